What follows belongs to an exercise in optimizing a design on an open flow for a short achievable clock period and few clock cycles; a production flow would make more cautious choices. RTL that was checked went through simulation tests only; none was proved equivalent to the original. Runs are listed by start time; runs that overlapped did not see each other's results, and the first one shown may already differ from the original design. The series may have gaps, and a smaller design here may also do less where the tests do not look. The RTL of runs 2 and 3 was laid out without a check of its function.

`design.v`:
```
module phony_cpu (
    input  wire        clk,
    input  wire        rst,
    input  wire [31:0] ps,
    input  wire [31:0] stack_start,
    input  wire [31:0] ivt,
    output reg         mem_req,
    output reg         mem_we,
    output reg  [15:0] mem_addr,
    output reg  [7:0]  mem_wdata,
    input  wire        mem_ready,
    input  wire [7:0]  mem_rdata,
    output wire        halted,
    output wire        faulted,
    output wire [2:0]  fault_code,
    input  wire [3:0]  dbg_sel,
    output reg  [31:0] dbg_data
);
    localparam [2:0] E_NONE     = 3'd0,
                     E_OPCODE   = 3'd1,
                     E_REGISTER = 3'd2,
                     E_ADDRESS  = 3'd3,
                     E_OVERFLOW = 3'd4,
                     E_UNDERFLOW= 3'd5;
    localparam [1:0] F_EQ = 2'd0, F_LT = 2'd1, F_GT = 2'd2;
    localparam [7:0] OP_MOVRR   = 8'h00, OP_MOVRU8  = 8'h01, OP_MOVRU16 = 8'h02,
                     OP_MOVRU32 = 8'h03, OP_MOVRM   = 8'h04, OP_MOVMR   = 8'h05,
                     OP_MOVMU8  = 8'h06, OP_MOVMU16 = 8'h07, OP_MOVMU32 = 8'h08,
                     OP_ADDRR   = 8'h09, OP_ADDRU8  = 8'h0A, OP_ADDRU16 = 8'h0B,
                     OP_ADDRU32 = 8'h0C, OP_ADDRM   = 8'h0D, OP_ADDMR   = 8'h0E,
                     OP_INCR    = 8'h0F, OP_INCM    = 8'h10, OP_PUSHR   = 8'h11,
                     OP_PUSHM   = 8'h12, OP_PUSHU8  = 8'h13, OP_PUSHU16 = 8'h14,
                     OP_PUSHU32 = 8'h15, OP_POPR    = 8'h16, OP_CMPR    = 8'h17,
                     OP_CMPU8   = 8'h18, OP_CMPU16  = 8'h19, OP_CMPU32  = 8'h1A,
                     OP_JMP     = 8'h1B, OP_JGE     = 8'h1C, OP_JGTE    = 8'h1D,
                     OP_JLT     = 8'h1E, OP_JLTE    = 8'h1F, OP_CALL    = 8'h20,
                     OP_LOAD    = 8'h21, OP_STORER  = 8'h22, OP_STOREU8 = 8'h23,
                     OP_STOREU16= 8'h24, OP_STOREU32= 8'h25, OP_INT     = 8'h26,
                     OP_INTR    = 8'h27, OP_HALT    = 8'h28, OP_RET     = 8'h29;
    localparam [3:0] S_FETCH = 4'd0,   
                     S_WIN   = 4'd1,   
                     S_EXEC  = 4'd2,   
                     S_RD    = 4'd3,   
                     S_POST  = 4'd4,   
                     S_WR    = 4'd5,   
                     S_WDONE = 4'd6,   
                     S_HALT  = 4'd7,
                     S_FAULT = 4'd8;
    reg [3:0]  state;
    reg [31:0] rf [0:10];
    reg [1:0]  flags;
    reg        in_int;
    reg [2:0]  fcode;
    reg [7:0]  op;
    reg [63:0] win;         
    reg [3:0]  cnt;         
    reg [15:0] maddr;       
    reg [1:0]  bidx;        
    reg [2:0]  wlen;        
    reg        wbe;         
    reg [31:0] wval;        
    reg [31:0] mdata;       
    reg [2:0]  fidx;        
    reg [31:0] tmp;         
    wire [31:0] ip = rf[0];
    wire [31:0] sp = rf[1];
    wire [31:0] fp = rf[2];
    function [3:0] op_len(input [7:0] o);
        case (o)
            OP_MOVRR, OP_MOVRU8, OP_ADDRR, OP_ADDRU8, OP_PUSHU16, OP_CMPR, OP_CMPU8: op_len = 4'd3;
            OP_MOVRU16, OP_ADDRU16: op_len = 4'd4;
            OP_MOVRU32, OP_MOVRM, OP_MOVMR, OP_MOVMU8, OP_ADDRU32, OP_ADDRM, OP_ADDMR,
            OP_LOAD, OP_STORER, OP_STOREU8: op_len = 4'd6;
            OP_MOVMU16, OP_STOREU16: op_len = 4'd7;
            OP_MOVMU32, OP_CMPU32, OP_STOREU32: op_len = 4'd9;
            OP_INCR, OP_PUSHR, OP_PUSHU8, OP_POPR, OP_INT, OP_INTR: op_len = 4'd2;
            OP_INCM, OP_PUSHM, OP_PUSHU32, OP_CMPU16, OP_JMP, OP_JGE, OP_JGTE, OP_JLT,
            OP_JLTE, OP_CALL: op_len = 4'd5;
            default: op_len = 4'd1;   
        endcase
    endfunction
    wire [3:0] len = op_len(op);
    wire [7:0] b1 = win[7:0];
    wire [7:0] b2 = win[15:8];
    wire [7:0] b3 = win[23:16];
    wire [7:0] b4 = win[31:24];
    wire [7:0] b5 = win[39:32];
    wire [7:0] b6 = win[47:40];
    wire [7:0] b7 = win[55:48];
    wire [7:0] b8 = win[63:56];
    wire [31:0] addr_at1 = {b4, b3, b2, b1};
    wire [31:0] addr_at2 = {b5, b4, b3, b2};
    wire        reg1_ok = (b1 <= 8'd10);
    wire        reg2_ok = (b2 <= 8'd10);
    wire        reg5_ok = (b5 <= 8'd10);
    wire [31:0] v1 = reg1_ok ? rf[b1[3:0]] : 32'd0;
    wire [31:0] v2 = reg2_ok ? rf[b2[3:0]] : 32'd0;
    wire [31:0] v5 = reg5_ok ? rf[b5[3:0]] : 32'd0;
    reg uses_r1, uses_r2, uses_r5;
    always @* begin
        uses_r1 = 1'b0; uses_r2 = 1'b0; uses_r5 = 1'b0;
        case (op)
            OP_MOVRR, OP_ADDRR, OP_CMPR: begin uses_r1 = 1'b1; uses_r2 = 1'b1; end
            OP_MOVRU8, OP_MOVRU16, OP_MOVRU32, OP_MOVRM, OP_ADDRU8, OP_ADDRU16, OP_ADDRU32,
            OP_ADDRM, OP_INCR, OP_PUSHR, OP_POPR, OP_LOAD, OP_STORER, OP_INTR: uses_r1 = 1'b1;
            OP_MOVMR, OP_ADDMR: uses_r5 = 1'b1;
            default: ;
        endcase
    end
    wire reg_bad = (uses_r1 && !reg1_ok) || (uses_r2 && !reg2_ok) || (uses_r5 && !reg5_ok);
    reg [31:0] aoff;
    always @* begin
        case (op)
            OP_MOVRM, OP_ADDRM, OP_LOAD, OP_STORER: aoff = addr_at2;
            default: aoff = addr_at1;
        endcase
    end
    wire [32:0] ea33 = {1'b0, ps} + {1'b0, aoff};
    wire [31:0] ea   = ea33[31:0];
    wire        ea_ovf = ea33[32];
    function in_mem(input [31:0] a, input [2:0] n);
        reg [32:0] last;
        begin
            last   = {1'b0, a} + {30'd0, n} - 33'd1;
            in_mem = (last[32:16] == 17'd0);
        end
    endfunction
    reg [31:0] imm_r;    
    always @* begin
        case (op)
            OP_MOVRU8, OP_ADDRU8:   imm_r = {24'd0, b2};
            OP_MOVRU16, OP_ADDRU16: imm_r = {16'd0, b3, b2};
            default:                imm_r = {b5, b4, b3, b2};
        endcase
    end
    reg [31:0] imm_m;    
    reg [2:0]  imm_m_n;
    always @* begin
        case (op)
            OP_MOVMU8, OP_STOREU8:   begin imm_m = {24'd0, b5};     imm_m_n = 3'd1; end
            OP_MOVMU16, OP_STOREU16: begin imm_m = {16'd0, b6, b5}; imm_m_n = 3'd2; end
            default:                 begin imm_m = {b8, b7, b6, b5}; imm_m_n = 3'd4; end
        endcase
    end
    reg [31:0] imm_p;    
    always @* begin
        case (op)
            OP_PUSHU8:  imm_p = {24'd0, b1};
            OP_PUSHU16: imm_p = {16'd0, b2, b1};
            default:    imm_p = {b4, b3, b2, b1};
        endcase
    end
    reg [31:0] cmp_a, cmp_b;
    always @* begin
        case (op)
            OP_CMPR:  begin cmp_a = v1;                 cmp_b = v2; end
            OP_CMPU8: begin cmp_a = {24'd0, b1};        cmp_b = {24'd0, b2}; end
            OP_CMPU16:begin cmp_a = {16'd0, b2, b1};    cmp_b = {16'd0, b4, b3}; end
            default:  begin cmp_a = {b4, b3, b2, b1};   cmp_b = {b8, b7, b6, b5}; end
        endcase
    end
    wire [1:0] cmp_res = (cmp_a > cmp_b) ? F_GT : (cmp_a < cmp_b) ? F_LT : F_EQ;
    wire push_under = (sp < 32'd4);
    wire push_addr  = (sp > 32'h0001_0000);
    wire frame_under0 = (sp == 32'd0);
    wire frame_under  = (sp < 32'd24);
    wire [31:0] int_idx = (op == OP_INT) ? {24'd0, b1} : v1;
    wire [34:0] int_t   = {3'd0, ivt} + {1'b0, int_idx, 2'b00};
    function [31:0] frame_word(input [2:0] k);
        case (k)
            3'd0: frame_word = rf[3];
            3'd1: frame_word = rf[4];
            3'd2: frame_word = rf[5];
            3'd3: frame_word = rf[6];
            3'd4: frame_word = ip + {28'd0, len};
            default: frame_word = 32'd24;
        endcase
    endfunction
    wire is_frame_op = (op == OP_CALL) || (op == OP_INT) || (op == OP_INTR);
    wire [32:0] win_addr33 = {1'b0, ip} + {29'd0, cnt};
    always @* begin
        mem_req   = 1'b0;
        mem_we    = 1'b0;
        mem_addr  = 16'd0;
        mem_wdata = 8'd0;
        case (state)
            S_FETCH: begin
                mem_req  = (ip[31:16] == 16'd0);
                mem_addr = ip[15:0];
            end
            S_WIN: begin
                mem_req  = (win_addr33[32:16] == 17'd0);
                mem_addr = win_addr33[15:0];
            end
            S_RD: begin
                mem_req  = 1'b1;
                mem_addr = maddr + {14'd0, bidx};
            end
            S_WR: begin
                mem_req   = 1'b1;
                mem_we    = 1'b1;
                mem_addr  = maddr + {14'd0, bidx};
                mem_wdata = wbe ? wval[8*(2'd3-bidx) +: 8] : wval[8*bidx +: 8];
            end
            default: ;
        endcase
    end
    wire [31:0] rd_word = wbe ? {mdata[23:0], mem_rdata} : {mem_rdata, mdata[31:8]};
    integer i;
    always @(posedge clk) begin
        if (rst) begin
            state  <= S_FETCH;
            rf[0]  <= ps;
            rf[1]  <= stack_start;
            rf[2]  <= stack_start;
            for (i = 3; i <= 10; i = i + 1)
                rf[i] <= 32'd0;
            flags  <= F_EQ;
            in_int <= 1'b0;
            fcode  <= E_NONE;
        end else begin
            case (state)
            S_FETCH: begin
                if (ip[31:16] != 16'd0) begin
                    fcode <= E_ADDRESS;
                    state <= S_FAULT;
                end else if (mem_ready) begin
                    op  <= mem_rdata;
                    cnt <= 4'd1;
                    if (mem_rdata > OP_RET) begin
                        fcode <= E_OPCODE;
                        state <= S_FAULT;
                    end else if (op_len(mem_rdata) == 4'd1)
                        state <= S_EXEC;
                    else
                        state <= S_WIN;
                end
            end
            S_WIN: begin
                if (win_addr33[32:16] != 17'd0) begin
                    fcode <= E_ADDRESS;
                    state <= S_FAULT;
                end else if (mem_ready) begin
                    win[8*(cnt-1) +: 8] <= mem_rdata;
                    cnt <= cnt + 4'd1;
                    if (cnt == len - 4'd1)
                        state <= S_EXEC;
                end
            end
            S_EXEC: begin
                bidx <= 2'd0;
                fidx <= 3'd0;
                if (reg_bad) begin
                    fcode <= E_REGISTER;
                    state <= S_FAULT;
                end else begin
                    case (op)
                    OP_MOVRR: begin
                        rf[0] <= ip + {28'd0, len};
                        rf[b1[3:0]] <= v2;
                        state <= S_FETCH;
                    end
                    OP_MOVRU8, OP_MOVRU16, OP_MOVRU32: begin
                        rf[0] <= ip + {28'd0, len};
                        rf[b1[3:0]] <= imm_r;
                        state <= S_FETCH;
                    end
                    OP_ADDRR: begin
                        rf[0] <= ip + {28'd0, len};
                        rf[b1[3:0]] <= v1 + v2;
                        state <= S_FETCH;
                    end
                    OP_ADDRU8, OP_ADDRU16, OP_ADDRU32: begin
                        rf[0] <= ip + {28'd0, len};
                        rf[b1[3:0]] <= v1 + imm_r;
                        state <= S_FETCH;
                    end
                    OP_INCR: begin
                        rf[0] <= ip + {28'd0, len};
                        rf[b1[3:0]] <= v1 + 32'd1;
                        state <= S_FETCH;
                    end
                    OP_CMPR, OP_CMPU8, OP_CMPU16, OP_CMPU32: begin
                        rf[0] <= ip + {28'd0, len};
                        flags <= cmp_res;
                        state <= S_FETCH;
                    end
                    OP_MOVRM, OP_LOAD, OP_ADDRM, OP_ADDMR, OP_INCM, OP_PUSHM: begin
                        if (ea_ovf) begin
                            fcode <= E_OVERFLOW;
                            state <= S_FAULT;
                        end else if (!in_mem(ea, 3'd4)) begin
                            fcode <= E_ADDRESS;
                            state <= S_FAULT;
                        end else begin
                            maddr <= ea[15:0];
                            wbe   <= 1'b0;
                            state <= S_RD;
                        end
                    end
                    OP_MOVMR, OP_STORER, OP_MOVMU8, OP_MOVMU16, OP_MOVMU32,
                    OP_STOREU8, OP_STOREU16, OP_STOREU32: begin
                        if (ea_ovf) begin
                            fcode <= E_OVERFLOW;
                            state <= S_FAULT;
                        end else if (!in_mem(ea, (op == OP_MOVMR || op == OP_STORER) ? 3'd4 : imm_m_n)) begin
                            fcode <= E_ADDRESS;
                            state <= S_FAULT;
                        end else begin
                            maddr <= ea[15:0];
                            wbe   <= 1'b0;
                            if (op == OP_MOVMR) begin
                                wval <= v5;
                                wlen <= 3'd4;
                            end else if (op == OP_STORER) begin
                                wval <= v1;
                                wlen <= 3'd4;
                            end else begin
                                wval <= imm_m;
                                wlen <= imm_m_n;
                            end
                            state <= S_WR;
                        end
                    end
                    OP_PUSHR, OP_PUSHU8, OP_PUSHU16, OP_PUSHU32: begin
                        if (push_under) begin
                            fcode <= E_UNDERFLOW;
                            state <= S_FAULT;
                        end else if (push_addr) begin
                            fcode <= E_ADDRESS;
                            state <= S_FAULT;
                        end else begin
                            maddr <= sp[15:0] - 16'd4;
                            wbe   <= 1'b1;
                            wlen  <= 3'd4;
                            wval  <= (op == OP_PUSHR) ? v1 : imm_p;
                            state <= S_WR;
                        end
                    end
                    OP_POPR: begin
                        if (!in_mem(sp, 3'd4)) begin
                            fcode <= E_ADDRESS;
                            state <= S_FAULT;
                        end else begin
                            maddr <= sp[15:0];
                            wbe   <= 1'b1;
                            state <= S_RD;
                        end
                    end
                    OP_JMP, OP_JGE, OP_JGTE, OP_JLT, OP_JLTE: begin
                        if ((op == OP_JMP) ||
                            ((op == OP_JGE || op == OP_JGTE) && flags == F_GT) ||
                            ((op == OP_JLT || op == OP_JLTE) && flags == F_LT)) begin
                            if (ea_ovf) begin
                                fcode <= E_OVERFLOW;
                                state <= S_FAULT;
                            end else begin
                                rf[0] <= ea;
                                state <= S_FETCH;
                            end
                        end else begin
                            rf[0] <= ip + {28'd0, len};
                            state <= S_FETCH;
                        end
                    end
                    OP_CALL: begin
                        if (frame_under0) begin
                            fcode <= E_UNDERFLOW;
                            state <= S_FAULT;
                        end else if (push_addr) begin
                            fcode <= E_ADDRESS;
                            state <= S_FAULT;
                        end else if (frame_under) begin
                            fcode <= E_UNDERFLOW;
                            state <= S_FAULT;
                        end else if (ea_ovf) begin
                            fcode <= E_OVERFLOW;
                            state <= S_FAULT;
                        end else begin
                            tmp   <= ea;
                            maddr <= sp[15:0] - 16'd4;
                            wbe   <= 1'b1;
                            wlen  <= 3'd4;
                            wval  <= frame_word(3'd0);
                            state <= S_WR;
                        end
                    end
                    OP_INT, OP_INTR: begin
                        if (!in_int && frame_under0) begin
                            fcode <= E_UNDERFLOW;
                            state <= S_FAULT;
                        end else if (!in_int && push_addr) begin
                            fcode <= E_ADDRESS;
                            state <= S_FAULT;
                        end else if (!in_int && frame_under) begin
                            fcode <= E_UNDERFLOW;
                            state <= S_FAULT;
                        end else if (int_t[34:32] != 3'd0) begin
                            fcode <= E_OVERFLOW;
                            state <= S_FAULT;
                        end else if (!in_mem(int_t[31:0], 3'd4)) begin
                            fcode <= E_ADDRESS;
                            state <= S_FAULT;
                        end else begin
                            tmp  <= int_t[31:0];
                            wlen <= 3'd4;
                            if (in_int) begin
                                maddr <= int_t[15:0];
                                wbe   <= 1'b0;
                                state <= S_RD;
                            end else begin
                                maddr <= sp[15:0] - 16'd4;
                                wbe   <= 1'b1;
                                wval  <= frame_word(3'd0);
                                state <= S_WR;
                            end
                        end
                    end
                    OP_RET: begin
                        if ((({1'b0, fp} + 33'd23) >> 16) != 33'd0) begin
                            fcode <= E_ADDRESS;
                            state <= S_FAULT;
                        end else begin
                            maddr <= fp[15:0];
                            wbe   <= 1'b1;
                            state <= S_RD;
                        end
                    end
                    default: begin  
                        state <= S_HALT;
                    end
                    endcase
                end
            end
            S_RD: begin
                if (mem_ready) begin
                    mdata <= rd_word;
                    bidx  <= bidx + 2'd1;
                    if (bidx == 2'd3)
                        state <= S_POST;
                end
            end
            S_POST: begin
                bidx <= 2'd0;
                case (op)
                OP_MOVRM, OP_LOAD: begin
                    rf[0] <= ip + {28'd0, len};
                    rf[b1[3:0]] <= mdata;
                    state <= S_FETCH;
                end
                OP_ADDRM: begin
                    rf[0] <= ip + {28'd0, len};
                    rf[b1[3:0]] <= v1 + mdata;
                    state <= S_FETCH;
                end
                OP_ADDMR, OP_INCM: begin
                    wval  <= mdata + ((op == OP_INCM) ? 32'd1 : v5);
                    wlen  <= 3'd4;
                    state <= S_WR;
                end
                OP_PUSHM: begin
                    if (push_under) begin
                        fcode <= E_UNDERFLOW;
                        state <= S_FAULT;
                    end else if (push_addr) begin
                        fcode <= E_ADDRESS;
                        state <= S_FAULT;
                    end else begin
                        maddr <= sp[15:0] - 16'd4;
                        wbe   <= 1'b1;
                        wlen  <= 3'd4;
                        wval  <= mdata;
                        state <= S_WR;
                    end
                end
                OP_POPR: begin
                    rf[0] <= ip + {28'd0, len};
                    rf[1] <= sp + 32'd4;
                    rf[b1[3:0]] <= mdata;
                    state <= S_FETCH;
                end
                OP_INT, OP_INTR: begin
                    rf[0] <= mdata;
                    state <= S_FETCH;
                end
                default: begin  
                    if (fidx == 3'd0) begin
                        if ((({1'b0, fp} + {1'b0, mdata}) >> 32) != 33'd0) begin
                            fcode <= E_OVERFLOW;
                            state <= S_FAULT;
                        end else begin
                            tmp   <= fp + mdata;
                            fidx  <= 3'd1;
                            maddr <= maddr + 16'd4;
                            state <= S_RD;
                        end
                    end else begin
                        if (fidx == 3'd1)
                            rf[0] <= mdata;
                        else
                            rf[4'd8 - {1'b0, fidx}] <= mdata;
                        fidx  <= fidx + 3'd1;
                        maddr <= maddr + 16'd4;
                        if (fidx == 3'd5) begin
                            rf[1] <= fp + 32'd24;
                            rf[2] <= tmp;
                            state <= S_FETCH;
                        end else
                            state <= S_RD;
                    end
                end
                endcase
            end
            S_WR: begin
                if (mem_ready) begin
                    bidx <= bidx + 2'd1;
                    if ({1'b0, bidx} == wlen - 3'd1)
                        state <= S_WDONE;
                end
            end
            S_WDONE: begin
                bidx <= 2'd0;
                if (is_frame_op) begin
                    if (fidx != 3'd5) begin
                        fidx  <= fidx + 3'd1;
                        maddr <= maddr - 16'd4;
                        wval  <= frame_word(fidx + 3'd1);
                        state <= S_WR;
                    end else begin
                        rf[1] <= sp - 32'd24;
                        rf[2] <= sp - 32'd24;
                        if (op == OP_CALL) begin
                            rf[0] <= tmp;
                            state <= S_FETCH;
                        end else begin
                            in_int <= 1'b1;
                            maddr  <= tmp[15:0];
                            wbe    <= 1'b0;
                            state  <= S_RD;
                        end
                    end
                end else begin
                    if (op == OP_PUSHR || op == OP_PUSHM || op == OP_PUSHU8 ||
                        op == OP_PUSHU16 || op == OP_PUSHU32)
                        rf[1] <= sp - 32'd4;
                    rf[0] <= ip + {28'd0, len};
                    state <= S_FETCH;
                end
            end
            default: ;  
            endcase
        end
    end
    assign halted     = (state == S_HALT);
    assign faulted    = (state == S_FAULT);
    assign fault_code = fcode;
    always @* begin
        if (dbg_sel <= 4'd10)
            dbg_data = rf[dbg_sel];
        else if (dbg_sel == 4'd11)
            dbg_data = {28'd0, in_int, (flags == F_GT) ? 3'd4 : (flags == F_LT) ? 3'd2 : 3'd0};
        else
            dbg_data = 32'd0;
    end
endmodule
```
`constraint.sdc`:
```
create_clock -name core_clock -period 10.0 [get_ports {clk}]
set_input_delay 2.0000 -clock core_clock [delete_from_list [all_inputs] [get_ports {clk}]]
set_output_delay 2.0000 -clock core_clock [all_outputs]
set_load 0.01 [all_outputs]
```
`config.mk`:
```
export PLATFORM = sky130hd
export DESIGN_NAME = phony_cpu
export DESIGN_NICKNAME = phony_cpu
export VERILOG_FILES = /design/flow/design.v
export SDC_FILE = /design/flow/constraint.sdc
export NUM_CORES = 8
export LEC_CHECK = 0
export CAP_MARGIN = 40
export CORE_MARGIN = 2
export CORE_UTILIZATION = 30
export SLEW_MARGIN = 30
```
`run.sh`:
```
#!/bin/bash
# synth_recipe.tcl (not shown) runs the flow's synth.tcl, then flattens the netlist and writes it again
# the make line also repeats each setting of config.mk as NAME=value (left out here)
make -C /OpenROAD-flow-scripts/flow DESIGN_CONFIG=/design/flow/config.mk WORK_HOME=/design/flow/orfs CLKGATE_MAP_FILE= SYNTH_SCRIPT=/design/flow/synth_recipe.tcl finish
```
==> results of run 1 <==
## metal layers
| metal | up-vias | global-route usage |
|---|---|---|
| li1 | 32300 | - |
| met1 | 41300 | 0.510 |
| met2 | 7749 | 0.552 |
| met3 | 1695 | 0.176 |
| met4 | 60 | 0.292 |
| met5 | - | 0.00389 |
## cell families after synthesis
| group | Yosys count | synth area share |
|---|---|---|
| buf+inv | 894 | 0.0475 |
| fa+ha+maj | 362 | 0.0606 |
| xor+xnor | 396 | 0.0459 |
| simple gates | 2686 | 0.166 |
| flops | 738 | 0.283 |
| mux | 778 | 0.195 |
| compound gates | 2321 | 0.202 |
## area by class of cell
class	instances	area share
Tap cell	3348	0.0471
Timing Repair Buffer	895	0.0846
Antenna cell	56	0.00158
Clock buffer	123	0.0289
Sequential cell	738	0.243
Multi-Input combinational cell	6543	0.578
Clock inverter	57	0.00656
Inverter	239	0.0101
## cell usage in the layout, fill, tap and decap left out, types with 163 or more instances in the layout
cell	synthesis	layout
clkdlybuf4s50_1	0	168
nor3_1	177	163
a21oi_1	529	523
buf_4	12	665
ha_1	352	352
o21ai_0	497	488
nand2_1	807	802
nand3_1	169	167
inv_1	229	227
edfxtp_1	677	677
mux4_2	547	547
nor2_1	831	810
xnor2_1	238	234
## tightest hold or removal path: stages, from the launching register on
cell and delay, ns:
dfxtp_1 0.34, nor2_1 0.11, a211oi_1 0.05
## worst paths after layout
path	from	end	slack [ns]	cells after the start
min	rf[10][29]	rf[10][29]	0.54	2
max	op[2]	wval[11]	0.41	35
min reg2reg	rf[10][29]	rf[10][29]	0.54	2
max reg2reg	op[2]	wval[11]	0.41	35
## flip-flops by register name, indices dropped and copies added, names as in the netlist, 4 cells and up, named ones only
register  flops
tmp          32
win          64
wval         32
maddr        16
cnt           4
rf          512
state         4
op            8
mdata        32
## stage by stage
step	setup slack (ns)	TNS (ns)	area [µm²]
detailed placement	0.0506	0	85400
floorplan	0.195	0	76000
finish	0.408	0	88900
global placement	-0.273	-8.78	84600
global route	0.0918	0	88800
CTS	0.275	0	88600
==> results by group, run 1 <==
Yosys
  • Synth Flop Type: edfxtp_1
  • Syn_nets: 8648
  • Synth Cell Area: 76000 µm²
  • Synth cell count leaders: nor2_1, nand2_1, edfxtp_1, mux4_2, a21oi_1
  • Leading cell type by number of instances after synthesis: nor2_1
  • Async set-reset flop share out of synthesis: 0
  • Mapped Cells: 8175
  • Area contributors post-synth: edfxtp_1, mux4_2, ha_1
  • Synth Register Bits: 738
  • Synthesized area per cell: 9.30 µm²
  • Post-synthesis sequential area ratio: 0.283
  • Post-synth top area cell: edfxtp_1
  • Post-synth EDFFs: 677
  • Synth unique cells: 125
  • Share of the synthesized area in the top cell type: 0.267
  • Ys Warns: 1

Cells and area
  • Nets: 8986
  • Multi-input logic area: 51400 µm²
  • FF/Latch Area: 21600 µm²
  • Core Util, Final: 0.353
  • Area grow syn2layout: 17.0%
  • Layout cell share with drive strength beyond 1: 0.206
  • Layout fillers: 25600
  • Final std cells w/o fill: 12000

Clocking
  • Number of CTS-inserted buffers: 96
  • H-tree depth: 3
  • CTS tree: built
  • Clk Tree Root Cell: clkbuf_16
  • Hold-fix buffers, CTS: 0
  • Clk sinks: 738
  • Bufs on Longest Clock Path: 3
  • # resized after CTS: 0
  • Clock slew at reported path FFs: 0.07 ns
  • Post CTS Setup Buffer Count: 0
  • Clk latency of the worst-skew pair: 0.81 ns

Global route
  • Total track usage: 0.407
  • Antenna violations before repair: 95
  • Pin count of the biggest net entering global routing: 76
  • GRT Residual Overflow: 0
  • Number of global-route vias before repair: 75500
  • First-pass GRT wire length: 709 mm

Route
  • Residual DRC count: 0
  • Antenna viol nets, final: 0
  • Initial drt markers: 15900
  • Via/cell ratio: 6.92
  • Via count: 83100
  • Detailed Routing Iterations Pass 1: 10
  • Met3 wire length: 84.0 mm
  • Routed WL: 544 mm
  • Met1 wire length: 200 mm
  • Max Used Layer: met5
  • WL met2: 211 mm
  • WL/cell: 45.3 µm

Floorplan
  • Top Ports: 174
  • CORE AREA: 252000 µm²
  • Die height: 507 µm
  • Die footprint: 257000 µm²
  • Rows: 184
  • Die Wd: 507 µm
  • Starting Density: 0.302

Place
  • Placed insts: 11700
  • Placer congestion estimate: 1.10
  • Port Buf Inserts: 173
  • DP HPWL: 422 mm

Timing
  • Clock period minus worst slack: 9.59 ns
  • Hold_ws: 0.544 ns
  • Period utilisation layout: 0.959
  • Final Hold Vio Count: 0
  • RSZ-0062 raised after global routing: no
  • Fmax: 104 MHz
  • Final setup viols: 0
  • Worst-Margin Slew: 1.06 ns
  • Pins over their slew limit: 0
  • Final Skew: 0.0821 ns
  • Worst slew margin: 0.288

Setup path
  • Crit Path Category: flop to flop
  • Worst EP required: 10.44 ns
  • Slowest CP cell: nor4_4
  • Critical Path End Type: flop
  • CP most frequent cell: buf_4
  • Worst path buffer plus inverter count: 9
  • CP startpoint kind: flop
  • Crit-path max cell delay: 0.49 ns
  • Crit path arrival time: 10.03 ns
  • Crit path max-delay family: simple AND/OR/NAND/NOR gates
  • Crit-path max FO: 32

Min path
  • Hold WC Path Type: flop to flop

Job
  • Max-cap violations: 0

Status
  • Status: complete, no violations
Testbench counts, summed over its fixed seeds: cycles 133,298.
Power of run 1 is not shown: the default activity estimate is doubtful for this run.
==> run 2: changes to the inputs <==
==> design.v (replaced) <==
module phony_cpu (
    input  wire        clk,
    input  wire        rst,
    input  wire [31:0] ps,
    input  wire [31:0] stack_start,
    input  wire [31:0] ivt,
    output reg         mem_req,
    output reg         mem_we,
    output reg  [15:0] mem_addr,
    output reg  [7:0]  mem_wdata,
    input  wire        mem_ready,
    input  wire [7:0]  mem_rdata,
    output wire        halted,
    output wire        faulted,
    output wire [2:0]  fault_code,
    input  wire [3:0]  dbg_sel,
    output reg  [31:0] dbg_data
);
    localparam [2:0] E_NONE     = 3'd0,
                     E_OPCODE   = 3'd1,
                     E_REGISTER = 3'd2,
                     E_ADDRESS  = 3'd3,
                     E_OVERFLOW = 3'd4,
                     E_UNDERFLOW= 3'd5;
    localparam [1:0] F_EQ = 2'd0, F_LT = 2'd1, F_GT = 2'd2;
    localparam [7:0] OP_MOVRR   = 8'h00, OP_MOVRU8  = 8'h01, OP_MOVRU16 = 8'h02,
                     OP_MOVRU32 = 8'h03, OP_MOVRM   = 8'h04, OP_MOVMR   = 8'h05,
                     OP_MOVMU8  = 8'h06, OP_MOVMU16 = 8'h07, OP_MOVMU32 = 8'h08,
                     OP_ADDRR   = 8'h09, OP_ADDRU8  = 8'h0A, OP_ADDRU16 = 8'h0B,
                     OP_ADDRU32 = 8'h0C, OP_ADDRM   = 8'h0D, OP_ADDMR   = 8'h0E,
                     OP_INCR    = 8'h0F, OP_INCM    = 8'h10, OP_PUSHR   = 8'h11,
                     OP_PUSHM   = 8'h12, OP_PUSHU8  = 8'h13, OP_PUSHU16 = 8'h14,
                     OP_PUSHU32 = 8'h15, OP_POPR    = 8'h16, OP_CMPR    = 8'h17,
                     OP_CMPU8   = 8'h18, OP_CMPU16  = 8'h19, OP_CMPU32  = 8'h1A,
                     OP_JMP     = 8'h1B, OP_JGE     = 8'h1C, OP_JGTE    = 8'h1D,
                     OP_JLT     = 8'h1E, OP_JLTE    = 8'h1F, OP_CALL    = 8'h20,
                     OP_LOAD    = 8'h21, OP_STORER  = 8'h22, OP_STOREU8 = 8'h23,
                     OP_STOREU16= 8'h24, OP_STOREU32= 8'h25, OP_INT     = 8'h26,
                     OP_INTR    = 8'h27, OP_HALT    = 8'h28, OP_RET     = 8'h29;
    localparam [2:0] S_RUN   = 3'd0,   
                     S_RD    = 3'd1,   
                     S_WR    = 3'd2,   
                     S_HALTP = 3'd3,   
                     S_FAULTP= 3'd4,   
                     S_HALT  = 3'd5,
                     S_FAULT = 3'd6,
                     S_POST  = 3'd7;   
    localparam integer ICB = 8;
    localparam integer DSW = 3;
    localparam [7:0] PF_I = 8'd192;
    localparam integer QD = 8;
    reg [2:0]  state;
    reg [31:0] rf [0:10];
    reg [1:0]  flags;
    reg        in_int;
    reg [2:0]  fcode;
    wire [31:0] ip = rf[0];
    wire [31:0] sp = rf[1];
    wire [31:0] fp = rf[2];
    reg [31:0] ps_r;
    reg [31:0] ivt_r;
    always @(posedge clk) begin
        if (rst) begin
            ps_r  <= ps;
            ivt_r <= ivt;
        end
    end
    reg [71:0] ir;          
    reg [15:0] ma;          
    reg        rbe;         
    reg [63:0] wb;          
    reg [3:0]  wlen;        
    reg        rd8;         
    reg [1:0]  fidx;        
    reg [31:0] tmp;         
    reg [31:0] retaddr;     
    reg [31:0] mdata;       
    reg [31:0] rfs;         
    reg [31:0] rret;        
    reg [15:0] nt;          
    reg        nt_ok;       
    function [3:0] op_len(input [7:0] o);
        case (o)
            OP_MOVRR, OP_MOVRU8, OP_ADDRR, OP_ADDRU8, OP_PUSHU16, OP_CMPR, OP_CMPU8: op_len = 4'd3;
            OP_MOVRU16, OP_ADDRU16: op_len = 4'd4;
            OP_MOVRU32, OP_MOVRM, OP_MOVMR, OP_MOVMU8, OP_ADDRU32, OP_ADDRM, OP_ADDMR,
            OP_LOAD, OP_STORER, OP_STOREU8: op_len = 4'd6;
            OP_MOVMU16, OP_STOREU16: op_len = 4'd7;
            OP_MOVMU32, OP_CMPU32, OP_STOREU32: op_len = 4'd9;
            OP_INCR, OP_PUSHR, OP_PUSHU8, OP_POPR, OP_INT, OP_INTR: op_len = 4'd2;
            OP_INCM, OP_PUSHM, OP_PUSHU32, OP_CMPU16, OP_JMP, OP_JGE, OP_JGTE, OP_JLT,
            OP_JLTE, OP_CALL: op_len = 4'd5;
            default: op_len = 4'd1;   
        endcase
    endfunction
    function [31:0] rsel(input [7:0] b);
        case (b[3:0])
            4'd0: rsel = rf[0];
            4'd1: rsel = rf[1];
            4'd2: rsel = rf[2];
            4'd3: rsel = rf[3];
            4'd4: rsel = rf[4];
            4'd5: rsel = rf[5];
            4'd6: rsel = rf[6];
            4'd7: rsel = rf[7];
            4'd8: rsel = rf[8];
            4'd9: rsel = rf[9];
            4'd10: rsel = rf[10];
            default: rsel = 32'd0;
        endcase
    endfunction
    function in_mem(input [31:0] a, input [2:0] n);
        reg [32:0] last;
        begin
            last   = {1'b0, a} + {30'd0, n} - 33'd1;
            in_mem = (last[32:16] == 17'd0);
        end
    endfunction
    function [31:0] bswap(input [31:0] v);
        bswap = {v[7:0], v[15:8], v[23:16], v[31:24]};
    endfunction
    localparam integer IRW = ICB - 4;
    localparam integer INR = 1 << IRW;
    localparam integer ITW = 16 - ICB;
    localparam integer DNS = 1 << DSW;
    localparam integer DTW = 12 - DSW;
    wire [ITW*INR-1:0] itag;         
    wire [INR-1:0]     irow_clr;     
    wire [DTW*DNS-1:0] dtag0, dtag1; 
    reg  [DNS-1:0]     dlru;         
    reg        iq_flush;             
    reg [127:0] iq;                  
    reg [15:0]  iqv;
    reg  [15:0] qip;                 
    reg  [11:0] qip1;                
    reg  [11:0] qip2;                
    wire [15:0] pa_base = iq_flush ? ip[15:0] : qip;
    wire [11:0] a_l0 = iq_flush ? ip[15:4] : qip1;
    wire [11:0] a_l1 = iq_flush ? ip[15:4] + 12'd1 : qip2;
    wire [IRW-1:0] a_r0 = a_l0[IRW-1:0];
    wire [IRW-1:0] a_r1 = a_l1[IRW-1:0];
    wire a_hit0 = (itag[ITW*a_r0 +: ITW] == a_l0[11:IRW]);
    wire a_hit1 = (itag[ITW*a_r1 +: ITW] == a_l1[11:IRW]);
    wire [127:0] a_bdat;             
    wire [15:0]  a_bval;
    wire [11:0] j_l0 = nt[15:4];
    reg  [11:0] nt1;                 
    wire [11:0] j_l1 = nt1;
    wire [IRW-1:0] j_r0 = j_l0[IRW-1:0];
    wire [IRW-1:0] j_r1 = j_l1[IRW-1:0];
    wire j_hit0 = (itag[ITW*j_r0 +: ITW] == j_l0[11:IRW]);
    wire j_hit1 = (itag[ITW*j_r1 +: ITW] == j_l1[11:IRW]);
    wire [127:0] j_bdat;
    wire [15:0]  j_bval;
    reg  [15:0] nb;                  
    wire [15:0] pb = ma;
    wire [11:0] b_l0 = pb[15:4];
    reg  [11:0] ma1;                 
    wire [11:0] b_l1 = ma1;
    wire [DSW-1:0] b_s0 = b_l0[DSW-1:0];
    wire [DSW-1:0] b_s1 = b_l1[DSW-1:0];
    wire [1:0] b_h0 = {dtag1[DTW*b_s0 +: DTW] == b_l0[11:DSW], dtag0[DTW*b_s0 +: DTW] == b_l0[11:DSW]};
    wire [1:0] b_h1 = {dtag1[DTW*b_s1 +: DTW] == b_l1[11:DSW], dtag0[DTW*b_s1 +: DTW] == b_l1[11:DSW]};
    wire [127:0] b_bdat;
    wire [15:0]  b_bval;
    wire [11:0] w_l0 = ma[15:4];
    wire [11:0] w_l1 = ma1;
    wire [IRW-1:0] iw_r0 = w_l0[IRW-1:0];
    wire [IRW-1:0] iw_r1 = w_l1[IRW-1:0];
    wire iw_hit0 = (itag[ITW*iw_r0 +: ITW] == w_l0[11:IRW]);
    wire iw_hit1 = (itag[ITW*iw_r1 +: ITW] == w_l1[11:IRW]);
    wire [DSW-1:0] w_s0 = w_l0[DSW-1:0];
    wire [DSW-1:0] w_s1 = w_l1[DSW-1:0];
    wire [1:0] w_h0 = {dtag1[DTW*w_s0 +: DTW] == w_l0[11:DSW], dtag0[DTW*w_s0 +: DTW] == w_l0[11:DSW]};
    wire [1:0] w_h1 = {dtag1[DTW*w_s1 +: DTW] == w_l1[11:DSW], dtag0[DTW*w_s1 +: DTW] == w_l1[11:DSW]};
    wire w_new0 = (w_h0 == 2'b00);
    wire w_new1 = (w_h1 == 2'b00);
    wire w_way0 = w_h0[1] ? 1'b1 : w_h0[0] ? 1'b0 : dlru[w_s0];
    wire w_way1 = w_h1[1] ? 1'b1 : w_h1[0] ? 1'b0 : dlru[w_s1];
    reg [127:0] C;
    reg [15:0]  CV;
    integer ci;
    always @* begin
        for (ci = 0; ci < 16; ci = ci + 1) begin
            C[8*ci +: 8] = a_bdat[8*((pa_base[3:0] + ci) & 15) +: 8];
            CV[ci]       = a_bval[(pa_base[3:0] + ci) & 15];
        end
    end
    reg [127:0] J;
    reg [15:0]  JV;
    integer ji;
    always @* begin
        for (ji = 0; ji < 16; ji = ji + 1) begin
            J[8*ji +: 8] = j_bdat[8*((nt[3:0] + ji) & 15) +: 8];
            JV[ji]       = j_bval[(nt[3:0] + ji) & 15];
        end
    end
    reg [127:0] B;
    reg [15:0]  BV;
    integer bi;
    always @* begin
        for (bi = 0; bi < 16; bi = bi + 1) begin
            B[8*bi +: 8] = b_bdat[8*((pb[3:0] + bi) & 15) +: 8];
            BV[bi]       = b_bval[(pb[3:0] + bi) & 15];
        end
    end
    wire [71:0] W  = iq[71:0];
    wire [8:0]  WV = iqv[8:0];
    wire [7:0] op = W[7:0];
    wire [3:0] len = op_len(op);
    wire [7:0] b1 = W[15:8];
    wire [7:0] b2 = W[23:16];
    wire [7:0] b3 = W[31:24];
    wire [7:0] b4 = W[39:32];
    wire [7:0] b5 = W[47:40];
    wire [7:0] b6 = W[55:48];
    wire [7:0] b7 = W[63:56];
    wire [7:0] b8 = W[71:64];
    reg [8:0] need;    
    always @* begin
        case (len)
            4'd1: need = 9'h001;
            4'd2: need = 9'h003;
            4'd3: need = 9'h007;
            4'd4: need = 9'h00F;
            4'd5: need = 9'h01F;
            4'd6: need = 9'h03F;
            4'd7: need = 9'h07F;
            default: need = 9'h1FF;
        endcase
    end
    wire all_v = &(WV | ~need);
    reg [3:0] first_miss;
    integer fi;
    always @* begin
        first_miss = 4'd0;
        for (fi = 8; fi >= 0; fi = fi - 1)
            if (!WV[fi]) first_miss = fi;
    end
    wire [32:0] ip_last = {1'b0, ip} + {29'd0, len} - 33'd1;
    wire ip_end_bad = (ip_last[32:16] != 17'd0);
    wire [31:0] addr_at1 = {b4, b3, b2, b1};
    wire [31:0] addr_at2 = {b5, b4, b3, b2};
    wire        reg1_ok = (b1 <= 8'd10);
    wire        reg2_ok = (b2 <= 8'd10);
    wire        reg5_ok = (b5 <= 8'd10);
    wire [31:0] v1 = rsel(b1);
    wire [31:0] v2 = rsel(b2);
    wire [31:0] v5 = rsel(b5);
    reg uses_r1, uses_r2, uses_r5;
    always @* begin
        uses_r1 = 1'b0; uses_r2 = 1'b0; uses_r5 = 1'b0;
        case (op)
            OP_MOVRR, OP_ADDRR, OP_CMPR: begin uses_r1 = 1'b1; uses_r2 = 1'b1; end
            OP_MOVRU8, OP_MOVRU16, OP_MOVRU32, OP_MOVRM, OP_ADDRU8, OP_ADDRU16, OP_ADDRU32,
            OP_ADDRM, OP_INCR, OP_PUSHR, OP_POPR, OP_LOAD, OP_STORER, OP_INTR: uses_r1 = 1'b1;
            OP_MOVMR, OP_ADDMR: uses_r5 = 1'b1;
            default: ;
        endcase
    end
    wire reg_bad = (uses_r1 && !reg1_ok) || (uses_r2 && !reg2_ok) || (uses_r5 && !reg5_ok);
    wire at2 = (op == OP_MOVRM) || (op == OP_ADDRM) || (op == OP_LOAD) || (op == OP_STORER);
    wire [31:0] aoff = at2 ? addr_at2 : addr_at1;
    wire [32:0] ea33 = {1'b0, ps_r} + {1'b0, aoff};
    wire [31:0] ea   = ea33[31:0];
    wire        ea_ovf = ea33[32];
    wire [15:0] ea16_1 = ps_r[15:0] + {b2, b1};
    wire [15:0] ea16_2 = ps_r[15:0] + {b3, b2};
    wire [15:0] ea16   = at2 ? ea16_2 : ea16_1;
    reg [31:0] imm_r;
    always @* begin
        case (op)
            OP_MOVRU8, OP_ADDRU8:   imm_r = {24'd0, b2};
            OP_MOVRU16, OP_ADDRU16: imm_r = {16'd0, b3, b2};
            default:                imm_r = {b5, b4, b3, b2};
        endcase
    end
    reg [31:0] imm_m;
    reg [2:0]  imm_m_n;
    always @* begin
        case (op)
            OP_MOVMU8, OP_STOREU8:   begin imm_m = {24'd0, b5};     imm_m_n = 3'd1; end
            OP_MOVMU16, OP_STOREU16: begin imm_m = {16'd0, b6, b5}; imm_m_n = 3'd2; end
            default:                 begin imm_m = {b8, b7, b6, b5}; imm_m_n = 3'd4; end
        endcase
    end
    reg [31:0] imm_p;
    always @* begin
        case (op)
            OP_PUSHU8:  imm_p = {24'd0, b1};
            OP_PUSHU16: imm_p = {16'd0, b2, b1};
            default:    imm_p = {b4, b3, b2, b1};
        endcase
    end
    reg [31:0] cmp_a, cmp_b;
    always @* begin
        case (op)
            OP_CMPR:  begin cmp_a = v1;                 cmp_b = v2; end
            OP_CMPU8: begin cmp_a = {24'd0, b1};        cmp_b = {24'd0, b2}; end
            OP_CMPU16:begin cmp_a = {16'd0, b2, b1};    cmp_b = {16'd0, b4, b3}; end
            default:  begin cmp_a = {b4, b3, b2, b1};   cmp_b = {b8, b7, b6, b5}; end
        endcase
    end
    wire [1:0] cmp_res = (cmp_a > cmp_b) ? F_GT : (cmp_a < cmp_b) ? F_LT : F_EQ;
    wire push_under = (sp < 32'd4);
    wire push_addr  = (sp > 32'h0001_0000);
    wire frame_under0 = (sp == 32'd0);
    wire frame_under  = (sp < 32'd24);
    wire [31:0] int_idx = (op == OP_INT) ? {24'd0, b1} : v1;
    wire [34:0] int_t   = {3'd0, ivt_r} + {1'b0, int_idx, 2'b00};
    wire [31:0] ip_next = ip + {28'd0, len};
    wire jmp_taken = (op == OP_JMP) ||
                     ((op == OP_JGE || op == OP_JGTE) && flags == F_GT) ||
                     ((op == OP_JLT || op == OP_JLTE) && flags == F_LT);
    wire [7:0]  iop   = ir[7:0];
    wire [7:0]  ib1   = ir[15:8];
    wire [7:0]  ib5   = ir[47:40];
    wire [31:0] iv1   = rsel(ib1);
    wire [31:0] iv5   = rsel(ib5);
    wire [3:0]  ilen  = op_len(iop);
    wire [31:0] iip_next = ip + {28'd0, ilen};
    wire        i_frame = (iop == OP_CALL) || (iop == OP_INT) || (iop == OP_INTR);
    wire        i_push  = (iop == OP_PUSHR) || (iop == OP_PUSHM) || (iop == OP_PUSHU8) ||
                          (iop == OP_PUSHU16) || (iop == OP_PUSHU32);
    function [63:0] frame_pair(input [1:0] k);
        case (k)
            2'd0: frame_pair = {bswap(rf[3]), bswap(rf[4])};
            2'd1: frame_pair = {bswap(rf[5]), bswap(rf[6])};
            default: frame_pair = {bswap(retaddr), bswap(32'd24)};
        endcase
    endfunction
    wire [63:0] dw  = B[63:0];
    wire [7:0]  dwv = BV[7:0];
    wire [7:0]  rd_v   = dwv | (rd8 ? 8'h00 : 8'hF0);
    wire        rd_ok  = &rd_v;
    wire [31:0] rd_word = rbe ? bswap(dw[31:0]) : dw[31:0];
    wire [31:0] rd_word2 = bswap(dw[63:32]);
    reg  [2:0]  rd_miss;
    integer ri;
    always @* begin
        rd_miss = 3'd0;
        for (ri = 7; ri >= 0; ri = ri - 1)
            if (!rd_v[ri]) rd_miss = ri;
    end
    reg [7:0] wmask_len;
    always @* begin
        case (wlen)
            4'd1: wmask_len = 8'h01;
            4'd2: wmask_len = 8'h03;
            4'd4: wmask_len = 8'h0F;
            default: wmask_len = 8'hFF;
        endcase
    end
    wire        i_addm = (iop == OP_ADDMR) || (iop == OP_INCM);
    wire [31:0] msum   = wb[31:0] + ((iop == OP_INCM) ? 32'd1 : iv5);
    wire [63:0] wbe    = i_addm ? {32'd0, msum} : wb;
    reg [7:0] wneed;
    integer ni;
    always @* begin
        for (ni = 0; ni < 8; ni = ni + 1)
            wneed[ni] = wmask_len[ni] && !(dwv[ni] && dw[8*ni +: 8] == wbe[8*ni +: 8]);
    end
    reg [15:0] qa [0:QD-1];
    reg [63:0] qd [0:QD-1];
    reg [7:0]  qm [0:QD-1];
    reg [2:0]  qh, qt;
    reg [3:0]  qn;
    wire        q_ne  = (qn != 4'd0);
    wire [7:0]  hm    = qm[qh];
    reg  [2:0]  hk;
    integer hi;
    always @* begin
        hk = 3'd0;
        for (hi = 7; hi >= 0; hi = hi - 1)
            if (hm[hi]) hk = hi;
    end
    wire [7:0] hm_rest = hm & ~(8'h01 << hk);
    wire q_full = (qn == QD);
    wire wr_enq = (state == S_WR) && (wneed != 8'h00);
    wire wr_go  = (state == S_WR) && !q_full;
    reg        fon;             
    reg [15:0] fptr;            
    reg [7:0]  fcnt;            
    reg        don;             
    reg [15:0] dptr;
    reg [15:0] dend;
    reg        istall;          
    reg        rq_req, rq_we;
    reg        rq_k;            
    reg [15:0] rq_addr;
    reg [7:0]  rq_wdata;
    always @* begin
        mem_req   = rq_req;
        mem_we    = rq_we;
        mem_addr  = rq_addr;
        mem_wdata = rq_wdata;
    end
    wire acc     = rq_req && mem_ready;
    wire q_deq1  = acc && rq_we;                    
    wire q_pop   = q_deq1 && (hm_rest == 8'd0);
    wire ex_cwe  = wr_go;                           
    wire          ex_cross = ({1'b0, ma[3:0]} + {1'b0, wlen}) > 5'd16;
    wire [15:0] fa = rq_addr;                       
    wire [IRW-1:0] ifrow = fa[ICB-1:4];
    wire [DSW-1:0] dfset = fa[DSW+3:4];
    wire fill_i = acc && !rq_we && !rq_k &&         
                  !(ex_cwe && (ifrow == iw_r0 || (ex_cross && ifrow == iw_r1)));
    wire fill_d = acc && !rq_we && rq_k &&          
                  !(ex_cwe && (dfset == w_s0 || (ex_cross && dfset == w_s1)));
    wire fill_wr = fill_i || fill_d;
    wire [3:0] qn_next = qn - {3'd0, q_pop} + {3'd0, wr_go && wr_enq};
    wire q_empty_next = (qn_next == 4'd0);
    reg        dreq_i;          
    reg [15:0] daddr_i;
    reg        dreq_d;          
    reg [15:0] daddr_d;
    function qconf(input [15:0] a);
        integer qi;
        reg [15:0] df;
        begin
            qconf = 1'b0;
            for (qi = 0; qi < QD; qi = qi + 1) begin
                df = a - qa[qi];
                if (df[15:3] == 13'd0 && qm[qi][df[2:0]]) qconf = 1'b1;
            end
            df = a - ma;
            if (wr_go && df[15:4] == 12'd0 && df[3:0] < wlen) qconf = 1'b1;
        end
    endfunction
    wire halting = (state == S_HALT) || (state == S_FAULT);
    wire [15:0] dptr_n = fill_d ? dptr + 16'd1 : dptr;
    wire        don_n  = don && !(fill_d && dptr == dend) && !halting;
    wire        f_redir = dreq_i && !(fon && fptr == daddr_i);
    wire [15:0] fptr_n = f_redir ? daddr_i : fill_i ? fptr + 16'd1 : fptr;
    wire        fon_n  = (f_redir || (fon && !(fill_i && fcnt == 8'd1))) && !halting;
    wire        istall_n = dreq_i;
    wire [15:0] fdist = fptr - ip[15:0];
    wire fnear = (fdist[15:4] == 12'd0) && (qn < 4'd6) && (state == S_RUN);
    wire [2:0]  qh_n = q_pop ? qh + 3'd1 : qh;
    wire [7:0]  hm_n = q_pop ? qm[qh + 3'd1] : q_deq1 ? hm_rest : hm;
    wire        q_ne_n = ((qn - {3'd0, q_pop}) != 4'd0);
    reg  [2:0]  hk_n;
    integer hn;
    always @* begin
        hk_n = 3'd0;
        for (hn = 7; hn >= 0; hn = hn - 1)
            if (hm_n[hn]) hk_n = hn;
    end
    wire dconf_n = qconf(dptr_n);
    wire fconf_n = qconf(fptr_n);
    wire sel_d_n = don_n && !dconf_n;
    wire sel_f_n = !sel_d_n && !(don_n && dconf_n) && fon_n && (istall_n || fnear) && !fconf_n;
    wire sel_q_n = !sel_d_n && !sel_f_n && q_ne_n;
    wire sel_r_n = sel_d_n || sel_f_n || (!sel_q_n && fon_n && !fconf_n);
    always @(posedge clk) begin
        if (rst) begin
            rq_req <= 1'b0;
            rq_we  <= 1'b0;
            rq_k   <= 1'b0;
        end else begin
            rq_req   <= sel_q_n || sel_r_n;
            rq_we    <= sel_q_n;
            rq_k     <= sel_d_n;
            rq_addr  <= sel_q_n ? (qa[qh_n] + {13'd0, hk_n}) : sel_d_n ? dptr_n : fptr_n;
            rq_wdata <= qd[qh_n][8*hk_n +: 8];
        end
    end
    wire ifhit = (itag[ITW*ifrow +: ITW] == fa[15:ICB]);
    wire [1:0] f_h = {dtag1[DTW*dfset +: DTW] == fa[15:DSW+4], dtag0[DTW*dfset +: DTW] == fa[15:DSW+4]};
    wire f_new = (f_h == 2'b00);
    wire f_way = f_h[1] ? 1'b1 : f_h[0] ? 1'b0 : dlru[dfset];
    reg [15:0]  ewe;            
    reg [127:0] ewd;
    reg [3:0]   kb;
    integer eb;
    always @* begin
        for (eb = 0; eb < 16; eb = eb + 1) begin
            kb = eb - ma[3:0];
            ewe[eb] = ex_cwe && (kb < wlen);
            ewd[8*eb +: 8] = wbe[8*kb[2:0] +: 8];
        end
    end
    integer ls;
    always @(posedge clk) begin
        for (ls = 0; ls < DNS; ls = ls + 1) begin
            if (ex_cwe && w_s0 == ls)
                dlru[ls] <= !w_way0;
            else if (ex_cwe && ex_cross && w_s1 == ls)
                dlru[ls] <= !w_way1;
            else if (fill_d && dfset == ls)
                dlru[ls] <= !f_way;
        end
    end
    genvar gb, gr, gw;
    generate
        for (gr = 0; gr < INR; gr = gr + 1) begin : itg
            reg [ITW-1:0] t;
            wire newf = fill_i && (ifrow == gr) && !ifhit;
            always @(posedge clk)
                if (newf) t <= fa[15:ICB];
            assign itag[ITW*gr +: ITW] = t;
            assign irow_clr[gr] = newf;
        end
        for (gb = 0; gb < 16; gb = gb + 1) begin : ib
            wire [8*INR-1:0] dv;
            wire [INR-1:0]   vv;
            wire [IRW-1:0]   arow = (gb < pa_base[3:0]) ? a_r1 : a_r0;
            wire [IRW-1:0]   wrow = (gb < ma[3:0]) ? iw_r1 : iw_r0;
            wire             whit = (gb < ma[3:0]) ? iw_hit1 : iw_hit0;
            assign a_bdat[8*gb +: 8] = dv[8*arow +: 8];
            assign a_bval[gb] = vv[arow] && ((gb < pa_base[3:0]) ? a_hit1 : a_hit0);
            wire [IRW-1:0]   jrow = (gb < nt[3:0]) ? j_r1 : j_r0;
            assign j_bdat[8*gb +: 8] = dv[8*jrow +: 8];
            assign j_bval[gb] = vv[jrow] && ((gb < nt[3:0]) ? j_hit1 : j_hit0);
            for (gr = 0; gr < INR; gr = gr + 1) begin : en
                reg [7:0] d;
                reg       v;
                wire ew = ewe[gb] && whit && (wrow == gr);
                wire fw = fill_i && (fa[3:0] == gb) && (ifrow == gr);
                always @(posedge clk) begin
                    if (ew)
                        d <= ewd[8*gb +: 8];
                    else if (fw)
                        d <= mem_rdata;
                    if (rst)
                        v <= 1'b0;
                    else if (ew || fw)
                        v <= 1'b1;
                    else if (irow_clr[gr])
                        v <= 1'b0;
                end
                assign dv[8*gr +: 8] = d;
                assign vv[gr] = v;
            end
        end
        for (gw = 0; gw < 2; gw = gw + 1) begin : dwy
            wire [DTW*DNS-1:0] tv;
            wire [DNS-1:0]     set_clr;
            for (gr = 0; gr < DNS; gr = gr + 1) begin : dtg
                reg [DTW-1:0] t;
                wire new0 = ex_cwe && (w_s0 == gr) && w_new0 && (w_way0 == gw);
                wire new1 = ex_cwe && ex_cross && (w_s1 == gr) && w_new1 && (w_way1 == gw);
                wire newf = fill_d && (dfset == gr) && f_new && (f_way == gw);
                always @(posedge clk) begin
                    if (new0)
                        t <= w_l0[11:DSW];
                    else if (new1)
                        t <= w_l1[11:DSW];
                    else if (newf)
                        t <= fa[15:DSW+4];
                end
                assign tv[DTW*gr +: DTW] = t;
                assign set_clr[gr] = new0 || new1 || newf;
            end
            for (gb = 0; gb < 16; gb = gb + 1) begin : db
                wire [8*DNS-1:0] dv;
                wire [DNS-1:0]   vv;
                wire [DSW-1:0]   wset = (gb < ma[3:0]) ? w_s1 : w_s0;
                wire             wway = (gb < ma[3:0]) ? w_way1 : w_way0;
                for (gr = 0; gr < DNS; gr = gr + 1) begin : en
                    reg [7:0] d;
                    reg       v;
                    wire ew = ewe[gb] && (wway == gw) && (wset == gr);
                    wire fw = fill_d && (f_way == gw) && (fa[3:0] == gb) && (dfset == gr);
                    always @(posedge clk) begin
                        if (ew)
                            d <= ewd[8*gb +: 8];
                        else if (fw)
                            d <= mem_rdata;
                        if (rst)
                            v <= 1'b0;
                        else if (ew || fw)
                            v <= 1'b1;
                        else if (set_clr[gr])
                            v <= 1'b0;
                    end
                    assign dv[8*gr +: 8] = d;
                    assign vv[gr] = v;
                end
            end
        end
        assign dtag0 = dwy[0].tv;
        assign dtag1 = dwy[1].tv;
        for (gb = 0; gb < 16; gb = gb + 1) begin : pbk
            wire [DSW-1:0] bset = (gb < pb[3:0]) ? b_s1 : b_s0;
            wire [1:0]     bh   = (gb < pb[3:0]) ? b_h1 : b_h0;
            wire [7:0] d0 = dwy[0].db[gb].dv[8*bset +: 8];
            wire [7:0] d1 = dwy[1].db[gb].dv[8*bset +: 8];
            wire       v0 = dwy[0].db[gb].vv[bset];
            wire       v1 = dwy[1].db[gb].vv[bset];
            assign b_bdat[8*gb +: 8] = bh[1] ? d1 : d0;
            assign b_bval[gb] = (bh[0] && v0) || (bh[1] && v1);
        end
    endgenerate
    reg  [3:0] s_amt;           
    reg        s_flush;         
    reg        s_loadb;         
    wire run_ok = (state == S_RUN) && !iq_flush && (ip[31:16] == 16'd0) && WV[0] &&
                  (op <= OP_RET) && !ip_end_bad && all_v && !reg_bad;
    wire [15:0] wdist = ma + 16'd8 - qip;
    wire wr_near = (wdist < 16'd40);
    always @* begin
        s_amt   = 4'd0;
        s_flush = 1'b0;
        s_loadb = 1'b0;
        nb      = ma;
        case (state)
            S_RUN: begin
                case (op)
                    OP_MOVRR, OP_MOVRU8, OP_MOVRU16, OP_MOVRU32, OP_ADDRR, OP_ADDRU8,
                    OP_ADDRU16, OP_ADDRU32, OP_INCR: begin
                        if (run_ok) begin
                            if (b1 == 8'd0) s_flush = 1'b1;
                            else s_amt = len;
                        end
                    end
                    OP_CMPR, OP_CMPU8, OP_CMPU16, OP_CMPU32:
                        if (run_ok) s_amt = len;
                    OP_JMP, OP_JGE, OP_JGTE, OP_JLT, OP_JLTE:
                        if (run_ok) begin
                            if (jmp_taken && nt_ok) s_loadb = 1'b1;
                            else if (jmp_taken) s_flush = 1'b1;
                            else s_amt = len;
                        end
                    OP_CALL:
                        if (run_ok) s_flush = 1'b1;
                    OP_MOVRM, OP_LOAD, OP_ADDRM, OP_ADDMR, OP_INCM, OP_PUSHM, OP_POPR,
                    OP_MOVMR, OP_STORER, OP_MOVMU8, OP_MOVMU16, OP_MOVMU32,
                    OP_STOREU8, OP_STOREU16, OP_STOREU32,
                    OP_PUSHR, OP_PUSHU8, OP_PUSHU16, OP_PUSHU32:
                        if (run_ok) s_amt = len;
                    default: ;
                endcase
                case (op)
                    OP_PUSHR, OP_PUSHU8, OP_PUSHU16, OP_PUSHU32: nb = sp[15:0] - 16'd4;
                    OP_POPR: nb = sp[15:0];
                    OP_CALL: nb = sp[15:0] - 16'd8;
                    OP_INT, OP_INTR: nb = in_int ? int_t[15:0] : sp[15:0] - 16'd8;
                    OP_RET: nb = fp[15:0];
                    default: nb = ea16;
                endcase
            end
            S_RD: begin
                if (rd_ok) begin
                    case (iop)
                        OP_MOVRM, OP_LOAD, OP_POPR: begin
                            if (ib1 == 8'd0) s_flush = 1'b1;
                        end
                        OP_ADDRM: ;
                        OP_INT, OP_INTR: s_flush = 1'b1;
                        OP_PUSHM: nb = sp[15:0] - 16'd4;
                        OP_ADDMR, OP_INCM: ;
                        default: begin  
                            nb = ma + 16'd8;
                            if (fidx == 2'd1) s_flush = 1'b1;
                        end
                    endcase
                end
            end
            S_POST: begin
                if (ib1 == 8'd0) s_flush = 1'b1;
            end
            S_WR: begin
                if (wr_go) begin
                    if (wr_near) s_flush = 1'b1;
                    if (i_frame) begin
                        if (fidx != 2'd2)
                            nb = ma - 16'd8;
                        else if (iop != OP_CALL)
                            nb = tmp[15:0];
                    end
                end
            end
            default: ;
        endcase
    end
    wire [15:0] ipq_next = s_loadb ? nt : pa_base + {12'd0, s_amt};
    reg [127:0] iq_n;
    reg [15:0]  iqv_n;
    reg [15:0]  fdq;            
    integer qj;
    always @* begin
        fdq = fa - ipq_next;
        for (qj = 0; qj < 16; qj = qj + 1) begin
            if (iq_flush) begin
                iq_n[8*qj +: 8] = C[8*qj +: 8];
                iqv_n[qj]       = CV[qj];
            end else if (s_loadb) begin
                iq_n[8*qj +: 8] = J[8*qj +: 8];
                iqv_n[qj]       = JV[qj];
            end else if (qj + s_amt < 16) begin
                iq_n[8*qj +: 8] = iq[8*(qj + s_amt) +: 8];
                iqv_n[qj]       = iqv[qj + s_amt];
            end else begin
                iq_n[8*qj +: 8] = C[8*(qj + s_amt - 16) +: 8];
                iqv_n[qj]       = CV[qj + s_amt - 16];
            end
            if (fill_wr && fdq == qj) begin
                iq_n[8*qj +: 8] = mem_rdata;
                iqv_n[qj]       = 1'b1;
            end
        end
    end
    always @(posedge clk) begin
        if (rst) begin
            iq_flush <= 1'b1;
            iqv      <= 16'd0;
        end else begin
            iq       <= iq_n;
            iqv      <= s_flush ? 16'd0 : iqv_n;
            iq_flush <= s_flush;
        end
    end
    wire [3:0]  nt_j1 = s_amt + 4'd1;
    wire [3:0]  nt_j2 = s_amt + 4'd2;
    wire [15:0] nt_n  = ps_r[15:0] + {iq[8*nt_j2 +: 8], iq[8*nt_j1 +: 8]};
    always @(posedge clk) begin
        ma   <= nb;
        ma1  <= nb[15:4] + 12'd1;
        qip  <= ipq_next;
        qip1 <= ipq_next[15:4] + 12'd1;
        qip2 <= ipq_next[15:4] + 12'd2;
        nt  <= nt_n;
        nt1 <= nt_n[15:4] + 12'd1;
        nt_ok <= !iq_flush && !s_flush && !s_loadb && iqv[nt_j1] && iqv[nt_j2];
    end
    integer qk;
    always @(posedge clk) begin
        if (rst) begin
            fon <= 1'b0;
            don <= 1'b0;
            istall <= 1'b0;
            for (qk = 0; qk < QD; qk = qk + 1)
                qm[qk] <= 8'd0;
            qh  <= 3'd0;
            qt  <= 3'd0;
            qn  <= 4'd0;
        end else begin
            if (state == S_HALT || state == S_FAULT) begin
                fon <= 1'b0;
                don <= 1'b0;
            end else begin
                if (dreq_d && !don) begin
                    don  <= 1'b1;
                    dptr <= daddr_d;
                    dend <= ma + (rd8 ? 16'd7 : 16'd3);
                end else if (fill_d) begin
                    dptr <= dptr + 16'd1;
                    if (dptr == dend) don <= 1'b0;
                end
                if (f_redir) begin
                    fon  <= 1'b1;
                    fptr <= daddr_i;
                    fcnt <= PF_I;
                end else if (fill_i) begin
                    fptr <= fptr + 16'd1;
                    fcnt <= fcnt - 8'd1;
                    if (fcnt == 8'd1) fon <= 1'b0;
                end
            end
            if (q_deq1) begin
                qm[qh] <= hm_rest;
                if (hm_rest == 8'd0) qh <= qh + 3'd1;
            end
            if (wr_go && wr_enq) begin
                qa[qt] <= ma;
                qd[qt] <= wbe;
                qm[qt] <= wneed;
                qt <= qt + 3'd1;
            end
            qn <= qn_next;
            istall <= dreq_i;
        end
    end
    always @* begin
        dreq_i  = 1'b0;
        daddr_i = ip[15:0] + {12'd0, first_miss};
        if (state == S_RUN && !iq_flush && ip[31:16] == 16'd0)
            dreq_i = !WV[0] || (op <= OP_RET && !ip_end_bad && !all_v);
        dreq_d  = (state == S_RD) && !rd_ok;
        daddr_d = ma + {13'd0, rd_miss};
    end
    always @(posedge clk) begin
        case (state)
        S_RUN: begin
            rbe     <= (op == OP_POPR) || (op == OP_RET);
            rd8     <= (op == OP_RET);
            retaddr <= ip_next;
            tmp     <= int_t[31:0];
            case (op)
                OP_MOVMR: begin
                    wb   <= {32'd0, v5};
                    wlen <= 4'd4;
                end
                OP_STORER: begin
                    wb   <= {32'd0, v1};
                    wlen <= 4'd4;
                end
                OP_MOVMU8, OP_MOVMU16, OP_MOVMU32, OP_STOREU8, OP_STOREU16, OP_STOREU32: begin
                    wb   <= {32'd0, imm_m};
                    wlen <= {1'b0, imm_m_n};
                end
                OP_PUSHR, OP_PUSHU8, OP_PUSHU16, OP_PUSHU32: begin
                    wb   <= {32'd0, bswap((op == OP_PUSHR) ? v1 : imm_p)};
                    wlen <= 4'd4;
                end
                default: begin  
                    wb   <= {bswap(rf[3]), bswap(rf[4])};
                    wlen <= 4'd8;
                end
            endcase
        end
        S_RD: begin
            case (iop)
                OP_ADDMR, OP_INCM: begin
                    wb   <= {32'd0, rd_word};    
                    wlen <= 4'd4;
                end
                OP_PUSHM: begin
                    wb   <= {32'd0, bswap(rd_word)};
                    wlen <= 4'd4;
                end
                default: ;
            endcase
            mdata <= rd_word;
            if (fidx == 2'd0) begin
                rfs  <= rd_word;
                rret <= rd_word2;
            end
            if (fidx == 2'd1)
                tmp <= fp + rfs;
        end
        S_WR: begin
            if (wr_go && i_frame && fidx != 2'd2)
                wb <= frame_pair(fidx + 2'd1);
        end
        default: ;
        endcase
    end
    integer k;
    always @(posedge clk) begin
        if (rst) begin
            state  <= S_RUN;
            rf[0]  <= ps;
            rf[1]  <= stack_start;
            rf[2]  <= stack_start;
            for (k = 3; k <= 10; k = k + 1)
                rf[k] <= 32'd0;
            flags  <= F_EQ;
            in_int <= 1'b0;
            fcode  <= E_NONE;
        end else begin
            case (state)
            S_RUN: begin
                ir   <= W;
                fidx <= 2'd0;
                if (iq_flush) begin
                end else if (ip[31:16] != 16'd0) begin
                    fcode <= E_ADDRESS;
                    state <= S_FAULTP;
                end else if (!WV[0]) begin
                end else if (op > OP_RET) begin
                    fcode <= E_OPCODE;
                    state <= S_FAULTP;
                end else if (ip_end_bad) begin
                    fcode <= E_ADDRESS;
                    state <= S_FAULTP;
                end else if (!all_v) begin
                end else if (reg_bad) begin
                    fcode <= E_REGISTER;
                    state <= S_FAULTP;
                end else begin
                    case (op)
                    OP_MOVRR: begin
                        rf[0] <= ip_next;
                        rf[b1[3:0]] <= v2;
                    end
                    OP_MOVRU8, OP_MOVRU16, OP_MOVRU32: begin
                        rf[0] <= ip_next;
                        rf[b1[3:0]] <= imm_r;
                    end
                    OP_ADDRR: begin
                        rf[0] <= ip_next;
                        rf[b1[3:0]] <= v1 + v2;
                    end
                    OP_ADDRU8, OP_ADDRU16, OP_ADDRU32: begin
                        rf[0] <= ip_next;
                        rf[b1[3:0]] <= v1 + imm_r;
                    end
                    OP_INCR: begin
                        rf[0] <= ip_next;
                        rf[b1[3:0]] <= v1 + 32'd1;
                    end
                    OP_CMPR, OP_CMPU8, OP_CMPU16, OP_CMPU32: begin
                        rf[0] <= ip_next;
                        flags <= cmp_res;
                    end
                    OP_MOVRM, OP_LOAD, OP_ADDRM, OP_ADDMR, OP_INCM, OP_PUSHM: begin
                        if (ea_ovf) begin
                            fcode <= E_OVERFLOW;
                            state <= S_FAULTP;
                        end else if (!in_mem(ea, 3'd4)) begin
                            fcode <= E_ADDRESS;
                            state <= S_FAULTP;
                        end else if (op == OP_PUSHM && push_under) begin
                            fcode <= E_UNDERFLOW;
                            state <= S_FAULTP;
                        end else if (op == OP_PUSHM && push_addr) begin
                            fcode <= E_ADDRESS;
                            state <= S_FAULTP;
                        end else begin
                            state <= S_RD;
                        end
                    end
                    OP_MOVMR, OP_STORER, OP_MOVMU8, OP_MOVMU16, OP_MOVMU32,
                    OP_STOREU8, OP_STOREU16, OP_STOREU32: begin
                        if (ea_ovf) begin
                            fcode <= E_OVERFLOW;
                            state <= S_FAULTP;
                        end else if (!in_mem(ea, (op == OP_MOVMR || op == OP_STORER) ? 3'd4 : imm_m_n)) begin
                            fcode <= E_ADDRESS;
                            state <= S_FAULTP;
                        end else begin
                            state <= S_WR;
                        end
                    end
                    OP_PUSHR, OP_PUSHU8, OP_PUSHU16, OP_PUSHU32: begin
                        if (push_under) begin
                            fcode <= E_UNDERFLOW;
                            state <= S_FAULTP;
                        end else if (push_addr) begin
                            fcode <= E_ADDRESS;
                            state <= S_FAULTP;
                        end else begin
                            state <= S_WR;
                        end
                    end
                    OP_POPR: begin
                        if (!in_mem(sp, 3'd4)) begin
                            fcode <= E_ADDRESS;
                            state <= S_FAULTP;
                        end else begin
                            state <= S_RD;
                        end
                    end
                    OP_JMP, OP_JGE, OP_JGTE, OP_JLT, OP_JLTE: begin
                        if (jmp_taken) begin
                            if (ea_ovf) begin
                                fcode <= E_OVERFLOW;
                                state <= S_FAULTP;
                            end else
                                rf[0] <= ea;
                        end else
                            rf[0] <= ip_next;
                    end
                    OP_CALL: begin
                        if (frame_under0) begin
                            fcode <= E_UNDERFLOW;
                            state <= S_FAULTP;
                        end else if (push_addr) begin
                            fcode <= E_ADDRESS;
                            state <= S_FAULTP;
                        end else if (frame_under) begin
                            fcode <= E_UNDERFLOW;
                            state <= S_FAULTP;
                        end else if (ea_ovf) begin
                            fcode <= E_OVERFLOW;
                            state <= S_FAULTP;
                        end else begin
                            rf[0]   <= ea;
                            state   <= S_WR;
                        end
                    end
                    OP_INT, OP_INTR: begin
                        if (!in_int && frame_under0) begin
                            fcode <= E_UNDERFLOW;
                            state <= S_FAULTP;
                        end else if (!in_int && push_addr) begin
                            fcode <= E_ADDRESS;
                            state <= S_FAULTP;
                        end else if (!in_int && frame_under) begin
                            fcode <= E_UNDERFLOW;
                            state <= S_FAULTP;
                        end else if (int_t[34:32] != 3'd0) begin
                            fcode <= E_OVERFLOW;
                            state <= S_FAULTP;
                        end else if (!in_mem(int_t[31:0], 3'd4)) begin
                            fcode <= E_ADDRESS;
                            state <= S_FAULTP;
                        end else begin
                            if (in_int)
                                state <= S_RD;
                            else
                                state <= S_WR;
                        end
                    end
                    OP_RET: begin
                        if ((({1'b0, fp} + 33'd23) >> 16) != 33'd0) begin
                            fcode <= E_ADDRESS;
                            state <= S_FAULTP;
                        end else begin
                            state <= S_RD;
                        end
                    end
                    default: begin  
                        state <= S_HALTP;
                    end
                    endcase
                end
            end
            S_RD: begin
                if (rd_ok) begin
                    case (iop)
                    OP_MOVRM, OP_LOAD: begin
                        rf[0] <= iip_next;
                        rf[ib1[3:0]] <= rd_word;
                        state <= S_RUN;
                    end
                    OP_ADDRM: begin
                        state <= S_POST;
                    end
                    OP_ADDMR, OP_INCM, OP_PUSHM: begin
                        state <= S_WR;
                    end
                    OP_POPR: begin
                        rf[0] <= iip_next;
                        rf[1] <= sp + 32'd4;
                        rf[ib1[3:0]] <= rd_word;
                        state <= S_RUN;
                    end
                    OP_INT, OP_INTR: begin
                        rf[0] <= rd_word;
                        state <= S_RUN;
                    end
                    default: begin  
                        case (fidx)
                        2'd0: fidx <= 2'd1;
                        2'd1: begin
                            if ((({1'b0, fp} + {1'b0, rfs}) >> 32) != 33'd0) begin
                                fcode <= E_OVERFLOW;
                                state <= S_FAULTP;
                            end else begin
                                rf[0] <= rret;
                                rf[6] <= rd_word;
                                rf[5] <= rd_word2;
                                fidx  <= 2'd2;
                            end
                        end
                        default: begin
                            rf[4] <= rd_word;
                            rf[3] <= rd_word2;
                            rf[1] <= fp + 32'd24;
                            rf[2] <= tmp;
                            state <= S_RUN;
                        end
                        endcase
                    end
                    endcase
                end
            end
            S_POST: begin
                rf[0] <= iip_next;
                rf[ib1[3:0]] <= iv1 + mdata;
                state <= S_RUN;
            end
            S_WR: begin
                if (wr_go) begin
                    if (i_frame) begin
                        if (fidx != 2'd2) begin
                            fidx <= fidx + 2'd1;
                        end else begin
                            rf[1] <= sp - 32'd24;
                            rf[2] <= sp - 32'd24;
                            if (iop == OP_CALL) begin
                                state <= S_RUN;
                            end else begin
                                in_int   <= 1'b1;
                                state    <= S_RD;
                            end
                        end
                    end else begin
                        if (i_push)
                            rf[1] <= sp - 32'd4;
                        rf[0] <= iip_next;
                        state <= S_RUN;
                    end
                end
            end
            S_HALTP: if (q_empty_next) state <= S_HALT;
            S_FAULTP: if (q_empty_next) state <= S_FAULT;
            default: ;  
            endcase
        end
    end
    assign halted     = (state == S_HALT);
    assign faulted    = (state == S_FAULT);
    assign fault_code = fcode;
    always @* begin
        if (dbg_sel <= 4'd10)
            dbg_data = rf[dbg_sel];
        else if (dbg_sel == 4'd11)
            dbg_data = {28'd0, in_int, (flags == F_GT) ? 3'd4 : (flags == F_LT) ? 3'd2 : 3'd0};
        else
            dbg_data = 32'd0;
    end
endmodule
--- a/config.mk
+++ b/config.mk
@@ -5,7 +5,10 @@
 export SDC_FILE = /design/flow/constraint.sdc
 export NUM_CORES = 8
 export LEC_CHECK = 0
+export ABC_AREA = 1
 export CAP_MARGIN = 40
 export CORE_MARGIN = 2
-export CORE_UTILIZATION = 30
+export CORE_UTILIZATION = 60
+export SETUP_SLACK_MARGIN = 4
 export SLEW_MARGIN = 30
+export TNS_END_PERCENT = 10
==> run 2 against run 1 <==
Effect of this change: the flow now stops in 5_1_grt; synthesized area increased to 5.9 times the previous value; synthesized cell count increased to 7.3 times the previous value.
==> results by group, run 2 <==
Clocking
  • Hold-fix buffers, CTS: 0
  • Bufs on Longest Clock Path: 4
  • Number of CTS-inserted buffers: 717
  • Clk sinks: 6632
  • Clk Tree Root Cell: clkbuf_16
  • H-tree depth: 6

Yosys
  • Synth Cell Area: 450000 µm²
  • Synth cell count leaders: nand2_1, o21ai_0, edfxtp_1, inv_1, nor2_1
  • Simple-gate portion of the synthesized area: 0.211
  • Largest family of logic cells by synthesized area: compound AO/OA/AOI/OAI gates
  • Post-synth EDFFs: 5973
  • Post-synth top area cell: edfxtp_1
  • Synth unique cells: 87
  • Adder-Cell Fraction of Synth Area: 0.0251
  • Synth Flop Type: edfxtp_1
  • Ys Warns: 1
  • Leading cell type by number of instances after synthesis: nand2_1
  • Post-synthesis xor/xnor area fraction: 0.0176
  • Area contributors post-synth: edfxtp_1, nand2_1, o21ai_0
  • Mux cell area share after synthesis: 0.00305
  • Mapped Cells: 59300
  • Syn_nets: 60300
  • Synth Register Bits: 6632
  • Async set-reset flop share out of synthesis: 0
  • Compound-gate portion of the synthesized area: 0.236
  • Post-synthesis sequential area ratio: 0.428
  • Share of the synthesized area in the top cell type: 0.399
  • Synthesized area per cell: 7.58 µm²

Global route
  • GRT Residual Overflow: 9193
  • Total track usage: 0.822
  • Pin count of the biggest net entering global routing: 239
  • First-pass GRT wire length: 4450 mm
  • Number of global-route vias before repair: 537000

Floorplan
  • Starting Density: 0.603
  • Die Wd: 870 µm
  • Die height: 870 µm
  • Top Ports: 174
  • Rows: 317

Status
  • Status: stopped before the end
  • Failed at: 5_1_grt
  • Stop err: [ERROR GRT-0116] Global routing finished with congestion. Check the congestion regions in the DRC Viewer.

Place
  • Port Buf Inserts: 173
  • DP HPWL: 1950 mm
  • Placer congestion estimate: 1.38
run 2: changes by cell type after synthesis, sizes merged, moves of 598 or more:
cell / change
a21oi: +2876
a221oi: +869
clkbuf: +3247
dfxtp: +598
edfxtp: +5296
inv: +4472
nand2: +13000
nand3: +4010
nor2: +3421
o211ai: +917
o21ai: +9000
o22ai: +1173
run 2: timing repair:
action / in CTS
cloned: 136
pin swaps: 551
setup buffers: 931
setup endpoints to repair: 9549
resized for setup: 3312
run 2: stage by stage:
stage	util	cells	worst slack (ns)	cell area [µm²]
after global placement	0.632	67600	-0.429	471000
after detailed placement	0.637	67900	0.416	475000
after CTS	0.703	70300	1.75	524000
after floorplan	-	59300	2.51	451000
run 2: kinds of logic after synthesis:
kind of cell / after synthesis
fa+ha+maj: 880
compound gates: 18300
simple gates: 23200
flops: 6632
buf+inv: 9341
xor+xnor: 906
mux: 137
run 2: metal layers:
layer | GRT overflow | GRT usage
met5 | 158 | 0.552
met2 | 4324 | 0.932
met1 | 1320 | 0.830
met3 | 1279 | 0.736
met4 | 2112 | 0.763
run 2: worst max-delay path by stage:
stage                            to  cells past startpoint
after global placement        ma[2]                     27
after floorplan              iq[10]                     53
after CTS                    iq[61]                     55
after detailed placement  rf[3][10]                     31
==> run 3: changes to the inputs <==
--- a/design.v
+++ b/design.v
@@ -595,8 +595,7 @@
     reg  [3:0] s_amt;           
     reg        s_flush;         
     reg        s_loadb;         
-    wire run_ok = (state == S_RUN) && !iq_flush && (ip[31:16] == 16'd0) && WV[0] &&
-                  (op <= OP_RET) && !ip_end_bad && all_v && !reg_bad;
+    wire run_ok = (state == S_RUN) && !iq_flush && WV[0] && all_v;
     wire [15:0] wdist = ma + 16'd8 - qip;
     wire wr_near = (wdist < 16'd40);
     always @* begin
@@ -677,10 +676,11 @@
     wire [15:0] ipq_next = s_loadb ? nt : pa_base + {12'd0, s_amt};
     reg [127:0] iq_n;
     reg [15:0]  iqv_n;
-    reg [15:0]  fdq;            
+    wire [15:0] fd0 = fa - pa_base;    
+    wire [15:0] fdl = fa - nt;         
+    reg         byp;
     integer qj;
     always @* begin
-        fdq = fa - ipq_next;
         for (qj = 0; qj < 16; qj = qj + 1) begin
             if (iq_flush) begin
                 iq_n[8*qj +: 8] = C[8*qj +: 8];
@@ -695,7 +695,8 @@
                 iq_n[8*qj +: 8] = C[8*(qj + s_amt - 16) +: 8];
                 iqv_n[qj]       = CV[qj + s_amt - 16];
             end
-            if (fill_wr && fdq == qj) begin
+            byp = s_loadb ? (fdl == qj) : (fd0 == qj + s_amt);
+            if (fill_wr && byp) begin
                 iq_n[8*qj +: 8] = mem_rdata;
                 iqv_n[qj]       = 1'b1;
             end
@@ -713,15 +714,31 @@
     end
     wire [3:0]  nt_j1 = s_amt + 4'd1;
     wire [3:0]  nt_j2 = s_amt + 4'd2;
-    wire [15:0] nt_n  = ps_r[15:0] + {iq[8*nt_j2 +: 8], iq[8*nt_j1 +: 8]};
+    reg  [15:0] ntc [0:9];
+    reg  [11:0] ntc1 [0:9];
+    integer tc;
+    always @* begin
+        for (tc = 0; tc < 10; tc = tc + 1) begin
+            ntc[tc]  = ps_r[15:0] + {iq[8*(tc+2) +: 8], iq[8*(tc+1) +: 8]};
+            ntc1[tc] = ntc[tc][15:4] + 12'd1;
+        end
+    end
+    wire [15:0] nt_n  = ntc[s_amt];
+    wire [11:0] nt1_n = ntc1[s_amt];
+    wire [11:0] pb1 = pa_base[15:4] + 12'd1;
+    wire [11:0] pb2 = pa_base[15:4] + 12'd2;
+    wire [11:0] pb3 = pa_base[15:4] + 12'd3;
+    wire        pcy = ({1'b0, pa_base[3:0]} + {1'b0, s_amt}) > 5'd15;
+    reg  [11:0] nt2;                  
     always @(posedge clk) begin
         ma   <= nb;
         ma1  <= nb[15:4] + 12'd1;
         qip  <= ipq_next;
-        qip1 <= ipq_next[15:4] + 12'd1;
-        qip2 <= ipq_next[15:4] + 12'd2;
+        qip1 <= s_loadb ? nt1 : pcy ? pb2 : pb1;
+        qip2 <= s_loadb ? nt2 : pcy ? pb3 : pb2;
         nt  <= nt_n;
-        nt1 <= nt_n[15:4] + 12'd1;
+        nt1 <= nt1_n;
+        nt2 <= nt1_n + 12'd1;
         nt_ok <= !iq_flush && !s_flush && !s_loadb && iqv[nt_j1] && iqv[nt_j2];
     end
     integer qk;
--- a/config.mk
+++ b/config.mk
@@ -9,6 +9,6 @@
 export CAP_MARGIN = 40
 export CORE_MARGIN = 2
 export CORE_UTILIZATION = 60
-export SETUP_SLACK_MARGIN = 4
+export SETUP_SLACK_MARGIN = 3
 export SLEW_MARGIN = 30
-export TNS_END_PERCENT = 10
+export TNS_END_PERCENT = 0
==> run 3 against run 2 <==
Effect of this change: the flow again stops in 5_1_grt; synthesized area up 3.2%; synthesized cell count rose by 5.2%.
==> results by group, run 3 <==
Status
  • Status: stopped before the end
  • Failed at: 5_1_grt
  • Stop err: [ERROR GRT-0116] Global routing finished with congestion. Check the congestion regions in the DRC Viewer.

Place
  • DP HPWL: 2150 mm
  • Port Buf Inserts: 173
  • Placed Area: 490000 µm²
  • Placer congestion estimate: 1.41

Floorplan
  • Die Wd: 884 µm
  • Die height: 884 µm
  • Top Ports: 174
  • Rows: 323
  • Starting Density: 0.601

Yosys
  • Post-synthesis sequential area ratio: 0.415
  • Mapped Cells: 62400
  • Synth unique cells: 89
  • Post-synth EDFFs: 5973
  • Async set-reset flop share out of synthesis: 0
  • Synth Flop Type: edfxtp_1
  • Synth cell count leaders: nand2_1, o21ai_0, edfxtp_1, nand3_1, inv_1
  • Syn_nets: 63600
  • Synth Cell Area: 464000 µm²
  • Share of the synthesized area in the top cell type: 0.386
  • Synth Register Bits: 6644
  • Leading cell type by number of instances after synthesis: nand2_1
  • Ys Warns: 3
  • Area contributors post-synth: edfxtp_1, nand2_1, o21ai_0
  • Post-synth top area cell: edfxtp_1
  • Synthesized area per cell: 7.44 µm²

Global route
  • Total track usage: 0.825
  • Pin count of the biggest net entering global routing: 262
  • Number of global-route vias before repair: 557000
  • First-pass GRT wire length: 4660 mm
  • GRT Residual Overflow: 3027

Clocking
  • Number of CTS-inserted buffers: 717
  • Clk Tree Root Cell: clkbuf_16
  • H-tree depth: 6
  • Clk sinks: 6644
  • Bufs on Longest Clock Path: 4
run 3: per-stage QoR:
step / worst slack [ns] / hold WS, ns / utilization / std cells
4_1_cts: 2.05 / 0.341 / 0.673 / 73000
3_5_place_dp: 0.476 / 0.428 / 0.635 / 71500
3_3_place_gp: -0.774 / 0.425 / 0.629 / 71200
2_1_floorplan: 2.89 / 0.403 / - / 62400
run 3: cells by family after synthesis:
family                   synth area share
flip-flops                          0.415
adder cells (fa/ha/maj)            0.0292
AND/OR/NAND/NOR                     0.231
AO/OA/AOI/OAI                       0.225
multiplexers                      0.00185
XOR/XNOR                           0.0181
buffers and inverters              0.0800
run 3: what timing repair did:
action / in CTS
endpoints found under the setup margin: 5257
gates cloned: 13
pin swaps: 72
hold buffers: 0
setup buffers: 164
gates resized for setup: 606
run 3: worst max path at each step:
stage                 from          end  slack, ns
floorplan            ma[1]  rq_addr[14]       2.89
global placement     ma[3]     state[1]      -0.77
detailed placement  ma1[0]     state[2]       0.48
CTS                  ma[3]     state[2]       2.05
run 3: metal layers:
layer | global-route usage | overflow
met4 | 0.765 | 1059
met2 | 0.937 | 1572
met5 | 0.514 | 26
met3 | 0.728 | 212
met1 | 0.843 | 158
==> run 4: changes to the inputs <==
--- a/design.v
+++ b/design.v
@@ -37,19 +37,20 @@
                      OP_LOAD    = 8'h21, OP_STORER  = 8'h22, OP_STOREU8 = 8'h23,
                      OP_STOREU16= 8'h24, OP_STOREU32= 8'h25, OP_INT     = 8'h26,
                      OP_INTR    = 8'h27, OP_HALT    = 8'h28, OP_RET     = 8'h29;
-    localparam [2:0] S_RUN   = 3'd0,   
-                     S_RD    = 3'd1,   
-                     S_WR    = 3'd2,   
-                     S_HALTP = 3'd3,   
-                     S_FAULTP= 3'd4,   
-                     S_HALT  = 3'd5,
-                     S_FAULT = 3'd6,
-                     S_POST  = 3'd7;   
+    localparam [3:0] S_RUN   = 4'd0,   
+                     S_RD    = 4'd1,   
+                     S_WR    = 4'd2,   
+                     S_HALTP = 4'd3,   
+                     S_FAULTP= 4'd4,   
+                     S_HALT  = 4'd5,
+                     S_FAULT = 4'd6,
+                     S_POST  = 4'd7,   
+                     S_INTC  = 4'd8;   
     localparam integer ICB = 8;
     localparam integer DSW = 3;
     localparam [7:0] PF_I = 8'd192;
     localparam integer QD = 8;
-    reg [2:0]  state;
+    reg [3:0]  state;
     reg [31:0] rf [0:10];
     reg [1:0]  flags;
     reg        in_int;
@@ -75,10 +76,10 @@
     reg [31:0] tmp;         
     reg [31:0] retaddr;     
     reg [31:0] mdata;       
+    reg [31:0] madd;        
+    reg        tmp_ovf;     
     reg [31:0] rfs;         
     reg [31:0] rret;        
-    reg [15:0] nt;          
-    reg        nt_ok;       
     function [3:0] op_len(input [7:0] o);
         case (o)
             OP_MOVRR, OP_MOVRU8, OP_ADDRR, OP_ADDRU8, OP_PUSHU16, OP_CMPR, OP_CMPU8: op_len = 4'd3;
@@ -110,10 +111,12 @@
         endcase
     endfunction
     function in_mem(input [31:0] a, input [2:0] n);
-        reg [32:0] last;
         begin
-            last   = {1'b0, a} + {30'd0, n} - 33'd1;
-            in_mem = (last[32:16] == 17'd0);
+            case (n)
+                3'd1:    in_mem = (a[31:16] == 16'd0);
+                3'd2:    in_mem = (a[31:16] == 16'd0) && !(&a[15:0]);
+                default: in_mem = (a[31:16] == 16'd0) && !(&a[15:2] && a[1:0] != 2'd0);    
+            endcase
         end
     endfunction
     function [31:0] bswap(input [31:0] v);
@@ -143,26 +146,37 @@
     wire a_hit1 = (itag[ITW*a_r1 +: ITW] == a_l1[11:IRW]);
     wire [127:0] a_bdat;             
     wire [15:0]  a_bval;
-    wire [11:0] j_l0 = nt[15:4];
-    reg  [11:0] nt1;                 
-    wire [11:0] j_l1 = nt1;
-    wire [IRW-1:0] j_r0 = j_l0[IRW-1:0];
-    wire [IRW-1:0] j_r1 = j_l1[IRW-1:0];
-    wire j_hit0 = (itag[ITW*j_r0 +: ITW] == j_l0[11:IRW]);
-    wire j_hit1 = (itag[ITW*j_r1 +: ITW] == j_l1[11:IRW]);
-    wire [127:0] j_bdat;
-    wire [15:0]  j_bval;
     reg  [15:0] nb;                  
+    reg  [15:0] nb_a, nb_b;          
     wire [15:0] pb = ma;
-    wire [11:0] b_l0 = pb[15:4];
     reg  [11:0] ma1;                 
-    wire [11:0] b_l1 = ma1;
-    wire [DSW-1:0] b_s0 = b_l0[DSW-1:0];
-    wire [DSW-1:0] b_s1 = b_l1[DSW-1:0];
-    wire [1:0] b_h0 = {dtag1[DTW*b_s0 +: DTW] == b_l0[11:DSW], dtag0[DTW*b_s0 +: DTW] == b_l0[11:DSW]};
-    wire [1:0] b_h1 = {dtag1[DTW*b_s1 +: DTW] == b_l1[11:DSW], dtag0[DTW*b_s1 +: DTW] == b_l1[11:DSW]};
+    wire [DTW*DNS-1:0] dtag0_n, dtag1_n;   
+    reg  [255:0] bsel_a, bsel_b;     
+    reg          bsel_adv;           
+    wire [255:0] bsel = bsel_adv ? bsel_b : bsel_a;
     wire [127:0] b_bdat;
     wire [15:0]  b_bval;
+    function [255:0] bsel_of(input [15:0] x, input [DTW*DNS-1:0] t0, input [DTW*DNS-1:0] t1);
+        reg [11:0] l0, l1;
+        reg [DSW-1:0] s0, s1, st;
+        reg [1:0] h0, h1, h;
+        integer bb;
+        begin
+            l0 = x[15:4];
+            l1 = x[15:4] + 12'd1;
+            s0 = l0[DSW-1:0];
+            s1 = l1[DSW-1:0];
+            h0 = {t1[DTW*s0 +: DTW] == l0[11:DSW], t0[DTW*s0 +: DTW] == l0[11:DSW]};
+            h1 = {t1[DTW*s1 +: DTW] == l1[11:DSW], t0[DTW*s1 +: DTW] == l1[11:DSW]};
+            bsel_of = 256'd0;
+            for (bb = 0; bb < 16; bb = bb + 1) begin
+                st = (bb < x[3:0]) ? s1 : s0;
+                h  = (bb < x[3:0]) ? h1 : h0;
+                bsel_of[16*bb + st]     = h[0];
+                bsel_of[16*bb + 8 + st] = h[1];
+            end
+        end
+    endfunction
     wire [11:0] w_l0 = ma[15:4];
     wire [11:0] w_l1 = ma1;
     wire [IRW-1:0] iw_r0 = w_l0[IRW-1:0];
@@ -186,15 +200,6 @@
             CV[ci]       = a_bval[(pa_base[3:0] + ci) & 15];
         end
     end
-    reg [127:0] J;
-    reg [15:0]  JV;
-    integer ji;
-    always @* begin
-        for (ji = 0; ji < 16; ji = ji + 1) begin
-            J[8*ji +: 8] = j_bdat[8*((nt[3:0] + ji) & 15) +: 8];
-            JV[ji]       = j_bval[(nt[3:0] + ji) & 15];
-        end
-    end
     reg [127:0] B;
     reg [15:0]  BV;
     integer bi;
@@ -237,8 +242,7 @@
         for (fi = 8; fi >= 0; fi = fi - 1)
             if (!WV[fi]) first_miss = fi;
     end
-    wire [32:0] ip_last = {1'b0, ip} + {29'd0, len} - 33'd1;
-    wire ip_end_bad = (ip_last[32:16] != 17'd0);
+    wire ip_end_bad = (ip[15:4] == 12'hFFF) && (({1'b0, ip[3:0]} + {1'b0, len}) > 5'd16);
     wire [31:0] addr_at1 = {b4, b3, b2, b1};
     wire [31:0] addr_at2 = {b5, b4, b3, b2};
     wire        reg1_ok = (b1 <= 8'd10);
@@ -352,7 +356,7 @@
         endcase
     end
     wire        i_addm = (iop == OP_ADDMR) || (iop == OP_INCM);
-    wire [31:0] msum   = wb[31:0] + ((iop == OP_INCM) ? 32'd1 : iv5);
+    wire [31:0] msum   = wb[31:0] + madd;
     wire [63:0] wbe    = i_addm ? {32'd0, msum} : wb;
     reg [7:0] wneed;
     integer ni;
@@ -409,7 +413,7 @@
                   !(ex_cwe && (dfset == w_s0 || (ex_cross && dfset == w_s1)));
     wire fill_wr = fill_i || fill_d;
     wire [3:0] qn_next = qn - {3'd0, q_pop} + {3'd0, wr_go && wr_enq};
-    wire q_empty_next = (qn_next == 4'd0);
+    wire q_empty_next = ((qn - {3'd0, q_pop}) == 4'd0);
     reg        dreq_i;          
     reg [15:0] daddr_i;
     reg        dreq_d;          
@@ -446,8 +450,13 @@
         for (hn = 7; hn >= 0; hn = hn - 1)
             if (hm_n[hn]) hk_n = hn;
     end
-    wire dconf_n = qconf(dptr_n);
-    wire fconf_n = qconf(fptr_n);
+    wire qc_dp  = qconf(dptr);
+    wire qc_dp1 = qconf(dptr + 16'd1);
+    wire qc_fp  = qconf(fptr);
+    wire qc_fp1 = qconf(fptr + 16'd1);
+    wire qc_di  = qconf(daddr_i);
+    wire dconf_n = fill_d ? qc_dp1 : qc_dp;
+    wire fconf_n = f_redir ? qc_di : fill_i ? qc_fp1 : qc_fp;
     wire sel_d_n = don_n && !dconf_n;
     wire sel_f_n = !sel_d_n && !(don_n && dconf_n) && fon_n && (istall_n || fnear) && !fconf_n;
     wire sel_q_n = !sel_d_n && !sel_f_n && q_ne_n;
@@ -509,9 +518,6 @@
             wire             whit = (gb < ma[3:0]) ? iw_hit1 : iw_hit0;
             assign a_bdat[8*gb +: 8] = dv[8*arow +: 8];
             assign a_bval[gb] = vv[arow] && ((gb < pa_base[3:0]) ? a_hit1 : a_hit0);
-            wire [IRW-1:0]   jrow = (gb < nt[3:0]) ? j_r1 : j_r0;
-            assign j_bdat[8*gb +: 8] = dv[8*jrow +: 8];
-            assign j_bval[gb] = vv[jrow] && ((gb < nt[3:0]) ? j_hit1 : j_hit0);
             for (gr = 0; gr < INR; gr = gr + 1) begin : en
                 reg [7:0] d;
                 reg       v;
@@ -534,7 +540,7 @@
             end
         end
         for (gw = 0; gw < 2; gw = gw + 1) begin : dwy
-            wire [DTW*DNS-1:0] tv;
+            wire [DTW*DNS-1:0] tv, tvn;
             wire [DNS-1:0]     set_clr;
             for (gr = 0; gr < DNS; gr = gr + 1) begin : dtg
                 reg [DTW-1:0] t;
@@ -550,6 +556,8 @@
                         t <= fa[15:DSW+4];
                 end
                 assign tv[DTW*gr +: DTW] = t;
+                assign tvn[DTW*gr +: DTW] = new0 ? w_l0[11:DSW] : new1 ? w_l1[11:DSW] :
+                                            newf ? fa[15:DSW+4] : t;
                 assign set_clr[gr] = new0 || new1 || newf;
             end
             for (gb = 0; gb < 16; gb = gb + 1) begin : db
@@ -581,28 +589,35 @@
         end
         assign dtag0 = dwy[0].tv;
         assign dtag1 = dwy[1].tv;
+        assign dtag0_n = dwy[0].tvn;
+        assign dtag1_n = dwy[1].tvn;
         for (gb = 0; gb < 16; gb = gb + 1) begin : pbk
-            wire [DSW-1:0] bset = (gb < pb[3:0]) ? b_s1 : b_s0;
-            wire [1:0]     bh   = (gb < pb[3:0]) ? b_h1 : b_h0;
-            wire [7:0] d0 = dwy[0].db[gb].dv[8*bset +: 8];
-            wire [7:0] d1 = dwy[1].db[gb].dv[8*bset +: 8];
-            wire       v0 = dwy[0].db[gb].vv[bset];
-            wire       v1 = dwy[1].db[gb].vv[bset];
-            assign b_bdat[8*gb +: 8] = bh[1] ? d1 : d0;
-            assign b_bval[gb] = (bh[0] && v0) || (bh[1] && v1);
+            wire [15:0] sl = bsel[16*gb +: 16];
+            reg  [7:0]  d;
+            reg         v;
+            integer e;
+            always @* begin
+                d = 8'd0;
+                v = 1'b0;
+                for (e = 0; e < 8; e = e + 1) begin
+                    d = d | ({8{sl[e]}} & dwy[0].db[gb].dv[8*e +: 8])
+                          | ({8{sl[8+e]}} & dwy[1].db[gb].dv[8*e +: 8]);
+                    v = v | (sl[e] & dwy[0].db[gb].vv[e]) | (sl[8+e] & dwy[1].db[gb].vv[e]);
+                end
+            end
+            assign b_bdat[8*gb +: 8] = d;
+            assign b_bval[gb] = v;
         end
     endgenerate
     reg  [3:0] s_amt;           
     reg        s_flush;         
-    reg        s_loadb;         
     wire run_ok = (state == S_RUN) && !iq_flush && WV[0] && all_v;
     wire [15:0] wdist = ma + 16'd8 - qip;
     wire wr_near = (wdist < 16'd40);
     always @* begin
         s_amt   = 4'd0;
         s_flush = 1'b0;
-        s_loadb = 1'b0;
-        nb      = ma;
+        nb_b    = ma;
         case (state)
             S_RUN: begin
                 case (op)
@@ -617,8 +632,7 @@
                         if (run_ok) s_amt = len;
                     OP_JMP, OP_JGE, OP_JGTE, OP_JLT, OP_JLTE:
                         if (run_ok) begin
-                            if (jmp_taken && nt_ok) s_loadb = 1'b1;
-                            else if (jmp_taken) s_flush = 1'b1;
+                            if (jmp_taken) s_flush = 1'b1;
                             else s_amt = len;
                         end
                     OP_CALL:
@@ -631,28 +645,28 @@
                     default: ;
                 endcase
                 case (op)
-                    OP_PUSHR, OP_PUSHU8, OP_PUSHU16, OP_PUSHU32: nb = sp[15:0] - 16'd4;
-                    OP_POPR: nb = sp[15:0];
-                    OP_CALL: nb = sp[15:0] - 16'd8;
-                    OP_INT, OP_INTR: nb = in_int ? int_t[15:0] : sp[15:0] - 16'd8;
-                    OP_RET: nb = fp[15:0];
-                    default: nb = ea16;
+                    OP_PUSHR, OP_PUSHU8, OP_PUSHU16, OP_PUSHU32: nb_b = sp[15:0] - 16'd4;
+                    OP_POPR: nb_b = sp[15:0];
+                    OP_CALL: nb_b = sp[15:0] - 16'd8;
+                    OP_INT, OP_INTR: nb_b = in_int ? int_t[15:0] : sp[15:0] - 16'd8;
+                    OP_RET: nb_b = fp[15:0];
+                    default: nb_b = ea16;
                 endcase
             end
             S_RD: begin
+                case (iop)
+                    OP_PUSHM: nb_b = sp[15:0] - 16'd4;
+                    OP_RET:   nb_b = ma + 16'd8;
+                    default:  ;
+                endcase
                 if (rd_ok) begin
                     case (iop)
                         OP_MOVRM, OP_LOAD, OP_POPR: begin
                             if (ib1 == 8'd0) s_flush = 1'b1;
                         end
-                        OP_ADDRM: ;
                         OP_INT, OP_INTR: s_flush = 1'b1;
-                        OP_PUSHM: nb = sp[15:0] - 16'd4;
-                        OP_ADDMR, OP_INCM: ;
-                        default: begin  
-                            nb = ma + 16'd8;
-                            if (fidx == 2'd1) s_flush = 1'b1;
-                        end
+                        OP_RET: if (fidx == 2'd1) s_flush = 1'b1;
+                        default: ;
                     endcase
                 end
             end
@@ -664,20 +678,19 @@
                     if (wr_near) s_flush = 1'b1;
                     if (i_frame) begin
                         if (fidx != 2'd2)
-                            nb = ma - 16'd8;
+                            nb_b = ma - 16'd8;
                         else if (iop != OP_CALL)
-                            nb = tmp[15:0];
+                            nb_b = tmp[15:0];
                     end
                 end
             end
             default: ;
         endcase
     end
-    wire [15:0] ipq_next = s_loadb ? nt : pa_base + {12'd0, s_amt};
+    wire [15:0] ipq_next = pa_base + {12'd0, s_amt};
     reg [127:0] iq_n;
     reg [15:0]  iqv_n;
     wire [15:0] fd0 = fa - pa_base;    
-    wire [15:0] fdl = fa - nt;         
     reg         byp;
     integer qj;
     always @* begin
@@ -685,9 +698,6 @@
             if (iq_flush) begin
                 iq_n[8*qj +: 8] = C[8*qj +: 8];
                 iqv_n[qj]       = CV[qj];
-            end else if (s_loadb) begin
-                iq_n[8*qj +: 8] = J[8*qj +: 8];
-                iqv_n[qj]       = JV[qj];
             end else if (qj + s_amt < 16) begin
                 iq_n[8*qj +: 8] = iq[8*(qj + s_amt) +: 8];
                 iqv_n[qj]       = iqv[qj + s_amt];
@@ -695,7 +705,7 @@
                 iq_n[8*qj +: 8] = C[8*(qj + s_amt - 16) +: 8];
                 iqv_n[qj]       = CV[qj + s_amt - 16];
             end
-            byp = s_loadb ? (fdl == qj) : (fd0 == qj + s_amt);
+            byp = (fd0 == qj + s_amt);
             if (fill_wr && byp) begin
                 iq_n[8*qj +: 8] = mem_rdata;
                 iqv_n[qj]       = 1'b1;
@@ -712,34 +722,23 @@
             iq_flush <= s_flush;
         end
     end
-    wire [3:0]  nt_j1 = s_amt + 4'd1;
-    wire [3:0]  nt_j2 = s_amt + 4'd2;
-    reg  [15:0] ntc [0:9];
-    reg  [11:0] ntc1 [0:9];
-    integer tc;
     always @* begin
-        for (tc = 0; tc < 10; tc = tc + 1) begin
-            ntc[tc]  = ps_r[15:0] + {iq[8*(tc+2) +: 8], iq[8*(tc+1) +: 8]};
-            ntc1[tc] = ntc[tc][15:4] + 12'd1;
-        end
+        nb_a = (state == S_RD) ? ma : nb_b;
+        nb   = (state == S_RD && rd_ok) ? nb_b : nb_a;
     end
-    wire [15:0] nt_n  = ntc[s_amt];
-    wire [11:0] nt1_n = ntc1[s_amt];
     wire [11:0] pb1 = pa_base[15:4] + 12'd1;
     wire [11:0] pb2 = pa_base[15:4] + 12'd2;
     wire [11:0] pb3 = pa_base[15:4] + 12'd3;
     wire        pcy = ({1'b0, pa_base[3:0]} + {1'b0, s_amt}) > 5'd15;
-    reg  [11:0] nt2;                  
     always @(posedge clk) begin
         ma   <= nb;
+        bsel_a   <= bsel_of(nb_a, dtag0_n, dtag1_n);
+        bsel_b   <= bsel_of(nb_b, dtag0_n, dtag1_n);
+        bsel_adv <= (state == S_RD) && rd_ok;
         ma1  <= nb[15:4] + 12'd1;
         qip  <= ipq_next;
-        qip1 <= s_loadb ? nt1 : pcy ? pb2 : pb1;
-        qip2 <= s_loadb ? nt2 : pcy ? pb3 : pb2;
-        nt  <= nt_n;
-        nt1 <= nt1_n;
-        nt2 <= nt1_n + 12'd1;
-        nt_ok <= !iq_flush && !s_flush && !s_loadb && iqv[nt_j1] && iqv[nt_j2];
+        qip1 <= pcy ? pb2 : pb1;
+        qip2 <= pcy ? pb3 : pb2;
     end
     integer qk;
     always @(posedge clk) begin
@@ -779,11 +778,11 @@
                 qm[qh] <= hm_rest;
                 if (hm_rest == 8'd0) qh <= qh + 3'd1;
             end
-            if (wr_go && wr_enq) begin
+            if (wr_go) begin
                 qa[qt] <= ma;
                 qd[qt] <= wbe;
                 qm[qt] <= wneed;
-                qt <= qt + 3'd1;
+                if (wr_enq) qt <= qt + 3'd1;
             end
             qn <= qn_next;
             istall <= dreq_i;
@@ -804,6 +803,8 @@
             rd8     <= (op == OP_RET);
             retaddr <= ip_next;
             tmp     <= int_t[31:0];
+            tmp_ovf <= (int_t[34:32] != 3'd0);
+            madd    <= (op == OP_INCM) ? 32'd1 : v5;
             case (op)
                 OP_MOVMR: begin
                     wb   <= {32'd0, v5};
@@ -989,30 +990,10 @@
                         end
                     end
                     OP_INT, OP_INTR: begin
-                        if (!in_int && frame_under0) begin
-                            fcode <= E_UNDERFLOW;
-                            state <= S_FAULTP;
-                        end else if (!in_int && push_addr) begin
-                            fcode <= E_ADDRESS;
-                            state <= S_FAULTP;
-                        end else if (!in_int && frame_under) begin
-                            fcode <= E_UNDERFLOW;
-                            state <= S_FAULTP;
-                        end else if (int_t[34:32] != 3'd0) begin
-                            fcode <= E_OVERFLOW;
-                            state <= S_FAULTP;
-                        end else if (!in_mem(int_t[31:0], 3'd4)) begin
-                            fcode <= E_ADDRESS;
-                            state <= S_FAULTP;
-                        end else begin
-                            if (in_int)
-                                state <= S_RD;
-                            else
-                                state <= S_WR;
-                        end
+                        state <= S_INTC;    
                     end
                     OP_RET: begin
-                        if ((({1'b0, fp} + 33'd23) >> 16) != 33'd0) begin
+                        if (fp[31:16] != 16'd0 || fp[15:0] > 16'hFFE8) begin
                             fcode <= E_ADDRESS;
                             state <= S_FAULTP;
                         end else begin
@@ -1075,6 +1056,27 @@
                     endcase
                 end
             end
+            S_INTC: begin
+                if (!in_int && frame_under0) begin
+                    fcode <= E_UNDERFLOW;
+                    state <= S_FAULTP;
+                end else if (!in_int && push_addr) begin
+                    fcode <= E_ADDRESS;
+                    state <= S_FAULTP;
+                end else if (!in_int && frame_under) begin
+                    fcode <= E_UNDERFLOW;
+                    state <= S_FAULTP;
+                end else if (tmp_ovf) begin
+                    fcode <= E_OVERFLOW;
+                    state <= S_FAULTP;
+                end else if (!in_mem(tmp, 3'd4)) begin
+                    fcode <= E_ADDRESS;
+                    state <= S_FAULTP;
+                end else if (in_int)
+                    state <= S_RD;
+                else
+                    state <= S_WR;
+            end
             S_POST: begin
                 rf[0] <= iip_next;
                 rf[ib1[3:0]] <= iv1 + mdata;
--- a/config.mk
+++ b/config.mk
@@ -7,8 +7,12 @@
 export LEC_CHECK = 0
 export ABC_AREA = 1
 export CAP_MARGIN = 40
+export CELL_PAD_IN_SITES_DETAIL_PLACEMENT = 1
+export CELL_PAD_IN_SITES_GLOBAL_PLACEMENT = 2
 export CORE_MARGIN = 2
-export CORE_UTILIZATION = 60
+export CORE_UTILIZATION = 30
+export MIN_ROUTING_LAYER = met2
+export PLACE_DENSITY = 0.6
 export SETUP_SLACK_MARGIN = 3
 export SLEW_MARGIN = 30
 export TNS_END_PERCENT = 0
==> run 4 against run 3 <==
Effect of this change: the flow again stops in 5_1_grt; synthesized area rose by 1.8%; synthesized cell count rose by 0.44%.
==> results by group, run 4 <==
Floorplan
  • Top Ports: 174
  • Die height: 1.26 mm
  • Starting Density: 0.300
  • Die Wd: 1.26 mm
  • Rows: 461

Global route
  • First-pass GRT wire length: 5470 mm
  • GRT Residual Overflow: 983
  • Pin count of the biggest net entering global routing: 158
  • Total track usage: 0.749
  • Number of global-route vias before repair: 809000

Yosys
  • Share of the synthesized area in the top cell type: 0.372
  • Ys Warns: 1
  • Async set-reset flop share out of synthesis: 0
  • Post-synthesis sequential area ratio: 0.427
  • Synth Flop Type: edfxtp_1
  • Syn_nets: 64200
  • Post-synth top area cell: edfxtp_1
  • Leading cell type by number of instances after synthesis: nand2_1
  • Post-synth EDFFs: 5855
  • Mapped Cells: 62700
  • Synth unique cells: 98
  • Synth cell count leaders: nand2_1, o21ai_0, nor2_1, edfxtp_1, inv_1
  • Synth Cell Area: 472000 µm²
  • Synth Register Bits: 7148
  • Area contributors post-synth: edfxtp_1, nand2_1, o21ai_0
  • Synthesized area per cell: 7.53 µm²

Place
  • Placed insts: 83400
  • Port Buf Inserts: 173
  • DP HPWL: 2810 mm
  • Placer congestion estimate: 1.31

Clocking
  • Clk Tree Root Cell: clkbuf_16
  • H-tree depth: 6
  • Clk sinks: 7148
  • Number of CTS-inserted buffers: 897
  • Hold-fix buffers, CTS: 0
  • Bufs on Longest Clock Path: 5

Status
  • Failed at: 5_1_grt
  • Stop err: [ERROR GRT-0116] Global routing finished with congestion. Check the congestion regions in the DRC Viewer.
  • Status: stopped before the end
==> run 4: cell count changes after synthesis, moves of 177 or more <==
cell,before,now
nand4_1,350,942
ha_1,1010,1300
inv_1,4916,4705
o211ai_1,1216,567
a22o_1,657,161
o21ai_0,9423,7461
a21oi_1,3052,3891
a221oi_1,691,496
clkbuf_1,3514,3030
nand2_1,15286,14656
nor2_1,4213,6416
nand3_1,5191,4480
dfxtp_1,671,1293
or2_2,229,406
==> run 4: layer usage <==
| metal | GRT usage | GRT overflow |
|---|---|---|
| met1 | - | - |
| met2 | 0.777 | 117 |
| met3 | 0.842 | 623 |
| met4 | 0.566 | 109 |
| met5 | 0.607 | 134 |
==> run 4: logic make-up after synthesis <==
logic type	Yosys count	share of synthesized area
AO/OA/AOI/OAI	15800	0.190
XOR/XNOR	1160	0.0217
adder cells (fa/ha/maj)	1361	0.0370
buffers and inverters	9151	0.0747
flip-flops	7148	0.427
multiplexers	124	0.00263
AND/OR/NAND/NOR	28000	0.247
==> run 4: what timing repair did <==
| item | CTS |
|---|---|
| pin swaps | 96 |
| setup buffers | 247 |
| gates resized for setup | 1061 |
| endpoints found under the setup margin | 3529 |
| gates cloned | 16 |
==> run 4: per-stage QoR <==
step                hold slack [ns]  utilization  area, µm²  setup slack, ns
floorplan                     0.421            -     472000             1.97
global placement              0.454        0.327     514000           -0.312
detailed placement            0.467        0.332     522000            0.615
CTS                           0.478        0.356     559000             2.83
==> run 4: how the worst min path moves through the flow <==
stage                                      from                     to
after floorplan                           iq[3]                  ir[3]
after global placement    dwy[0].db[15].en[1].v  dwy[0].db[15].en[1].v
after detailed placement  dwy[0].db[15].en[1].v  dwy[0].db[15].en[1].v
after CTS                 dwy[0].db[15].en[1].v  dwy[0].db[15].en[1].v
Testbench counts for the RTL of run 4, summed over its fixed seeds: cycles 48,600.
==> run 5: changes to the inputs <==
--- a/config.mk
+++ b/config.mk
@@ -11,7 +11,6 @@
 export CELL_PAD_IN_SITES_GLOBAL_PLACEMENT = 2
 export CORE_MARGIN = 2
 export CORE_UTILIZATION = 30
-export MIN_ROUTING_LAYER = met2
 export PLACE_DENSITY = 0.6
 export SETUP_SLACK_MARGIN = 3
 export SLEW_MARGIN = 30
==> run 5 against run 4 <==
Effect of this change: synthesized cell count unchanged; synthesized area stayed put; now clean on timing, DRC and antenna.
==> results by group, run 5 <==
Setup path
  • Critical R2R Launch: bsel_adv
  • Crit-path max FO: 47
  • Crit Path Category: flop to flop
  • Critical Path End Type: flop
  • Crit path arrival time: 8.85 ns
  • Reg-to-reg endpoint: rf[5][16]
  • Worst EP required: 11.14 ns
  • CP startpoint kind: flop
  • FF-to-FF setup slack: 2.29 ns
  • R2R cell count: 26

Yosys
  • Syn_nets: 64200
  • Synth Cell Area: 472000 µm²
  • Synth Flop Type: edfxtp_1
  • Async set-reset flop share out of synthesis: 0
  • Mapped Cells: 62700
  • Synth Register Bits: 7148
  • Area contributors post-synth: edfxtp_1, nand2_1, o21ai_0
  • Synthesized area per cell: 7.53 µm²
  • Synth cell count leaders: nand2_1, o21ai_0, nor2_1, edfxtp_1, inv_1
  • Post-synthesis sequential area ratio: 0.427
  • Ys Warns: 1
  • Post-synth top area cell: edfxtp_1
  • Synth unique cells: 98
  • Leading cell type by number of instances after synthesis: nand2_1
  • Share of the synthesized area in the top cell type: 0.372
  • Post-synth EDFFs: 5855

Place
  • Placed insts: 83000
  • Port Buf Inserts: 173
  • DP HPWL: 2660 mm
  • Placer congestion estimate: 1.08

Route
  • Initial drt markers: 72500
  • Via count: 525000
  • Residual DRC count: 0
  • Via/cell ratio: 6.14
  • Antenna viol nets, final: 0
  • Detailed Routing Iterations Pass 1: 9
  • Routed WL: 3560 mm
  • WL/cell: 41.5 µm

Floorplan
  • Die height: 1.26 mm
  • Starting Density: 0.300
  • Die footprint: 1590000 µm²
  • Die Wd: 1.26 mm
  • CORE AREA: 1570000 µm²
  • Top Ports: 174
  • Rows: 461

Min path
  • Hold Crit Start: dwy[0].db[15].en[7].v
  • Hold Path End: dwy[0].db[15].en[7].v
  • Hold WC Path Type: flop to flop
  • Min-Delay Path Depth: 2

Clocking
  • Clk sinks: 7148
  • Clock slew at reported path FFs: 0.07 ns
  • Bufs on Longest Clock Path: 5
  • Clk Tree Root Cell: clkbuf_16
  • Number of CTS-inserted buffers: 908
  • H-tree depth: 6
  • Clk latency of the worst-skew pair: 1.41 ns
  • Hold-fix buffers, CTS: 0
  • CTS tree: built

Timing
  • Clock period minus worst slack: 7.71 ns
  • Final Hold Vio Count: 0
  • RSZ-0062 raised after global routing: yes
  • Final setup viols: 0
  • Final Skew: 0.191 ns
  • Worst-Margin Slew: 1.24 ns
  • Pins over their slew limit: 0
  • Worst slew margin: 0.175
  • Period utilisation layout: 0.771
  • Fmax: 130 MHz

Cells and area
  • Leading cell types in the layout, fill and taps excluded: nand2_1, o21ai_0, nor2_1
  • Nets: 65100
  • FF/Latch Area: 202000 µm²
  • Final std cells w/o fill: 85600
  • Layout cell share with drive strength beyond 1: 0.121
  • Largest regs: dwy.db.en.d (2048), ib.en.d (2048), qd (512)
  • Multi-input logic area: 244000 µm²
  • Area grow syn2layout: 18.5%
  • Layout fillers: 188000
  • Leading cell type in the layout, fill and taps excluded: nand2_1

Job
  • Max-cap violations: 0

Global route
  • GRT met3 Usage: 0.111
  • Grt peak-use layer: met2
  • Antenna violations before repair: 547
  • Pin count of the biggest net entering global routing: 140
  • Grt met1 use: 0.538
  • Number of global-route vias before repair: 498000
  • Total track usage: 0.430
  • First-pass GRT wire length: 4670 mm
  • Met2 Use GR: 0.631
  • GRT Residual Overflow: 0

Status
  • Status: complete, no violations
-- run 5: cell counts after synthesis --
No cell type changed its count.
-- run 5: kinds of logic (layout without fill, tap and decap cells) --
family | after synthesis | in the layout | share of synthesized area
other | 0 | 411 | 0
AO/OA/AOI/OAI | 15800 | 15800 | 0.190
AND/OR/NAND/NOR | 28000 | 28000 | 0.247
adder cells (fa/ha/maj) | 1361 | 1361 | 0.0370
multiplexers | 124 | 124 | 0.00263
flip-flops | 7148 | 7148 | 0.427
buffers and inverters | 9151 | 10800 | 0.0747
XOR/XNOR | 1160 | 1160 | 0.0217
-- run 5: worst max path at each step --
stage	startpoint	endpoint	slack, ns	cells past startpoint
final	bsel_adv	rf[5][16]	2.29	26
after global routing	iq[2]	bsel_a[150]	2.44	42
after CTS	iq[11]	bsel_b[144]	2.77	46
after detailed placement	iq[11]	bsel_a[186]	0.52	41
after global placement	bsel_adv	ma1[9]	-0.31	26
after floorplan	rst	qm[0][0]	1.97	8
-- run 5: metal layers --
metal | up-vias | part of all wire | wire length, µm
li1 | 219000 | - | -
met1 | 267000 | 0.39 | 1390000
met2 | 31500 | 0.42 | 1490000
met3 | 8367 | 0.097 | 344000
met4 | 114 | 0.094 | 334000
met5 | - | 0.00022 | 786
-- run 5: final cells by class --
class                      count  share of cell area
multi-input combinational  46400               0.436
sequential                  7148               0.360
timing repair buffer        3992              0.0666
tap                        20800              0.0466
clock buffer                1235              0.0448
inverter                    5126              0.0357
clock inverter               468             0.00843
antenna                      411             0.00184
timing repair inverter         7           0.0000827
-- run 5: stage by stage --
| step | setup WS [ns] | instance area [µm²] | util | TNS, ns | hold WS [ns] |
|---|---|---|---|---|---|
| finish | 2.29 | 560000 | 0.356 | 0 | 0.480 |
| global route | 2.44 | 559000 | 0.355 | 0 | 0.489 |
| CTS | 2.77 | 554000 | 0.352 | 0 | 0.473 |
| detailed placement | 0.520 | 518000 | 0.329 | 0 | 0.464 |
| global placement | -0.305 | 511000 | 0.325 | -2.65 | 0.457 |
| floorplan | 1.97 | 472000 | - | 0 | 0.421 |
-- run 5: what timing repair did --
| item | in CTS | in global routing |
|---|---|---|
| setup endpoints to repair | 4402 | 2542 |
| cloned | 24 | 13 |
| hold endpoints to repair | 0 | 0 |
| gates resized for setup | 913 | 481 |
| setup buffers | 266 | 149 |
| pin swaps | 98 | 105 |
-- run 5: critical path, cell delays in order (launching register included) --
cell	delay, ns
dfxtp_4	0.44
inv_16	0.26
buf_6	0.36
or2_2	0.30
nand2_1	0.09
inv_1	0.26
nand2_1	0.10
o21ai_1	0.20
a21oi_1	0.11
nand4_1	0.23
nor3_2	0.14
o21ai_1	0.27
buf_4	0.28
nand2_1	0.07
o21ai_1	0.19
o21ai_1	0.11
a21oi_1	0.30
buf_4	0.27
nand2_1	0.19
nor2_4	0.35
nand4_4	0.34
buf_16	0.33
o21ai_0	0.24
o21ai_0	0.42
nand2_2	0.46
clkinv_1	0.51
o22ai_1	0.35
Power of run 5 is not shown: the default activity estimate is doubtful for this run.

## what the ideal ports hide
How much do the figures lean on ideal ports? The routed layouts below were timed once more, with nothing changed but the port constraints. Step 1, drivers: a clkbuf_16 drives clk and a buf_2 each remaining input, both assumed. Step 2 times the ports against the registers' clock, not the clock port: input delays grow and output delays shrink by t, the midpoint of the rising clock arrivals with the driver on. a / b / c = no drivers / after step 1 / after step 2; a / b = the first two.
run | t (ns) | setup slack, ns | worst hold slack (ns) | worst setup path after step 2
run 1 | 0.869 | 0.408 / 0.408 / 0.115 | 0.544 / 0.544 / 0.544 | input to register
run 5 | 1.508 | 2.294 / 2.294 / 1.633 | 0.480 / 0.480 / 0.480 | input to register
After both steps every run listed still meets setup and hold. The setup slack of run 5, which loses most, moves by 0.000 ns with the drivers and by -0.661 ns with both steps.
